What follows belongs to an exercise in optimizing a design on an open flow for small area and few clock cycles; a production flow would make more cautious choices. At most, simulation tests tie the RTL to the original design; equivalence was not proved. Order is by start time. A run may have started before the one above it ended, and the first run may already hold edits. Some runs may be left out. An edit can pass the tests and still lose a function that they never use. Only the layout flow was run in runs 2 to 8; the RTL was not checked for function there. The flow treats the clock pin as an ideal source, which a real chip does not have. No activity file was given, so power comes from the tool's default toggle rates.

$ cat flow/run.sh
#!/bin/bash
# synth_recipe.tcl (not shown) runs the flow's synth.tcl, then flattens the netlist and writes it again
# the make line also repeats each setting of config.mk as NAME=value (left out here)
make -C /OpenROAD-flow-scripts/flow DESIGN_CONFIG=/design/flow/config.mk WORK_HOME=/design/flow/orfs CLKGATE_MAP_FILE= SYNTH_SCRIPT=/design/flow/synth_recipe.tcl finish
$ cat flow/config.mk
export PLATFORM = sky130hd
export DESIGN_NAME = fdc_top
export DESIGN_NICKNAME = fdc_top
export VERILOG_FILES = /design/flow/design.v
export SDC_FILE = /design/flow/constraint.sdc
export NUM_CORES = 4
export LEC_CHECK = 0
export CAP_MARGIN = 20
export CORE_MARGIN = 2
export CORE_UTILIZATION = 40
export SLEW_MARGIN = 20
$ cat flow/constraint.sdc
create_clock -name core_clock -period 10.0 [get_ports {clk}]
set_input_delay 2.0000 -clock core_clock [delete_from_list [all_inputs] [get_ports {clk}]]
set_output_delay 2.0000 -clock core_clock [all_outputs]
set_load 0.01 [all_outputs]
$ cat flow/design.v
module fdc_top (
    input  wire        clk,
    input  wire        rst,           
    input  wire        cpu_req,
    input  wire        cpu_we,
    input  wire [2:0]  cpu_port,
    input  wire [7:0]  cpu_wdata,
    output reg         cpu_ack,
    output reg  [7:0]  cpu_rdata,
    input  wire        host_load,
    input  wire        host_eject,
    input  wire [20:0] med_size,
    output reg         med_re,
    output reg         med_we,
    output reg  [20:0] med_addr,
    output reg  [7:0]  med_wdata,
    input  wire [7:0]  med_rdata,
    output wire        irq,
    output wire        io_active,
    output reg         flush
);
    localparam PH_IDLE = 2'd0, PH_CMD = 2'd1, PH_EXEC = 2'd2, PH_RES = 2'd3;
    localparam DIR_NONE = 2'd0, DIR_TOHOST = 2'd1, DIR_FROMHOST = 2'd2;
    localparam S_READY = 2'd0, S_RDWAIT = 2'd1, S_FMT = 2'd2;
    localparam H_INVALID = 4'd0,  H_RDTRACK = 4'd1, H_SPECIFY = 4'd2,
               H_SENSEDRV = 4'd3, H_WRDATA = 4'd4,  H_RDDATA = 4'd5,
               H_RECAL = 4'd6,    H_SENSEINT = 4'd7, H_WRDEL = 4'd8,
               H_READID = 4'd9,   H_RDDEL = 4'd10,  H_FORMAT = 4'd11,
               H_SEEK = 4'd12,    H_SCAN = 4'd13;
    function [3:0] cmd_handler(input [4:0] c);
        case (c)
            5'h02: cmd_handler = H_RDTRACK;
            5'h03: cmd_handler = H_SPECIFY;
            5'h04: cmd_handler = H_SENSEDRV;
            5'h05: cmd_handler = H_WRDATA;
            5'h06: cmd_handler = H_RDDATA;
            5'h07: cmd_handler = H_RECAL;
            5'h08: cmd_handler = H_SENSEINT;
            5'h09: cmd_handler = H_WRDEL;
            5'h0A: cmd_handler = H_READID;
            5'h0C: cmd_handler = H_RDDEL;
            5'h0D: cmd_handler = H_FORMAT;
            5'h0F: cmd_handler = H_SEEK;
            5'h11, 5'h19, 5'h1D: cmd_handler = H_SCAN;
            default: cmd_handler = H_INVALID;
        endcase
    endfunction
    function [3:0] cmd_len(input [3:0] h);
        case (h)
            H_RDTRACK, H_WRDATA, H_RDDATA, H_WRDEL, H_RDDEL, H_SCAN: cmd_len = 4'd9;
            H_SPECIFY, H_SEEK:                     cmd_len = 4'd3;
            H_SENSEDRV, H_RECAL, H_READID:         cmd_len = 4'd2;
            H_FORMAT:                              cmd_len = 4'd6;
            default:                               cmd_len = 4'd1;
        endcase
    endfunction
    function [3:0] res_len(input [3:0] h);
        case (h)
            H_SPECIFY, H_RECAL, H_SEEK: res_len = 4'd0;
            H_SENSEDRV, H_INVALID:      res_len = 4'd1;
            H_SENSEINT:                 res_len = 4'd2;
            default:                    res_len = 4'd7;
        endcase
    endfunction
    reg [1:0]  state;
    reg [8:0]  fmt_cnt;
    reg [1:0]  phase;
    reg [3:0]  idx;
    reg [71:0] cmdbuf;            
    reg [55:0] resbuf;            
    reg [3:0]  reslen;
    reg [7:0]  st0;
    reg [9:0]  pending;
    reg [1:0]  xferdir;
    reg signed [23:0] off;
    reg signed [15:0] lba;
    reg [7:0]  cur_c, cur_h, cur_r, cur_n;
    reg [7:0]  pcn;
    reg        irq_q;
    reg        nondma;
    reg        present;
    reg        changed;
    assign irq       = irq_q;
    assign io_active = present && (phase != PH_IDLE || pending != 10'd0);
    wire is_data_port = (cpu_port == 3'd0) || (cpu_port == 3'd1);
    wire is_port5     = (cpu_port == 3'd5);
    wire in_exec      = (phase == PH_EXEC);
    wire no_pending   = (pending == 10'd0);
    wire acc_stub = (is_data_port || is_port5) && in_exec && no_pending;
    wire acc_xfer_rd = !cpu_we && !acc_stub && !no_pending && xferdir == DIR_TOHOST &&
                       (is_data_port || (is_port5 && in_exec));
    wire acc_xfer_wr =  cpu_we && !acc_stub && !no_pending && xferdir == DIR_FROMHOST &&
                       (is_data_port || (is_port5 && in_exec));
    wire off_in_range = !off[23] && (off[22:0] < {2'b00, med_size});
    wire acc_cmd_byte = cpu_we && is_port5 && (phase == PH_IDLE || phase == PH_CMD);
    wire [3:0] cmd_idx = (phase == PH_IDLE) ? 4'd0 : idx;
    wire [3:0] cmd_h   = cmd_handler((phase == PH_IDLE) ? cpu_wdata[4:0] : cmdbuf[4:0]);
    wire [3:0] cmd_l   = cmd_len(cmd_h);
    wire       cmd_run = acc_cmd_byte && (cmd_idx + 4'd1 >= cmd_l);
    wire [71:0] cbuf;
    genvar g;
    generate
        for (g = 0; g < 9; g = g + 1) begin : g_cb
            assign cbuf[8*g +: 8] = (cmd_idx == g) ? cpu_wdata : cmdbuf[8*g +: 8];
        end
    endgenerate
    wire [7:0] cb1 = cbuf[15:8];
    wire [7:0] cb2 = cbuf[23:16];
    wire [7:0] cb3 = cbuf[31:24];
    wire [7:0] cb4 = cbuf[39:32];
    wire [7:0] cb5 = cbuf[47:40];
    wire signed [15:0] chs_lba = $signed({8'd0, cb2}) * 16'sd36 +
                                 $signed({8'd0, cb3}) * 16'sd18 +
                                 $signed({8'd0, cb4}) - 16'sd1;
    wire signed [15:0] rd_lba  = (chs_lba < 0) ? 16'sd0 :
                                 (chs_lba > 16'sd2879) ? 16'sd2879 : chs_lba;
    reg [8:0] adv_c, adv_h, adv_r;
    always @(*) begin
        adv_c = {1'b0, cb2};
        adv_h = {1'b0, cb3};
        adv_r = {1'b0, cb4} + 9'd1;
        if (adv_r > 9'd18) begin
            adv_r = 9'd1;
            adv_h = adv_h + 9'd1;
            if (adv_h > 9'd1) begin
                adv_h = 9'd0;
                adv_c = adv_c + 9'd1;
                if (adv_c > 9'd79)
                    adv_c = 9'd0;
            end
        end
    end
    wire signed [24:0] fmt_off = {lba, fmt_cnt};
    wire fmt_in_range = !fmt_off[24] && (fmt_off[23:0] < {3'b000, med_size});
    wire acc_soft_reset = cpu_we && ((cpu_port == 3'd2 && !cpu_wdata[2]) ||
                                     (cpu_port == 3'd4 &&  cpu_wdata[7]));
    wire rd_needs_mem = acc_xfer_rd && present && off_in_range;
    wire fmt_start = cmd_run && cmd_h == H_FORMAT;
    wire [7:0] msr = {1'b1,
                      (phase == PH_RES) || (in_exec && xferdir == DIR_TOHOST),
                      in_exec,
                      phase != PH_IDLE,
                      4'b0000};
    always @(*) begin
        cpu_ack   = 1'b0;
        cpu_rdata = 8'h00;
        med_re    = 1'b0;
        med_we    = 1'b0;
        med_addr  = off[20:0];
        med_wdata = cpu_wdata;
        flush     = 1'b0;
        case (state)
            S_READY: if (cpu_req) begin
                if (rd_needs_mem) begin
                    med_re = 1'b1;
                end else if (fmt_start) begin
                end else begin
                    cpu_ack = 1'b1;
                    if (!cpu_we) begin
                        case (cpu_port)
                            3'd2: cpu_rdata = {!no_pending, 7'd0};
                            3'd3: cpu_rdata = {irq_q, 7'd0};
                            3'd4: cpu_rdata = msr;
                            3'd5: if (phase == PH_RES) cpu_rdata = resbuf[8*idx[2:0] +: 8];
                            3'd7: cpu_rdata = {changed, 7'd0};
                            default: cpu_rdata = 8'h00;
                        endcase
                    end
                    if (acc_xfer_wr) begin
                        med_we = present && off_in_range;
                        flush  = present && pending == 10'd1;
                    end
                end
            end
            S_RDWAIT: begin
                cpu_ack   = cpu_req;
                cpu_rdata = med_rdata;
            end
            S_FMT: begin
                med_addr  = fmt_off[20:0];
                med_wdata = cmdbuf[47:40];
                med_we    = present && fmt_in_range;
                if (fmt_cnt == 9'd511) begin
                    cpu_ack = cpu_req;
                    flush   = cpu_req && present;
                end
            end
            default: ;
        endcase
    end
    task soft_reset;
        begin
            phase   <= PH_IDLE;
            idx     <= 4'd0;
            cmdbuf  <= 72'd0;
            resbuf  <= 56'd0;
            reslen  <= 4'd0;
            pending <= 10'd0;
            xferdir <= DIR_NONE;
            off     <= 24'sd0;
        end
    endtask
    task exec_done;
        begin
            irq_q <= 1'b1;
            idx   <= 4'd0;
            phase <= (reslen == 4'd0) ? PH_IDLE : PH_RES;
        end
    endtask
    task xfer_step;
        begin
            if (!present) changed <= 1'b1;
            off     <= off + 24'sd1;
            pending <= pending - 10'd1;
            if (pending == 10'd1 && in_exec) exec_done;
        end
    endtask
    task set_results(input [7:0] r3, input [7:0] r4, input [7:0] r5, input [7:0] r6);
        begin
            resbuf[7:0] <= {5'd0, cb1[2:0]};
            resbuf[15:8] <= 8'h00;
            resbuf[23:16] <= 8'h00;
            resbuf[31:24] <= r3;
            resbuf[39:32] <= r4;
            resbuf[47:40] <= r5;
            resbuf[55:48] <= r6;
            st0       <= {5'd0, cb1[2:0]};
        end
    endtask
    task conclude_xfer;
        begin
            idx   <= 4'd0;
            phase <= nondma ? PH_EXEC : PH_RES;
            irq_q <= 1'b1;
        end
    endtask
    task run_handler;
        begin
            reslen <= res_len(cmd_h);
            idx    <= 4'd0;
            case (cmd_h)
                H_SPECIFY: begin
                    nondma <= cb2[0];
                    phase  <= PH_IDLE;
                end
                H_SENSEINT: begin
                    irq_q     <= 1'b0;
                    resbuf[7:0] <= st0;
                    resbuf[15:8] <= pcn;
                    phase     <= PH_RES;
                end
                H_SENSEDRV: begin
                    resbuf[7:0] <= 8'h08 | {5'd0, cb1[2:0]} |
                                 ((pcn == 8'd0) ? 8'h10 : 8'h00) |
                                 (present ? 8'h20 : 8'h00);
                    phase     <= PH_RES;
                end
                H_RECAL: begin
                    pcn   <= 8'd0;
                    st0   <= 8'h20 | {6'd0, cb1[1:0]};
                    irq_q <= 1'b1;
                    phase <= PH_IDLE;
                end
                H_SEEK: begin
                    pcn   <= cb2;
                    st0   <= 8'h20 | {5'd0, cb1[2:0]};
                    irq_q <= 1'b1;
                    phase <= PH_IDLE;
                end
                H_RDDATA, H_WRDATA: begin
                    if (cmd_h == H_RDDATA) begin
                        lba     <= rd_lba;
                        off     <= {{8{rd_lba[15]}}, rd_lba} <<< 9;
                        xferdir <= DIR_TOHOST;
                    end else begin
                        lba     <= chs_lba;
                        off     <= {{8{chs_lba[15]}}, chs_lba} <<< 9;
                        xferdir <= DIR_FROMHOST;
                    end
                    pending <= 10'd512;
                    cur_c   <= adv_c[7:0];
                    cur_h   <= adv_h[7:0];
                    cur_r   <= adv_r[7:0];
                    cur_n   <= cb5;
                    set_results(adv_c[7:0], adv_h[7:0], adv_r[7:0], cb5);
                    conclude_xfer;
                end
                H_RDTRACK, H_RDDEL, H_WRDEL, H_SCAN: begin
                    xferdir <= (cmd_h == H_RDTRACK || cmd_h == H_RDDEL) ? DIR_TOHOST
                                                                        : DIR_FROMHOST;
                    pending <= 10'd0;
                    set_results(cb2, cb3, cb4, cb5);
                    conclude_xfer;
                end
                H_READID: begin
                    if (!present) begin
                        reslen <= 4'd0;
                        phase  <= PH_IDLE;
                    end else begin
                        set_results(cur_c, cur_h, cur_r, cur_n);
                        irq_q <= 1'b1;
                        phase <= PH_RES;
                    end
                end
                default: begin  
                    st0       <= 8'h80;
                    resbuf[7:0] <= 8'h80;
                    phase     <= PH_RES;
                end
            endcase
        end
    endtask
    always @(posedge clk) begin
        if (rst) begin
            state   <= S_READY;
            fmt_cnt <= 9'd0;
            soft_reset;
            st0     <= 8'h00;
            lba     <= 16'sd0;
            cur_c   <= 8'd0;
            cur_h   <= 8'd0;
            cur_r   <= 8'd1;
            cur_n   <= 8'd2;
            pcn     <= 8'd0;
            irq_q   <= 1'b0;
            nondma  <= 1'b1;
            present <= 1'b0;
            changed <= 1'b0;
        end else begin
            case (state)
                S_READY: begin
                    if (cpu_req) begin
                        if (rd_needs_mem) begin
                            state <= S_RDWAIT;
                        end else if (fmt_start) begin
                            cmdbuf[8*cmd_idx +: 8] <= cpu_wdata;
                            fmt_cnt <= 9'd0;
                            state   <= S_FMT;
                        end else if (cpu_we) begin
                            case (cpu_port)
                                3'd0, 3'd1: begin
                                    if (acc_stub) exec_done;
                                    else if (acc_xfer_wr) xfer_step;
                                end
                                3'd2, 3'd4: if (acc_soft_reset) soft_reset;
                                3'd5: begin
                                    if (acc_cmd_byte) begin
                                        cmdbuf[8*cmd_idx +: 8] <= cpu_wdata;
                                        idx   <= cmd_idx + 4'd1;
                                        phase <= PH_CMD;
                                        if (cmd_run) run_handler;
                                    end else if (acc_stub) exec_done;
                                    else if (acc_xfer_wr) xfer_step;
                                end
                                default: ;
                            endcase
                        end else begin
                            case (cpu_port)
                                3'd0, 3'd1: begin
                                    if (acc_stub) exec_done;
                                    else if (acc_xfer_rd) xfer_step;
                                end
                                3'd5: begin
                                    if (phase == PH_RES) begin
                                        idx <= idx + 4'd1;
                                        if (idx + 4'd1 == reslen) begin
                                            phase <= PH_IDLE;
                                            idx   <= 4'd0;
                                            irq_q <= 1'b0;
                                        end
                                    end else if (acc_stub) exec_done;
                                    else if (acc_xfer_rd) xfer_step;
                                end
                                3'd7: changed <= 1'b0;
                                default: ;
                            endcase
                        end
                    end else if (host_eject) begin
                        if (present) begin
                            present <= 1'b0;
                            changed <= 1'b1;
                            phase   <= PH_IDLE;
                            idx     <= 4'd0;
                            reslen  <= 4'd0;
                            pending <= 10'd0;
                            xferdir <= DIR_NONE;
                            off     <= 24'sd0;
                        end
                    end else if (host_load) begin
                        present <= 1'b1;
                        changed <= 1'b1;
                        off     <= 24'sd0;
                    end
                end
                S_RDWAIT: begin
                    if (cpu_req) begin
                        xfer_step;
                        state <= S_READY;
                    end
                end
                S_FMT: begin
                    if (!present) changed <= 1'b1;
                    if (fmt_cnt != 9'd511) begin
                        fmt_cnt <= fmt_cnt + 9'd1;
                    end else if (cpu_req) begin
                        reslen    <= 4'd7;
                        resbuf[7:0] <= {5'd0, cmdbuf[10:8]};
                        resbuf[15:8] <= 8'h00;
                        resbuf[23:16] <= 8'h00;
                        resbuf[31:24] <= cur_c;
                        resbuf[39:32] <= cur_h;
                        resbuf[47:40] <= cur_r;
                        resbuf[55:48] <= cmdbuf[23:16];
                        st0       <= {5'd0, cmdbuf[10:8]};
                        irq_q     <= 1'b1;
                        idx       <= 4'd0;
                        phase     <= PH_RES;
                        state     <= S_READY;
                    end
                end
                default: state <= S_READY;
            endcase
        end
    end
endmodule
==> impl_metrics.yaml, run 1 <==
outcome:
  status: "complete, no violations"
synth:
  synth_top_cells_by_area: "dfxtp_1 (24%), ha_1 (8.1%), nor2_1 (5.3%), a21oi_1 (4.5%), nand2_1 (4.4%)"
  ys.flop_type: "dfxtp_1"
  synth_edf_count: 0
  syn_inst: 2290
  synth_common_cells: "nor2_1 (245), dfxtp_1 (208), nand2_1 (206), a21oi_1 (155), inv_1 (123)"
  synth.cell_area_um2: 17400
  syn_area_per_cell_um2: 7.59
  synth.ff_latch_count: 208
  yosys_warnings: 1
  synthArstFlopShare_pct: 0
  synth_top_area_share_pct: 24.0
  ys_types: 107
  yosysTopAreaCell: "dfxtp_1"
  syn_nets: 2458
  yosysMostFrequentCell: "nor2_1"
  ys_seq_area_share_pct: 24.0
detailed_routing:
  drt-total-wl_um: 65600
  first_pass_iters: 8
  ant_nets: 0
  via_per_inst: 6.24
  drc: 0
  vias: 18100
  drtIter0Drc: 1585
  wl_per_cell_um: 22.5
pwr:
  p_leak_nw: 7.31
  power_switching_share_pct: 28.3
  switchingPower_uw: 612
  pwr-share-seq_pct: 39.5
  p_int_mw: 1.55
  p_per_area_nw_per_um2: 110
  vdd_ir_drop_max_mv: 0.120
  comb_power_share_pct: 13.2
  total_power_mw: 2.16
  power.share.clock_pct: 47.4
cts:
  cts_setup_buffers: 0
  clock_latency_ns: 0.57
  cts.sinks: 208
  cts_tree: "built"
  cts-hold-fix-buffers: 0
  clockBufferDepth: 3
  htreeDepth: 1
  clk_pin_slew_ns: 0.06
  cts_buffers: 27
  cts.repair.resized: 0
  root_buffer: "clkbuf_16"
sta:
  tightest_slew_ns: 1.13
  hold_violations: 0
  finalSetupViolCount: 0
  fin_tns_setup_ns: 0
  max_freq_ghz: 0.112
  timing.final.crit_share_pct: 89.6
  rsz0062_at_grt: "no"
  fin_skew_ns: 0.0204
  drv_slew: 0
  fin_crit_ns: 8.96
  max-slew-margin-rel_pct: 24.1
worst_setup_path:
  ff2ff_path_depth: 32
  crit_type: "in2out"
  worstPathMaxFanout: 12
  cp-start-kind: "input pin"
  setup.worst_path.end_class: "primary output"
  critPathRequiredTime_ns: 8.00
  crit_arrival_ns: 6.96
  cp-startpoint: "cpu_wdata[0]"
  r2r-start: "phase[1]$_SDFFE_PP0P_"
layout:
  final_nets: 2470
  drive_gt1_share_pct: 8.01
  stdcell_area_um2: 19600
  syn2layout_area_growth_pct: 12.9
  fillers: 4382
  final_core_util_pct: 45.7
job:
  cap_violations: 0
die:
  die_h_um: 212
  die-area_um2: 45100
  row_count: 76
  ioPinCount: 89
  core_um2: 43000
  initial_utilization_pct: 40.4
  die-width_um: 212
hold_path:
  hp-class: "reg2reg"
  holdPathStages: 2
  hold_start: "lba[15]$_SDFFE_PP0P_"
placed_design:
  dpl.hpwl_um: 49300
  post_dp_cell_area_um2: 18700
  place_congestion: 0.980
  io_buffer_count: 88
grt:
  grt_pass1_vias: 17300
  grt.total_usage_pct: 28.6
  grt_start_max_net_pins: 80
  grt_antenna_before_repair: 0
  grt-ovfl-total: 0
  grt_pass1_wl_um: 101000
flip-flops by register name (all words and copies together), names as in the netlist, 3 cells and up:
signal,cells
resbuf,47
idx,4
cur_c,8
fmt_cnt,9
cur_r,8
reslen,3
pcn,8
st0,5
cur_h,8
cur_n,8
pending,10
off,24
cmdbuf,40
lba,16
metrics by stage:
step                setup WS, ns  hold WS (ns)  cells
CTS                         1.10         0.453   2908
floorplan                   2.40         0.431   2290
finish                      1.04         0.451   2909
global route               0.833         0.483   2908
detailed placement          1.12         0.445   2858
global placement            1.15         0.438   2858
cells in the final DEF (no fill, tap or decap), types with 17 or more instances in the layout:
cell	count
nor4_1	22
mux2_2	35
nand2_1	206
nand4_1	31
o21a_1	17
a21oi_1	155
a21o_1	33
nand3_1	86
nor2_1	245
nor2b_1	19
a22oi_1	46
xor2_1	25
clkdlybuf4s50_1	87
a31oi_1	27
a32oi_1	25
o211ai_1	20
o32ai_1	17
inv_1	123
clkbuf_16	27
mux2i_1	61
buf_4	46
xnor2_1	37
and3_1	25
ha_1	112
nor3_1	62
a211oi_1	61
a221oi_1	18
and2_1	25
o21ai_0	102
a311oi_1	21
dfxtp_1	208
power by group through the flow:
stage	Combinational (mW)	Sequential, mW	Clock [mW]
CTS	0.279	0.852	1.04
global placement	0.278	0.870	0
detailed placement	0.277	0.871	0
floorplan	0.180	0.866	0
finish	0.285	0.853	1.02
global route	0.305	0.854	1.07
critical path: stages:
cell and delay [ns]:
clkdlybuf4s50_1 0.55, or3b_2 0.47, nand2_1 0.13, inv_1 0.09, ha_1 0.23, a21boi_2 0.19, o32a_1 0.38, a21oi_1 0.24
and3_1 0.48, nor4_1 0.13, ha_1 0.30, a21o_1 0.16, a21o_1 0.18, a21o_1 0.26, nand4_4 0.21, nand2_1 0.10
o21ai_0 0.16, and3b_1 0.17, clkdlybuf4s50_1 0.54
worst paths after layout:
kind | end | slack (ns)
worst max-delay path | cpu_ack | 1.04
worst min-delay path | lba[15]$_SDFFE_PP0P_ | 0.45
worst max register to register | off[11]$_SDFFE_PP0P_ | 1.84
worst min register to register | lba[15]$_SDFFE_PP0P_ | 0.45
logic make-up (layout without fill, tap and decap cells):
family          count (synthesis)  after routing  synth area share [%]
simple gates                  815            815                  22.7
compound gates                707            707                  28.5
buf+inv                       276            309                  6.49
flops                         208            208                  24.0
fa+ha+maj                     124            124                  9.29
mux                            98             98                  5.99
xor+xnor                       62             62                  3.12
other cells                     0              1                     0
layer usage:
metal | wire [um] | global-route usage, %
met1 | 27900 | 37.1
met2 | 29600 | 46.3
met3 | 4500 | 4.06
met4 | 3560 | 14.7
met5 | 0 | 0
final cells by class:
type	instances	area (um^2)	area share, %
multi-input cells	1806	12100	61.7
flip-flops and latches	208	4160	21.2
repair buffers	133	1220	6.20
clock buffers	34	752	3.83
well taps	585	732	3.73
inverters	126	473	2.41
clock inverters	16	179	0.912
diodes	1	2.50	0.0128
Testbench counts, summed over its fixed seeds: cycles 140,548.
==> run 2: changes to the inputs <==
==> flow/design.v (replaced) <==
module fdc_top (
    input  wire        clk,
    input  wire        rst,           
    input  wire        cpu_req,
    input  wire        cpu_we,
    input  wire [2:0]  cpu_port,
    input  wire [7:0]  cpu_wdata,
    output reg         cpu_ack,
    output reg  [7:0]  cpu_rdata,
    input  wire        host_load,
    input  wire        host_eject,
    input  wire [20:0] med_size,
    output reg         med_re,
    output reg         med_we,
    output reg  [20:0] med_addr,
    output reg  [7:0]  med_wdata,
    input  wire [7:0]  med_rdata,
    output wire        irq,
    output wire        io_active,
    output reg         flush
);
    localparam PH_IDLE = 2'd0, PH_CMD = 2'd1, PH_EXEC = 2'd2, PH_RES = 2'd3;
    localparam S_READY = 2'd0, S_RDWAIT = 2'd1, S_FMT = 2'd2;
    localparam H_INVALID = 4'b0000, H_SENSEINT = 4'b0001,
               H_SPECIFY = 4'b0010, H_SEEK     = 4'b0011,
               H_SENSEDRV = 4'b0100, H_RECAL   = 4'b0101,
               H_READID  = 4'b0110, H_FORMAT   = 4'b0111,
               H_WRDEL   = 4'b1000, H_RDTRACK  = 4'b1001, H_SCAN     = 4'b1010,
               H_RDDEL   = 4'b1011, H_WRDATA   = 4'b1100, H_RDDATA   = 4'b1101;
    reg [1:0]  state;
    reg [1:0]  phase;
    reg [3:0]  idx;
    reg [3:0]  hq;                
    reg [2:0]  cb1_q;
    reg [7:0]  cb2_q, cb3_q, cb4_q, cb5_q;
    reg [4:0]  st0_q;             
    reg        sd_present;        
    reg [9:0]  moved;
    reg        tohost;            
    reg [11:0] lba;
    reg        lba_oob;
    reg [8:0]  off_lo;
    reg        off_zhi;
    reg        off_ok;            
    reg        rd_ok;             
    reg [7:0]  cur_c, cur_h, cur_r, cur_n;
    reg [7:0]  pcn;
    reg        irq_q;
    reg        nondma;
    reg        present;
    reg        changed;
    wire no_pending = moved[9];
    wire last_byte  = !moved[9] && (moved[8:0] == 9'd511);
    assign irq       = irq_q;
    assign io_active = present && (phase != PH_IDLE || !no_pending);
    wire ready        = (state == S_READY);
    wire req          = ready && cpu_req;
    wire is_data_port = (cpu_port[2:1] == 2'd0);
    wire is_port5     = (cpu_port == 3'd5);
    wire in_idle      = (phase == PH_IDLE);
    wire in_exec      = (phase == PH_EXEC);
    wire in_res       = (phase == PH_RES);
    wire acc_stub = (is_data_port || is_port5) && in_exec && no_pending;
    wire xfer_port   = is_data_port || (is_port5 && in_exec);
    wire acc_xfer_rd = !cpu_we && !no_pending &&  tohost && xfer_port;
    wire acc_xfer_wr =  cpu_we && !no_pending && !tohost && xfer_port;
    wire acc_cmd_byte = cpu_we && is_port5 && (in_idle || phase == PH_CMD);
    wire [4:0] wc = cpu_wdata[4:0];
    wire [3:0] idle_h =
        (wc == 5'h02) ? H_RDTRACK  : (wc == 5'h03) ? H_SPECIFY :
        (wc == 5'h04) ? H_SENSEDRV : (wc == 5'h05) ? H_WRDATA  :
        (wc == 5'h06) ? H_RDDATA   : (wc == 5'h07) ? H_RECAL   :
        (wc == 5'h08) ? H_SENSEINT : (wc == 5'h09) ? H_WRDEL   :
        (wc == 5'h0A) ? H_READID   : (wc == 5'h0C) ? H_RDDEL   :
        (wc == 5'h0D) ? H_FORMAT   : (wc == 5'h0F) ? H_SEEK    :
        (wc == 5'h11 || wc == 5'h19 || wc == 5'h1D) ? H_SCAN : H_INVALID;
    wire hq_last = hq[3] ? (idx == 4'd8) :
                   (hq[2:1] == 2'b01) ? (idx == 4'd2) :
                   (hq == H_FORMAT) ? (idx == 4'd5) : (idx == 4'd1);
    wire       idle_senseint = (idle_h == H_SENSEINT);
    wire       idle_run = (idle_h == H_INVALID) || idle_senseint;
    wire [3:0] cmd_h   = in_idle ? (idle_senseint ? H_SENSEINT : H_INVALID) : hq;
    wire       cmd_run = acc_cmd_byte && (in_idle ? idle_run : hq_last);
    wire [2:0] cb1     = (idx == 4'd1) ? cpu_wdata[2:0] : cb1_q;
    reg [15:0] chs_t, chs_18t, chs_r1, chs_lba;
    reg [15:0] ra, rb;
    reg        cy;
    integer    i;
    always @(*) begin
        ra = {7'd0, cb2_q, 1'b0};
        rb = {8'd0, cb3_q};
        cy = 1'b0;
        for (i = 0; i < 16; i = i + 1) begin
            chs_t[i] = ra[i] ^ rb[i] ^ cy;
            cy = (ra[i] & rb[i]) | (ra[i] & cy) | (rb[i] & cy);
        end
        ra = {chs_t[11:0], 4'd0};
        rb = {chs_t[14:0], 1'b0};
        cy = 1'b0;
        for (i = 0; i < 16; i = i + 1) begin
            chs_18t[i] = ra[i] ^ rb[i] ^ cy;
            cy = (ra[i] & rb[i]) | (ra[i] & cy) | (rb[i] & cy);
        end
        rb = {8'd0, cb4_q};
        cy = 1'b1;
        for (i = 0; i < 16; i = i + 1) begin
            chs_r1[i] = rb[i] ^ cy;
            cy = cy & ~rb[i];
        end
        ra = chs_18t;
        rb = chs_r1;
        cy = 1'b0;
        for (i = 0; i < 16; i = i + 1) begin
            chs_lba[i] = ra[i] ^ rb[i] ^ cy;
            cy = (ra[i] & rb[i]) | (ra[i] & cy) | (rb[i] & cy);
        end
    end
    wire        chs_neg = chs_lba[15];
    wire [11:0] rd_lba  = chs_neg ? 12'd0 : (chs_lba[14:0] > 15'd2879) ? 12'd2879 : chs_lba[11:0];
    wire        wr_oob  = (chs_lba[15:12] != 4'd0);
    wire       r_wrap = (cb4_q >= 8'd18);
    wire       h_wrap = r_wrap && (cb3_q != 8'd0);
    wire [7:0] adv_r  = r_wrap ? 8'd1 : cb4_q + 8'd1;
    wire [7:0] adv_h  = r_wrap ? {7'd0, !h_wrap} : cb3_q;
    wire [7:0] adv_c  = !h_wrap ? cb2_q : (cb2_q >= 8'd79) ? 8'd0 : {1'b0, cb2_q[6:0] + 7'd1};
    wire acc_soft_reset = cpu_we && ((cpu_port == 3'd2 && !cpu_wdata[2]) ||
                                     (cpu_port == 3'd4 &&  cpu_wdata[7]));
    wire fmt_start = req && cmd_run && cmd_h == H_FORMAT;
    wire fmt_mode  = fmt_start || (state == S_FMT);
    wire [8:0] fmt_cnt = {cb4_q[0], cb3_q};
    wire fmt_last  = (fmt_cnt == 9'd511);
    wire rd_wait = req && acc_xfer_rd && !rd_ok;
    wire xfer_mem = present && off_ok;
    wire wr_step = req && acc_xfer_wr;
    wire rd_step = (req && acc_xfer_rd && rd_ok) || (state == S_RDWAIT && cpu_req);
    wire step    = wr_step || rd_step;
    wire data_run = req && cmd_run && (cmd_h == H_RDDATA || cmd_h == H_WRDATA);
    wire do_load  = ready && !cpu_req && !host_eject && host_load;
    wire [8:0] off_inc   = off_lo + 9'd1;
    wire       off_clr   = data_run || do_load;
    wire       off_zhi_n = do_load || (off_zhi && !data_run);
    wire [8:0] off_lo_n  = off_clr ? 9'd0 : step ? off_inc : off_lo;
    wire        hi_zero = off_zhi_n && !fmt_mode;
    wire [8:0]  addr_lo = fmt_start ? 9'd0 : (state == S_FMT) ? fmt_cnt : wr_step ? off_lo : off_lo_n;
    wire [20:0] addr    = {hi_zero ? 12'd0 : lba, addr_lo};
    reg         addr_lt;
    integer     j;
    always @(*) begin
        addr_lt = 1'b0;      
        for (j = 0; j < 21; j = j + 1)
            addr_lt = (~addr[j] & med_size[j]) | (~(addr[j] ^ med_size[j]) & addr_lt);
    end
    wire        addr_in = !(lba_oob && !hi_zero) && addr_lt;
    wire [7:0] msr = {1'b1, in_res || (in_exec && tohost), in_exec, !in_idle, 4'b0000};
    wire       res_cur = (hq == H_RDDATA || hq == H_WRDATA ||
                          hq == H_READID || hq == H_FORMAT);
    reg  [7:0] res_byte;
    always @(*) begin
        case (idx[2:0])
            3'd0: res_byte = (hq == H_SENSEDRV) ?
                             {2'b00, sd_present, pcn == 8'd0, 1'b1, cb1_q} :
                             {st0_q[4], 1'b0, st0_q[3], 2'b00, st0_q[2:0]};
            3'd1: res_byte = (hq == H_SENSEINT) ? pcn : 8'h00;
            3'd3: res_byte = res_cur ? cur_c : cb2_q;
            3'd4: res_byte = res_cur ? cur_h : cb3_q;
            3'd5: res_byte = res_cur ? cur_r : cb4_q;
            3'd6: res_byte = (hq == H_FORMAT) ? cb2_q : res_cur ? cur_n : cb5_q;
            default: res_byte = 8'h00;
        endcase
    end
    always @(*) begin
        cpu_ack   = 1'b0;
        cpu_rdata = 8'h00;
        med_re    = present && addr_in && !fmt_mode && !wr_step;
        med_we    = present && addr_in && (fmt_mode || wr_step);
        med_addr  = addr;
        med_wdata = (state == S_FMT) ? cb5_q : cpu_wdata;
        flush     = 1'b0;
        case (state)
            S_READY: if (cpu_req) begin
                cpu_ack = !rd_wait && !fmt_start;
                if (acc_xfer_rd) begin
                    if (xfer_mem) cpu_rdata = med_rdata;
                end else if (!cpu_we) begin
                    case (cpu_port)
                        3'd2: cpu_rdata = {!no_pending, 7'd0};
                        3'd3: cpu_rdata = {irq_q, 7'd0};
                        3'd4: cpu_rdata = msr;
                        3'd5: if (in_res) cpu_rdata = res_byte;
                        3'd7: cpu_rdata = {changed, 7'd0};
                        default: cpu_rdata = 8'h00;
                    endcase
                end
                flush = acc_xfer_wr && present && last_byte;
            end
            S_RDWAIT: begin
                cpu_ack = cpu_req;
                if (xfer_mem) cpu_rdata = med_rdata;
            end
            S_FMT: begin
                if (fmt_last) begin
                    cpu_ack = cpu_req;
                    flush   = cpu_req && present;
                end
            end
            default: ;
        endcase
    end
    always @(posedge clk) begin
        off_lo  <= off_lo_n;
        off_zhi <= off_zhi_n;
        off_ok  <= addr_in;
        rd_ok   <= !fmt_mode && !wr_step && !data_run && !host_load;
        if (req && acc_cmd_byte) begin
            if (in_idle) hq <= idle_h;
            case (idx)
                4'd1: cb1_q <= cpu_wdata[2:0];
                4'd2: cb2_q <= cpu_wdata;
                4'd3: cb3_q <= cpu_wdata;
                4'd4: cb4_q <= cpu_wdata;
                4'd5: cb5_q <= cpu_wdata;
                default: ;
            endcase
        end
        if (fmt_start)
            {cb4_q[0], cb3_q} <= 9'd1;
        else if (state == S_FMT)
            {cb4_q[0], cb3_q} <= fmt_cnt + 9'd1;
        if (step) begin
            if (!present) changed <= 1'b1;
            moved <= moved + 10'd1;
            if (last_byte && in_exec) begin
                irq_q <= 1'b1;
                idx   <= 4'd0;
                phase <= PH_RES;
            end
        end
        case (state)
            S_READY: begin
                if (cpu_req) begin
                    if (rd_wait) begin
                        state <= S_RDWAIT;
                    end else if (fmt_start) begin
                        state <= S_FMT;
                    end else if (acc_stub) begin
                        irq_q <= 1'b1;
                        idx   <= 4'd0;
                        phase <= PH_RES;
                    end else if (cpu_we) begin
                        if (acc_soft_reset) begin
                            phase    <= PH_IDLE;
                            moved[9] <= 1'b1;
                        end
                        if (acc_cmd_byte) begin
                            idx   <= idx + 4'd1;
                            if (in_idle) idx <= 4'd1;
                            phase <= PH_CMD;
                            if (cmd_run) begin
                                idx <= 4'd0;
                                case (cmd_h)
                                    H_SPECIFY: begin
                                        nondma <= cpu_wdata[0];
                                        phase  <= PH_IDLE;
                                    end
                                    H_SENSEINT: begin
                                        irq_q <= 1'b0;
                                        phase <= PH_RES;
                                    end
                                    H_SENSEDRV: begin
                                        sd_present <= present;
                                        phase      <= PH_RES;
                                    end
                                    H_RECAL: begin
                                        pcn   <= 8'd0;
                                        st0_q <= {2'b01, 1'b0, cb1[1:0]};
                                        irq_q <= 1'b1;
                                        phase <= PH_IDLE;
                                    end
                                    H_SEEK: begin
                                        pcn   <= cpu_wdata;
                                        st0_q <= {2'b01, cb1};
                                        irq_q <= 1'b1;
                                        phase <= PH_IDLE;
                                    end
                                    H_RDDATA, H_WRDATA: begin
                                        tohost  <= (cmd_h == H_RDDATA);
                                        moved   <= 10'd0;
                                        if (cmd_h == H_RDDATA) begin
                                            lba     <= rd_lba;
                                            lba_oob <= 1'b0;
                                        end else begin
                                            lba     <= chs_lba[11:0];
                                            lba_oob <= wr_oob;
                                        end
                                        cur_c <= adv_c;
                                        cur_h <= adv_h;
                                        cur_r <= adv_r;
                                        cur_n <= cb5_q;
                                        st0_q <= {2'b00, cb1};
                                        irq_q <= 1'b1;
                                        phase <= nondma ? PH_EXEC : PH_RES;
                                    end
                                    H_RDTRACK, H_RDDEL, H_WRDEL, H_SCAN: begin
                                        tohost   <= (cmd_h == H_RDTRACK || cmd_h == H_RDDEL);
                                        moved[9] <= 1'b1;
                                        st0_q <= {2'b00, cb1};
                                        irq_q <= 1'b1;
                                        phase <= nondma ? PH_EXEC : PH_RES;
                                    end
                                    H_READID: begin
                                        if (!present) begin
                                            phase <= PH_IDLE;
                                        end else begin
                                            st0_q <= {2'b00, cb1};
                                            irq_q <= 1'b1;
                                            phase <= PH_RES;
                                        end
                                    end
                                    default: begin  
                                        st0_q <= 5'b10000;
                                        phase <= PH_RES;
                                    end
                                endcase
                            end
                        end
                    end else begin
                        if (cpu_port == 3'd5 && in_res) begin
                            idx <= idx + 4'd1;
                            if (idx[2:0] == ((hq == H_SENSEDRV || hq == H_INVALID) ? 3'd0 :
                                             (hq == H_SENSEINT) ? 3'd1 : 3'd6)) begin
                                phase <= PH_IDLE;
                                irq_q <= 1'b0;
                            end
                        end
                        if (cpu_port == 3'd7) changed <= 1'b0;
                    end
                end else if (host_eject) begin
                    if (present) begin
                        present  <= 1'b0;
                        changed  <= 1'b1;
                        phase    <= PH_IDLE;
                        moved[9] <= 1'b1;
                    end
                end else if (host_load) begin
                    present <= 1'b1;
                    changed <= 1'b1;
                end
            end
            S_RDWAIT: begin
                if (cpu_req) state <= S_READY;
            end
            S_FMT: begin
                if (!present) changed <= 1'b1;
                if (fmt_last && cpu_req) begin
                    st0_q <= {2'b00, cb1_q};
                    irq_q <= 1'b1;
                    idx   <= 4'd0;
                    phase <= PH_RES;
                    state <= S_READY;
                end
            end
            default: state <= S_READY;
        endcase
        if (rst) begin
            state    <= S_READY;
            phase    <= PH_IDLE;
            moved[9] <= 1'b1;
            st0_q    <= 5'd0;
            lba      <= 12'd0;
            lba_oob  <= 1'b0;
            cur_c    <= 8'd0;
            cur_h    <= 8'd0;
            cur_r    <= 8'd1;
            cur_n    <= 8'd2;
            pcn      <= 8'd0;
            irq_q    <= 1'b0;
            nondma   <= 1'b1;
            present  <= 1'b0;
            changed  <= 1'b0;
        end
    end
endmodule
==> flow/flow/run.sh (new file) <==
#!/bin/bash
# Own layout flow: the standard flow (standard.sh) with two changes.
#  1. After the standard synthesis, the combinational logic between the
#     registers is mapped again by ABC with an area-oriented script
#     (remap.abc). The registers stay exactly as the standard synthesis made
#     them: the same cells with the same names.
#  2. ORFS settings (extra.mk): port buffers as buf_1 cells, and a clock tree
#     of clkbuf_4/clkbuf_8 cells without dummy loads.
# Each step writes its full output to a log file of its own here.
set -euo pipefail
WORK=$PWD
RES=$WORK/orfs/results/$FLOW_PLATFORM/fdc_top/base
LIB=$FLOW_HOME/platforms/$FLOW_PLATFORM/lib/sky130_fd_sc_hd__tt_025C_1v80.lib

cat flow/extra.mk >> config.mk

# 1. the standard synthesis
bash standard.sh synth > log_1_synth.txt 2>&1
cp "$RES/1_2_yosys.v" "$WORK/synth_standard.v"

# 2. map the combinational logic again, keeping the registers
DONT_USE=$(awk '/^export DONT_USE_CELLS/ {on=1} on {print} on && !/\\$/ {on=0}' \
    "$FLOW_HOME/platforms/$FLOW_PLATFORM/config.mk" | sed 's/export DONT_USE_CELLS *+= *//; s/\\//g' | tr -s ' \n' ' ')
DU_ARGS=""
for c in $DONT_USE; do DU_ARGS="$DU_ARGS -dont_use $c"; done
cat > remap.ys <<YS
read_liberty -ignore_miss_func $LIB
read_verilog $WORK/synth_standard.v
hierarchy -top $FLOW_TOP
blackbox sky130_fd_sc_hd__*df*
flatten
opt_clean -purge
techmap
opt -fast
abc -script $WORK/flow/remap.abc -liberty $LIB $DU_ARGS
opt_clean -purge
hilomap -singleton -hicell sky130_fd_sc_hd__conb_1 HI -locell sky130_fd_sc_hd__conb_1 LO
insbuf -buf sky130_fd_sc_hd__buf_4 A X
opt_clean -purge
select -module $FLOW_TOP
stat -liberty $LIB
write_verilog -noattr -nohex -nodec -selected $WORK/synth_remapped.v
YS
yosys -s remap.ys > log_2_remap.txt 2>&1
regs() { grep -oE 'sky130_fd_sc_hd__[a-z]*df[a-z0-9_]* +[^ (]+' "$1" | sort; }
if ! cmp -s <(regs "$WORK/synth_standard.v") <(regs "$WORK/synth_remapped.v"); then
    echo "remapped netlist changed the registers" >&2
    exit 1
fi
cp "$WORK/synth_remapped.v" "$RES/1_2_yosys.v"
touch "$RES/1_2_yosys.v"

# 3. the rest of the standard flow, from the new netlist
bash standard.sh > log_3_layout.txt 2>&1
==> flow/flow/extra.mk (new file) <==

# own flow settings (flow/extra.mk)
export BUFFER_PORTS_ARGS = -buffer_cell sky130_fd_sc_hd__buf_1
export CTS_ARGS = -sink_clustering_enable -repair_clock_nets -dont_use_dummy_load -sink_clustering_size 30 -sink_clustering_max_diameter 100 -buf_list {sky130_fd_sc_hd__clkbuf_4 sky130_fd_sc_hd__clkbuf_8}
export RECOVER_POWER = 100
==> flow/flow/remap.abc (new file) <==
strash
&get -n
&deepsyn -T 60
&put
dch -f
amap
==> flow/standard.sh (new file) <==
#!/bin/bash
# synth_recipe.tcl (not shown) runs the flow's synth.tcl, then flattens the netlist and writes it again
# the make line also repeats each setting of config.mk as NAME=value (left out here)
make -C /OpenROAD-flow-scripts/flow DESIGN_CONFIG=/design/flow/config.mk WORK_HOME=/design/flow/orfs CLKGATE_MAP_FILE= SYNTH_SCRIPT=/design/flow/synth_recipe.tcl "${@:-finish}"
--- a/flow/config.mk
+++ b/flow/config.mk
@@ -9,3 +9,8 @@
 export CORE_MARGIN = 2
-export CORE_UTILIZATION = 40
+export CORE_UTILIZATION = 65
 export SLEW_MARGIN = 20
+
+# own flow settings (flow/extra.mk)
+export BUFFER_PORTS_ARGS = -buffer_cell sky130_fd_sc_hd__buf_1
+export CTS_ARGS = -sink_clustering_enable -repair_clock_nets -dont_use_dummy_load -sink_clustering_size 30 -sink_clustering_max_diameter 100 -buf_list {sky130_fd_sc_hd__clkbuf_4 sky130_fd_sc_hd__clkbuf_8}
+export RECOVER_POWER = 100
removed: flow/run.sh
==> run 2 against run 1 <==
The layout now fails its checks (capacitance limit, slew limit). Via count decreased by 56%. Final cell count decreased by 57%. Clock power decreased by 67%. Wire length decreased by 63%. Critical path type is now reg2out. Critical endpoint is now med_re.
==> impl_metrics.yaml, run 2 <==
worst_setup_path:
  critPathRequiredTime_ns: 8.00
  worstPathMaxFanout: 9
  crit_type: "reg2out"
  max_stage_delay_ns: 0.57
  crit_arrival_ns: 7.17
  setup.worst_path.end_class: "primary output"
  crit_top_cell: "nor2_1"
  cp-start-kind: "flop"
  slowest_stage: "edfxtp_1"
grt:
  grt_antenna_before_repair: 0
  grt_pass1_vias: 7087
  grt_pass1_wl_um: 36600
  grt.total_usage_pct: 41.0
  grt-ovfl-total: 0
  grt_start_max_net_pins: 26
layout:
  final_cell_mix: "clkinv_1 (181), nor2_1 (160), dfxtp_1 (101)"
  top_register: "lba"
  final_nets: 1151
  regArea_um2: 2980
  drive_gt1_share_pct: 1.90
  mostFrequentLayoutCell: "clkinv_1"
  fillers: 884
  reg.largest.list: "lba: 12 flops, moved: 10 flops, off_lo: 9 flops"
  fin_cells: 1243
  largest_reg_flops: 12
  syn2layout_area_growth_pct: 10.8
  multi_input_area_um2: 3630
  diodes: 0
sta:
  setup_slack_ns: 0.832
  drv_slew: 10
  hold_ws_ns: 0.442
  fin_tns_setup_ns: 0
  hold_violations: 0
  rsz0062_at_grt: "no"
  timing.final.crit_share_pct: 91.7
  tightest_slew_ns: 1.57
  max-slew-margin-rel_pct: -5.50
  finalSetupViolCount: 0
  fin_crit_ns: 9.17
  fin_skew_ns: 0.0179
  max_freq_ghz: 0.109
pwr:
  vdd_ir_drop_max_mv: 0.108
  p_per_area_nw_per_um2: 153
  p_leak_nw: 2.65
  total_power_mw: 1.24
placed_design:
  dpl.hpwl_um: 18600
  place_congestion: 0.997
  post-place-ws_ns: 1.09
  post-place-cells: 1226
  io_buffer_count: 88
detailed_routing:
  via_per_inst: 6.46
  drc: 0
  wl_per_cell_um: 19.6
  vias: 8031
  ant_nets: 0
  drt-total-wl_um: 24300
  drtIter0Drc: 1151
  first_pass_iters: 8
cts:
  cts_buffers: 17
  cts-hold-fix-buffers: 0
  cts_setup_buffers: 0
  cts.sinks: 133
  clk_pin_slew_ns: 0.07
  clock_latency_ns: 0.47
  clockBufferDepth: 2
  htreeDepth: 4
  cts_tree: "built"
  cts.repair.resized: 0
  root_buffer: "clkbuf_8"
die:
  ioPinCount: 89
  die-width_um: 110
  core_um2: 10900
  die_h_um: 110
  row_count: 38
  initial_utilization_pct: 67.0
  die-area_um2: 12100
job:
  cap_violations: 1
outcome:
  status: "complete, but fails checks"
  violations: "capacitance limit, slew limit"
synth:
  syn_area_per_cell_um2: 7.37
  synth.cell_area_um2: 7290
  syn_nets: 1035
  syn_inst: 989
  yosys_warnings: 1
hold_path:
  hp-class: "reg2reg"
-- run 2: layout make-up --
cell class                      instances  share of cell area [%]
Tap cell                              140                    2.17
Sequential cell                       133                    36.9
Inverter                              181                    8.41
Timing Repair Buffer                   97                    4.69
Clock buffer                           17                    2.90
Multi-Input combinational cell        675                    44.9
-- run 2: path summary, 6_finish.rpt --
kind / startpoint / to / slack, ns / depth (start not counted)
worst min register to register: cur_r[6]$_SDFFE_PP0P_ / cur_r[6]$_SDFFE_PP0P_ / 0.44 / 2
worst max register to register: hq[2]$_DFFE_PP_ / off_ok$_DFF_P_ / 3.57 / 32
worst min-delay path: cur_r[6]$_SDFFE_PP0P_ / cur_r[6]$_SDFFE_PP0P_ / 0.44 / 2
worst max-delay path: hq[2]$_DFFE_PP_ / med_re / 0.83 / 35
-- run 2: routing by layer --
layer | GRT usage [%] | wire [um] | up-vias
met3 | 10.7 | 2840 | 95
met1 | 52.2 | 9460 | 3609
met5 | 0 | 0 | -
li1 | - | - | 3796
met4 | 19.7 | 1100 | 0
met2 | 64.9 | 11000 | 531
-- run 2: where the power goes --
group / leakage, nW / internal [mW] / switching (mW) / total, mW
Combinational: 1.42 / 0.0968 / 0.201 / 0.298
Clock: 0.122 / 0.149 / 0.182 / 0.332
Sequential: 1.11 / 0.577 / 0.0314 / 0.609
-- run 2: worst max-delay path: cells and delay by family (launching register included) --
kind,cells,cell delay (ns)
DFF,1,0.57
buffers and inverters,7,1.82
AOI/OAI and AO/OA,14,2.56
and+or+nand+nor,14,1.77
-- run 2: metrics by stage --
step | util, % | instance area (um^2)
5_1_grt | 74.2 | 8080
6_report | 74.2 | 8080
2_1_floorplan | - | 7290
4_1_cts | 74.4 | 8100
3_5_place_dp | 72.3 | 7870
3_3_place_gp | 72.3 | 7870
==> run 3: changes to the inputs <==
==> flow/flow/remap.abc (replaced) <==
strash
&get -n
&deepsyn -T 60
&put
dch -f
amap -m -F 4 -A 8
--- a/flow/config.mk
+++ b/flow/config.mk
@@ -9,3 +9,3 @@
 export CORE_MARGIN = 2
-export CORE_UTILIZATION = 65
+export CORE_UTILIZATION = 40
 export SLEW_MARGIN = 20
==> run 3 against run 2 <==
Still fails the layout checks on capacitance limit, slew limit. Flip-flop and latch count unchanged. Largest power group unchanged. Combinational power down 32%. Largest cell class unchanged. Clock skew down 0.0017 ns. Die area up 57%. Wire length up 1.1%.
==> impl_metrics.yaml, run 3 <==
worst_setup_path:
  crit_arrival_ns: 6.87
  crit_top_cell: "nor2_1"
  crit_family: "simple AND/OR/NAND/NOR gates"
  path_buf_inv: 7
  max_stage_delay_ns: 0.46
  critPathRequiredTime_ns: 8.00
  setup.worst_path.end_class: "primary output"
  cp-start-kind: "input pin"
  slowest_stage: "nor3_1"
  crit_type: "in2out"
  worstPathMaxFanout: 7
layout:
  final_cell_mix: "clkinv_1 (183), nor2_1 (170), dfxtp_1 (101)"
  diodes: 0
  final_nets: 1119
  final_core_util_pct: 46.3
  fin_cells: 1296
  reg.largest.list: "lba: 12 flops, moved: 10 flops, off_lo: 9 flops"
  stdcell_area_um2: 8060
  mostFrequentLayoutCell: "clkinv_1"
  top_register: "lba"
  drive_gt1_share_pct: 2.05
  largest_reg_flops: 12
  syn2layout_area_growth_pct: 12.5
pwr:
  power.share.clock_pct: 29.3
  p_per_area_nw_per_um2: 141
  pwr-share-seq_pct: 52.9
  p_int_uw: 789
  vdd_ir_drop_max_mv: 0.0871
  comb_power_share_pct: 17.8
  power_switching_share_pct: 30.5
  total_power_mw: 1.14
  switchingPower_uw: 346
  p_leak_nw: 2.65
sta:
  fin_tns_setup_ns: 0
  setup_slack_ns: 1.13
  rsz0062_at_grt: "no"
  fin_skew_ns: 0.0162
  tightest_slew_ns: 2.10
  max-slew-margin-rel_pct: -39.7
  finalSetupViolCount: 0
  hold_ws_ns: 0.470
  drv_slew: 44
  max_freq_ghz: 0.113
  fin_crit_ns: 8.87
  hold_violations: 0
  timing.final.crit_share_pct: 88.7
die:
  die-width_um: 138
  row_count: 48
  ioPinCount: 89
  initial_utilization_pct: 41.2
  die_h_um: 138
  core_um2: 17400
  die-area_um2: 19000
placed_design:
  place_congestion: 0.931
  io_buffer_count: 88
  dpl.hpwl_um: 18900
  post-place-cells: 1278
  post_dp_cell_area_um2: 7830
  post-place-ws_ns: 1.31
grt:
  grt_antenna_before_repair: 0
  grt_pass1_wl_um: 37500
  grt_start_max_net_pins: 44
  grt-ovfl-total: 0
  grt.total_usage_pct: 26.6
  grt_pass1_vias: 6698
detailed_routing:
  wl_per_cell_um: 19.0
  first_pass_iters: 8
  drtIter0Drc: 669
  drc: 0
  ant_nets: 0
  vias: 7497
  via_per_inst: 5.78
  drt-total-wl_um: 24600
cts:
  clockBufferDepth: 2
  cts_setup_buffers: 0
  cts_buffers: 17
  clock_latency_ns: 0.45
  cts.sinks: 133
  cts.repair.resized: 0
  root_buffer: "clkbuf_8"
  cts_tree: "built"
  htreeDepth: 4
  clk_pin_slew_ns: 0.07
  cts-hold-fix-buffers: 0
hold_path:
  hp-class: "reg2reg"
job:
  cap_violations: 1
synth:
  syn_inst: 958
  synth.cell_area_um2: 7170
  yosys_warnings: 1
  syn_area_per_cell_um2: 7.48
  syn_nets: 1004
outcome:
  violations: "capacitance limit, slew limit"
  status: "complete, but fails checks"
run 3: cell type report:
| type | instances | area, um^2 |
|---|---|---|
| timing repair buffer | 96 | 373 |
| multi-input combinational | 642 | 3500 |
| tap | 225 | 282 |
| sequential | 133 | 2980 |
| inverter | 183 | 687 |
| fill | 1834 | 9360 |
| clock buffer | 17 | 234 |
run 3: path summary, 6_finish.rpt:
path / end / from / slack [ns] / cells after the start
hold reg to reg: moved[1]$_DFF_P_ / moved[1]$_DFF_P_ / 0.47 / 2
setup reg to reg: lba[4]$_SDFFE_PP0P_ / cb3_q[2]$_SDFFE_PP0P_ / 3.64 / 31
hold / removal: moved[1]$_DFF_P_ / moved[1]$_DFF_P_ / 0.47 / 2
setup / recovery: med_we / cpu_req / 1.13 / 33
run 3: power by group through the flow:
stage / combinational (mW) / clock [mW] / sequential [mW]
6_report: 0.202 / 0.333 / 0.600
5_1_grt: 0.226 / 0.361 / 0.603
4_1_cts: 0.199 / 0.339 / 0.600
3_5_place_dp: 0.198 / 0 / 0.612
3_3_place_gp: 0.197 / 0 / 0.611
2_1_floorplan: 0.137 / 0 / 0.602
run 3: tightest hold or removal path: stages, from the launching register on:
cell and delay [ns]:
dfxtp_1 0.32, clkinv_1 0.05, a211oi_1 0.05
run 3: layer usage:
| layer | up-vias | GRT usage [%] | wire length (um) |
|---|---|---|---|
| met1 | 3414 | 35.6 | 10700 |
| met4 | 0 | 9.64 | 683 |
| met2 | 319 | 41.2 | 11100 |
| met5 | - | 0 | 0 |
| met3 | 42 | 7.31 | 2110 |
| li1 | 3722 | - | - |
==> run 4: changes to the inputs <==
--- a/flow/design.v
+++ b/flow/design.v
@@ -130,3 +130,3 @@
     wire [8:0] fmt_cnt = {cb4_q[0], cb3_q};
-    wire fmt_last  = (fmt_cnt == 9'd511);
+    wire fmt_last  = (fmt_cnt == 9'h100);    
     wire rd_wait = req && acc_xfer_rd && !rd_ok;
@@ -143,3 +143,3 @@
     wire        hi_zero = off_zhi_n && !fmt_mode;
-    wire [8:0]  addr_lo = fmt_start ? 9'd0 : (state == S_FMT) ? fmt_cnt : wr_step ? off_lo : off_lo_n;
+    wire [8:0]  addr_lo = fmt_start ? 9'h1ff : (state == S_FMT) ? fmt_cnt : wr_step ? off_lo : off_lo_n;
     wire [20:0] addr    = {hi_zero ? 12'd0 : lba, addr_lo};
@@ -225,5 +225,5 @@
         if (fmt_start)
-            {cb4_q[0], cb3_q} <= 9'd1;
+            {cb4_q[0], cb3_q} <= 9'd0;
         else if (state == S_FMT)
-            {cb4_q[0], cb3_q} <= fmt_cnt + 9'd1;
+            {cb4_q[0], cb3_q} <= {fmt_cnt[7:0], ~(fmt_cnt[8] ^ fmt_cnt[4])};
         if (step) begin
--- a/flow/flow/run.sh
+++ b/flow/flow/run.sh
@@ -4,6 +4,7 @@
 #     registers is mapped again by ABC with an area-oriented script
-#     (remap.abc). The registers stay exactly as the standard synthesis made
-#     them: the same cells with the same names.
+#     (remap.abc), from four random seeds in parallel; the smallest result is
+#     kept. The registers stay exactly as the standard synthesis made them:
+#     the same cells with the same names.
 #  2. ORFS settings (extra.mk): port buffers as buf_1 cells, and a clock tree
-#     of clkbuf_4/clkbuf_8 cells without dummy loads.
+#     of clkbuf_4 cells without dummy loads.
 # Each step writes its full output to a log file of its own here.
@@ -25,3 +26,5 @@
 for c in $DONT_USE; do DU_ARGS="$DU_ARGS -dont_use $c"; done
-cat > remap.ys <<YS
+for S in 1 2 3 4; do
+    sed "s/@SEED@/$S/" flow/remap.abc > remap_$S.abc
+    cat > remap_$S.ys <<YS
 read_liberty -ignore_miss_func $LIB
@@ -34,3 +37,3 @@
 opt -fast
-abc -script $WORK/flow/remap.abc -liberty $LIB $DU_ARGS
+abc -script $WORK/remap_$S.abc -liberty $LIB $DU_ARGS
 opt_clean -purge
@@ -40,6 +43,23 @@
 select -module $FLOW_TOP
-stat -liberty $LIB
-write_verilog -noattr -nohex -nodec -selected $WORK/synth_remapped.v
+tee -o $WORK/remap_$S.area stat -liberty $LIB
+write_verilog -noattr -nohex -nodec -selected $WORK/synth_remapped_$S.v
 YS
-yosys -s remap.ys > log_2_remap.txt 2>&1
+    yosys -s remap_$S.ys > log_2_remap_$S.txt 2>&1 &
+done
+wait
+BEST=""
+BEST_AREA=""
+for S in 1 2 3 4; do
+    A=$(grep 'Chip area' remap_$S.area | awk '{print $NF}' || true)
+    echo "seed $S: area $A" >> log_2_remap.txt
+    [[ -n "$A" && -f synth_remapped_$S.v ]] || continue
+    if [[ -z "$BEST" ]] || awk -v a="$A" -v b="$BEST_AREA" 'BEGIN {exit !(a < b)}'; then
+        BEST=$S
+        BEST_AREA=$A
+    fi
+done
+[[ -n "$BEST" ]] || { echo "no remapped netlist" >&2; exit 1; }
+echo "kept seed $BEST" >> log_2_remap.txt
+cp "synth_remapped_$BEST.v" "$WORK/synth_remapped.v"
+
 regs() { grep -oE 'sky130_fd_sc_hd__[a-z]*df[a-z0-9_]* +[^ (]+' "$1" | sort; }
==> flow/flow/extra.mk (replaced) <==

# own flow settings (flow/extra.mk)
export BUFFER_PORTS_ARGS = -buffer_cell sky130_fd_sc_hd__buf_1
export CTS_ARGS = -sink_clustering_enable -repair_clock_nets -dont_use_dummy_load -buf_list {sky130_fd_sc_hd__clkbuf_4}
==> flow/flow/remap.abc (replaced) <==
strash
&get -n
&deepsyn -T 75 -S @SEED@
&put
dch -f
amap -m -F 4 -A 8
--- a/flow/config.mk
+++ b/flow/config.mk
@@ -14,3 +14,2 @@
 export BUFFER_PORTS_ARGS = -buffer_cell sky130_fd_sc_hd__buf_1
-export CTS_ARGS = -sink_clustering_enable -repair_clock_nets -dont_use_dummy_load -sink_clustering_size 30 -sink_clustering_max_diameter 100 -buf_list {sky130_fd_sc_hd__clkbuf_4 sky130_fd_sc_hd__clkbuf_8}
-export RECOVER_POWER = 100
+export CTS_ARGS = -sink_clustering_enable -repair_clock_nets -dont_use_dummy_load -buf_list {sky130_fd_sc_hd__clkbuf_4}
==> run 4 against run 3 <==
Now clean on timing, DRC and antenna. Clock skew is 0.016 ns higher. First-iteration DRC count is 20% higher. Flip-flop and latch count stayed put. Combinational power is 46% lower. Clock power is 26% lower. Sequential share of layout area is 0.21 points lower. Via count is 2.6% higher. Synthesized cell count is 0.84% lower. Fmax is 6.9% lower. Hold slack worse by 0.011 ns. Largest cell class unchanged.
==> impl_metrics.yaml, run 4 <==
sta:
  tightest_slew_ns: 1.15
  max_freq_ghz: 0.105
  max-slew-margin-rel_pct: 23.2
  drv_slew: 0
  timing.final.crit_share_pct: 95.3
  finalSetupViolCount: 0
  hold_violations: 0
  fin_skew_ns: 0.0319
  fin_crit_ns: 9.53
  setup_slack_ns: 0.472
placed_design:
  io_buffer_count: 88
  dpl.hpwl_um: 19000
  place_congestion: 0.963
  post-place-ws_ns: 0.0784
synth:
  syn_nets: 996
  synth.cell_area_um2: 7170
  yosys_warnings: 1
  syn_inst: 950
  syn_area_per_cell_um2: 7.55
grt:
  grt_antenna_before_repair: 1
  grt_start_max_net_pins: 25
  grt-ovfl-total: 0
  grt.total_usage_pct: 26.5
  grt_pass1_wl_um: 37900
  grt_pass1_vias: 6911
pwr:
  p_per_area_nw_per_um2: 114
  vdd_ir_drop_max_mv: 0.0791
  switchingPower_uw: 256
  p_int_uw: 667
  power.share.clock_pct: 26.9
  power_switching_share_pct: 27.7
  total_power_uw: 923
  pwr-share-seq_pct: 61.2
  comb_power_share_pct: 11.9
  p_leak_nw: 2.57
worst_setup_path:
  crit_type: "in2out"
  crit_arrival_ns: 7.53
  path_buf_inv: 7
  slowest_stage: "or3_1"
  crit_family: "compound AO/OA/AOI/OAI gates"
  worstReg2RegEnd: "lba[11]$_SDFFE_PP0P_"
  ff2ff_path_depth: 32
  worstPathMaxFanout: 6
  r2r-start: "cb3_q[2]$_SDFFE_PP0P_"
  cp-start-kind: "input pin"
  setup.worst_path.end_class: "primary output"
  crit_top_cell: "nand2_1"
  critPathRequiredTime_ns: 8.00
  r2r_slack_ns: 2.74
  max_stage_delay_ns: 0.42
cts:
  htreeDepth: 4
  clock_latency_ns: 0.56
  root_buffer: "clkbuf_4"
  cts-hold-fix-buffers: 0
  clockBufferDepth: 2
  cts_tree: "built"
  cts_buffers: 17
  cts.sinks: 133
  clk_pin_slew_ns: 0.09
detailed_routing:
  drc: 0
  via_per_inst: 5.93
  wl_met1_um: 10500
  top_layer: "met4"
  drt-total-wl_um: 24800
  wl_per_cell_um: 19.1
  vias: 7695
  drtIter0Drc: 800
  wl_met3_um: 2230
  ant_nets: 0
  wl_met2_um: 11300
  first_pass_iters: 7
layout:
  mostFrequentLayoutCell: "clkinv_1"
  final_cell_mix: "clkinv_1 (172), nor2_1 (140), dfxtp_1 (101)"
  final_nets: 1119
  syn2layout_area_growth_pct: 13.1
  largest_reg_flops: 12
  reg.largest.list: "lba: 12 flops, moved: 10 flops, off_lo: 9 flops"
  drive_gt1_share_pct: 4.39
  top_register: "lba"
  fillers: 1816
hold_path:
  hold_start: "lba[7]$_SDFFE_PP0P_"
  holdPathStages: 2
  hp-class: "reg2reg"
  hold_end: "lba[7]$_SDFFE_PP0P_"
die:
  die_h_um: 138
  die-area_um2: 19000
  die-width_um: 138
  ioPinCount: 89
  row_count: 48
  core_um2: 17400
  initial_utilization_pct: 41.2
job:
  cap_violations: 0
outcome:
  status: "complete, no violations"
## run 4: changes by cell type in the layout (fill, tap and decap cells not counted), moves of 13 or more
cell / delta
nor2_1: -30
clkbuf_4: +17
clkbuf_8: -17
o21ai_0: +27
nor3_1: -13
buf_4: +13
## run 4: what timing repair did
action | 4_1_cts | 5_1_grt
gates resized for setup | 0 | 16
setup buffers | 0 | 1
endpoints found under the setup margin | 0 | 2
## run 4: worst reg2reg max path: cells and delay by family, from the launching register on
family	cells	cell delay [ns]
buf+inv	2	0.49
simple gates	11	1.75
compound gates	19	4.43
flops	1	0.44
## run 4: worst max-delay path by stage
stage                 from      to  cells after the start
6_report       cpu_port[2]  med_we                     38
3_5_place_dp   cpu_port[2]  med_re                     36
3_3_place_gp   cpu_port[2]  med_re                     36
5_1_grt        cpu_port[2]  med_re                     36
4_1_cts        cpu_port[2]  med_re                     36
2_1_floorplan  cpu_port[2]  med_re                     35
## run 4: area by class of cell
type	instances	area [um^2]	area share [%]
multi-input combinational	643	3610	44.5
timing repair buffer	104	453	5.59
antenna	1	2.50	0.0309
clock buffer	17	128	1.57
sequential	133	2980	36.8
inverter	174	653	8.06
tap	225	282	3.47
## run 4: layer usage
metal,global-route usage [%],vias to the layer above
li1,-,3725
met1,35.4,3552
met2,41.9,367
met3,6.83,51
met4,9.01,0
met5,0,-
## run 4: stage by stage
stage	cells	util (%)	TNS, ns	hold slack, ns	instance area (um^2)
final	1297	46.6	0	0.459	8110
after floorplan	950	-	0	0.418	7170
after detailed placement	1278	45.4	0	0.446	7910
after CTS	1295	46.1	0	0.465	8030
after global routing	1297	46.6	-0.00893	0.479	8110
after global placement	1278	45.4	0	0.437	7910
## run 4: power groups by stage
stage	combinational, mW	sequential (mW)	clock [mW]
3_5_place_dp	0.106	0.577	0
5_1_grt	0.123	0.566	0.274
3_3_place_gp	0.106	0.577	0
4_1_cts	0.107	0.565	0.251
2_1_floorplan	0.0696	0.573	0
6_report	0.110	0.565	0.248
==> run 5: changes to the inputs <==
--- a/flow/config.mk
+++ b/flow/config.mk
@@ -9,3 +9,3 @@
 export CORE_MARGIN = 2
-export CORE_UTILIZATION = 40
+export CORE_UTILIZATION = 55
 export SLEW_MARGIN = 20
==> run 5 against run 4 <==
Die area decreased by 27%. Clock power about the same. Synthesized cell count unchanged. Critical endpoint unchanged. Global-route usage rose by 7.2 points. Synthesized area did not move. Setup slack improved by 0.11 ns. Hold slack improved by 0.0036 ns. Combinational power barely moved. Highest routed layer is now met5.
==> impl_metrics.yaml, run 5 <==
outcome:
  status: "complete, no violations"
sta:
  finalSetupViolCount: 0
  tightest_slew_ns: 1.16
  fin_crit_ns: 9.42
  timing.final.crit_share_pct: 94.2
  max-slew-margin-rel_pct: 22.4
  hold_ws_ns: 0.463
  max_freq_ghz: 0.106
  drv_slew: 0
  fin_tns_setup_ns: 0
  fin_skew_ns: 0.0424
  hold_violations: 0
cts:
  htreeDepth: 4
  cts_tree: "built"
  cts.sinks: 133
  root_buffer: "clkbuf_4"
  clockBufferDepth: 2
  clk_pin_slew_ns: 0.08
  clock_latency_ns: 0.57
  cts_buffers: 17
grt:
  grt-ovfl-total: 0
  grt_pass1_vias: 7042
  grt.total_usage_pct: 33.7
  grt_start_max_net_pins: 25
  grt_pass1_wl_um: 36600
  grt_antenna_before_repair: 2
die:
  die-area_um2: 14000
  initial_utilization_pct: 56.6
  core_um2: 12700
  die_h_um: 118
  die-width_um: 118
  ioPinCount: 89
  row_count: 41
worst_setup_path:
  path_buf_inv: 7
  critPathRequiredTime_ns: 8.00
  cp-start-kind: "input pin"
  path_depth: 38
  crit_arrival_ns: 7.42
  r2r_slack_ns: 2.76
  ff2ff_path_depth: 32
  crit_type: "in2out"
  endpoint: "med_we"
  cp-startpoint: "cpu_port[0]"
  r2r-start: "cb3_q[2]$_SDFFE_PP0P_"
  slowest_stage: "or3_1"
  crit_family: "compound AO/OA/AOI/OAI gates"
  max_stage_delay_ns: 0.43
  worstReg2RegEnd: "lba[2]$_SDFFE_PP0P_"
  worstPathMaxFanout: 6
  setup.worst_path.end_class: "primary output"
layout:
  diodes: 0
  syn2layout_area_growth_pct: 11.3
  drive_gt1_share_pct: 3.75
  final_nets: 1114
  fillers: 1217
  mostFrequentLayoutCell: "clkinv_1"
  fin_cells: 1238
  reg.largest.list: "lba: 12 flops, moved: 10 flops, off_lo: 9 flops"
  final_cell_mix: "clkinv_1 (171), nor2_1 (141), dfxtp_1 (101)"
  top_register: "lba"
  largest_reg_flops: 12
detailed_routing:
  first_pass_iters: 6
  ant_nets: 0
  wl_met2_um: 10800
  wl_met3_um: 2460
  vias: 7715
  drtIter0Drc: 792
  wl_per_cell_um: 19.2
  top_layer: "met5"
  drc: 0
  wl_met1_um: 9820
  via_per_inst: 6.23
  drt-total-wl_um: 23800
synth:
  syn_area_per_cell_um2: 7.55
  syn_inst: 950
  yosys_warnings: 1
  syn_nets: 996
  synth.cell_area_um2: 7170
pwr:
  power_switching_share_pct: 27.6
  pwr-share-seq_pct: 61.3
  power.share.clock_pct: 27.0
  p_int_uw: 667
  switchingPower_uw: 255
  p_leak_nw: 2.52
  comb_power_share_pct: 11.7
  vdd_ir_drop_max_mv: 0.0588
  p_per_area_nw_per_um2: 115
job:
  cap_violations: 0
placed_design:
  io_buffer_count: 88
  dpl.hpwl_um: 18000
  post-place-cells: 1221
  place_congestion: 1.02
hold_path:
  hp-class: "reg2reg"
run 5: worst min-delay path, stage by stage, from the launching register on:
cell and delay (ns):
dfxtp_1 0.30, clkinv_1 0.05, o22ai_1 0.06
run 5: cell type report:
class                           count  area (um^2)  area share [%]
Multi-Input combinational cell    643         3590            44.9
Sequential cell                   133         2980            37.4
Inverter                          174          653            8.19
Timing Repair Buffer               99          414            5.19
Tap cell                          172          215            2.70
Clock buffer                       17          128            1.60
run 5: through the flow:
step	area, um^2	setup WS, ns	power (mW)	utilization, %
final	7980	0.577	0.921	63.0
after floorplan	7170	0.411	0.642	-
after detailed placement	7810	0.478	0.681	61.6
after global routing	7980	-0.0722	0.954	63.0
after CTS	7940	0.452	0.918	62.6
after global placement	7810	0.661	0.680	61.6
run 5: metal layers:
metal  vias up  track usage, %
met4         2            14.8
met5         -               0
met1      3493            43.8
li1       3710               -
met2       440            52.1
met3        70            10.0
run 5: worst min path at each step:
stage | startpoint | endpoint | cells past startpoint
6_report | lba[7]$_SDFFE_PP0P_ | lba[7]$_SDFFE_PP0P_ | 2
5_1_grt | lba[7]$_SDFFE_PP0P_ | lba[7]$_SDFFE_PP0P_ | 2
4_1_cts | lba[7]$_SDFFE_PP0P_ | lba[7]$_SDFFE_PP0P_ | 2
3_5_place_dp | cur_c[2]$_SDFFE_PP0P_ | cur_c[2]$_SDFFE_PP0P_ | 2
3_3_place_gp | cur_c[5]$_SDFFE_PP0P_ | cur_c[5]$_SDFFE_PP0P_ | 2
2_1_floorplan | off_zhi$_DFF_P_ | off_zhi$_DFF_P_ | 2
run 5: repair_timing:
item	in CTS	in global routing
setup endpoints to repair	0	2
resized for setup	0	12
hold buffers	0	0
setup buffers	0	0
run 5: power by group through the flow:
stage	sequential [mW]	clock, mW	combinational (mW)
floorplan	0.573	0	0.0696
global placement	0.577	0	0.103
detailed placement	0.577	0	0.104
CTS	0.565	0.248	0.105
global route	0.566	0.268	0.120
finish	0.565	0.248	0.108
==> run 6: changes to the inputs <==
--- a/flow/design.v
+++ b/flow/design.v
@@ -130,3 +130,3 @@
     wire [8:0] fmt_cnt = {cb4_q[0], cb3_q};
-    wire fmt_last  = (fmt_cnt == 9'h100);    
+    wire fmt_last  = (fmt_cnt == 9'd511);
     wire rd_wait = req && acc_xfer_rd && !rd_ok;
@@ -143,3 +143,3 @@
     wire        hi_zero = off_zhi_n && !fmt_mode;
-    wire [8:0]  addr_lo = fmt_start ? 9'h1ff : (state == S_FMT) ? fmt_cnt : wr_step ? off_lo : off_lo_n;
+    wire [8:0]  addr_lo = fmt_start ? 9'd0 : (state == S_FMT) ? fmt_cnt : wr_step ? off_lo : off_lo_n;
     wire [20:0] addr    = {hi_zero ? 12'd0 : lba, addr_lo};
@@ -225,5 +225,5 @@
         if (fmt_start)
-            {cb4_q[0], cb3_q} <= 9'd0;
+            {cb4_q[0], cb3_q} <= 9'd1;
         else if (state == S_FMT)
-            {cb4_q[0], cb3_q} <= {fmt_cnt[7:0], ~(fmt_cnt[8] ^ fmt_cnt[4])};
+            {cb4_q[0], cb3_q} <= fmt_cnt + 9'd1;
         if (step) begin
--- a/flow/flow/run.sh
+++ b/flow/flow/run.sh
@@ -4,7 +4,7 @@
 #     registers is mapped again by ABC with an area-oriented script
-#     (remap.abc), from four random seeds in parallel; the smallest result is
-#     kept. The registers stay exactly as the standard synthesis made them:
-#     the same cells with the same names.
+#     (remap.abc). The registers stay exactly as the standard synthesis made
+#     them: the same cells with the same names.
 #  2. ORFS settings (extra.mk): port buffers as buf_1 cells, and a clock tree
-#     of clkbuf_4 cells without dummy loads.
+#     of clkbuf_4 cells without dummy loads, whose buffers with a slow output
+#     become clkbuf_8 cells after the clock tree is built (post_cts.tcl).
 # Each step writes its full output to a log file of its own here.
@@ -16,2 +16,3 @@
 cat flow/extra.mk >> config.mk
+echo "export POST_CTS_TCL = $WORK/flow/post_cts.tcl" >> config.mk
 
@@ -26,5 +27,3 @@
 for c in $DONT_USE; do DU_ARGS="$DU_ARGS -dont_use $c"; done
-for S in 1 2 3 4; do
-    sed "s/@SEED@/$S/" flow/remap.abc > remap_$S.abc
-    cat > remap_$S.ys <<YS
+cat > remap.ys <<YS
 read_liberty -ignore_miss_func $LIB
@@ -37,3 +36,3 @@
 opt -fast
-abc -script $WORK/remap_$S.abc -liberty $LIB $DU_ARGS
+abc -script $WORK/flow/remap.abc -liberty $LIB $DU_ARGS
 opt_clean -purge
@@ -43,23 +42,6 @@
 select -module $FLOW_TOP
-tee -o $WORK/remap_$S.area stat -liberty $LIB
-write_verilog -noattr -nohex -nodec -selected $WORK/synth_remapped_$S.v
+stat -liberty $LIB
+write_verilog -noattr -nohex -nodec -selected $WORK/synth_remapped.v
 YS
-    yosys -s remap_$S.ys > log_2_remap_$S.txt 2>&1 &
-done
-wait
-BEST=""
-BEST_AREA=""
-for S in 1 2 3 4; do
-    A=$(grep 'Chip area' remap_$S.area | awk '{print $NF}' || true)
-    echo "seed $S: area $A" >> log_2_remap.txt
-    [[ -n "$A" && -f synth_remapped_$S.v ]] || continue
-    if [[ -z "$BEST" ]] || awk -v a="$A" -v b="$BEST_AREA" 'BEGIN {exit !(a < b)}'; then
-        BEST=$S
-        BEST_AREA=$A
-    fi
-done
-[[ -n "$BEST" ]] || { echo "no remapped netlist" >&2; exit 1; }
-echo "kept seed $BEST" >> log_2_remap.txt
-cp "synth_remapped_$BEST.v" "$WORK/synth_remapped.v"
-
+yosys -s remap.ys > log_2_remap.txt 2>&1
 regs() { grep -oE 'sky130_fd_sc_hd__[a-z]*df[a-z0-9_]* +[^ (]+' "$1" | sort; }
==> flow/flow/post_cts.tcl (new file) <==
estimate_parasitics -placement
set fdc_upsized 0
foreach inst [get_cells *] {
  if {[get_property [get_lib_cells -of_objects $inst] name] ne "sky130_fd_sc_hd__clkbuf_4"} { continue }
  set pin [get_pins -of_objects $inst -filter "direction == output"]
  set slew [get_property $pin slew_max]
  if {$slew > 0.100} {
    replace_cell $inst sky130_fd_sc_hd__clkbuf_8
    incr fdc_upsized
  }
}
puts "post_cts: $fdc_upsized clock buffers upsized to clkbuf_8"
if {$fdc_upsized > 0} {
  detailed_placement
  check_placement -verbose
  estimate_parasitics -placement
}
==> flow/flow/remap.abc (replaced) <==
strash
&get -n
&deepsyn -T 60
&put
dch -f
amap -m -F 4 -A 8
--- a/flow/config.mk
+++ b/flow/config.mk
@@ -9,3 +9,3 @@
 export CORE_MARGIN = 2
-export CORE_UTILIZATION = 55
+export CORE_UTILIZATION = 40
 export SLEW_MARGIN = 20
@@ -15 +15,2 @@
 export CTS_ARGS = -sink_clustering_enable -repair_clock_nets -dont_use_dummy_load -buf_list {sky130_fd_sc_hd__clkbuf_4}
+export POST_CTS_TCL = /design/flow/flow/post_cts.tcl
==> run 6 against run 5 <==
The flow now stops in 4_1_cts. Synthesized cell count up 1.8%. Synthesized area up 0.56%.
==> impl_metrics.yaml, run 6 <==
outcome:
  status: "did not finish"
  failing_step: "4_1_cts"
  error: "[ERROR STA-2201] get_property -object_type must be specified with object name argument."
synth:
  yosys_warnings: 1
  synth.cell_area_um2: 7210
  syn_nets: 1013
  syn_area_per_cell_um2: 7.46
  syn_inst: 967
placed_design:
  place_congestion: 0.951
  dpl.hpwl_um: 18900
  post-place-ws_ns: 1.26
  io_buffer_count: 88
die:
  ioPinCount: 89
  die_h_um: 138
  initial_utilization_pct: 40.4
  die-width_um: 138
  row_count: 49
==> run 6: through the flow <==
step,cells,area [um^2]
2_1_floorplan,967,7210
3_5_place_dp,1292,7890
3_3_place_gp,1292,7890
==> run 6: worst max-delay path by stage <==
stage	startpoint	endpoint	slack, ns	cells after the start
after global placement	cpu_port[2]	med_re	1.43	30
after floorplan	cpu_port[1]	med_re	1.83	27
after detailed placement	cpu_port[2]	med_re	1.26	30
==> run 6: power by group through the flow <==
stage                     Clock (mW)  Combinational (mW)  Sequential [mW]
after detailed placement           0               0.323            0.634
after floorplan                    0               0.240            0.620
after global placement             0               0.323            0.634
==> run 7: changes to the inputs <==
--- a/flow/design.v
+++ b/flow/design.v
@@ -130,3 +130,3 @@
     wire [8:0] fmt_cnt = {cb4_q[0], cb3_q};
-    wire fmt_last  = (fmt_cnt == 9'd511);
+    wire fmt_last  = (fmt_cnt == 9'h100);    
     wire rd_wait = req && acc_xfer_rd && !rd_ok;
@@ -143,3 +143,3 @@
     wire        hi_zero = off_zhi_n && !fmt_mode;
-    wire [8:0]  addr_lo = fmt_start ? 9'd0 : (state == S_FMT) ? fmt_cnt : wr_step ? off_lo : off_lo_n;
+    wire [8:0]  addr_lo = fmt_start ? 9'h1ff : (state == S_FMT) ? fmt_cnt : wr_step ? off_lo : off_lo_n;
     wire [20:0] addr    = {hi_zero ? 12'd0 : lba, addr_lo};
@@ -225,5 +225,5 @@
         if (fmt_start)
-            {cb4_q[0], cb3_q} <= 9'd1;
+            {cb4_q[0], cb3_q} <= 9'd0;
         else if (state == S_FMT)
-            {cb4_q[0], cb3_q} <= fmt_cnt + 9'd1;
+            {cb4_q[0], cb3_q} <= {fmt_cnt[7:0], ~(fmt_cnt[8] ^ fmt_cnt[4])};
         if (step) begin
==> flow/flow/post_cts.tcl (replaced) <==
estimate_parasitics -placement
set fdc_upsized 0
foreach inst [[ord::get_db_block] getInsts] {
  if {[[$inst getMaster] getName] ne "sky130_fd_sc_hd__clkbuf_4"} { continue }
  set name [$inst getName]
  set slew [get_property [get_pins $name/X] slew_max]
  if {$slew > 0.100} {
    replace_cell [get_cells $name] sky130_fd_sc_hd__clkbuf_8
    incr fdc_upsized
  }
}
puts "post_cts: $fdc_upsized clock buffers upsized to clkbuf_8"
if {$fdc_upsized > 0} {
  detailed_placement
  check_placement -verbose
  estimate_parasitics -placement
}
==> run 7 against run 6 <==
Now clean on timing, DRC and antenna. Synthesized area about the same. Synthesized cell count grew 0.41%.
==> impl_metrics.yaml, run 7 <==
layout:
  drive_gt1_share_pct: 4.23
  reg.largest.list: "lba: 12 flops, moved: 10 flops, off_lo: 9 flops"
  diodes: 0
  largest_reg_flops: 12
  mostFrequentLayoutCell: "clkinv_1"
  top_register: "lba"
  final_nets: 1135
  final_core_util_pct: 45.7
  final_cell_mix: "clkinv_1 (177), nor2_1 (136), dfxtp_1 (101)"
  syn2layout_area_growth_pct: 13.0
detailed_routing:
  vias: 7807
  drc: 0
  via_per_inst: 5.93
  ant_nets: 0
  drt-total-wl_um: 26100
  first_pass_iters: 6
  wl_per_cell_um: 19.8
  drtIter0Drc: 913
worst_setup_path:
  critPathRequiredTime_ns: 8.00
  crit_arrival_ns: 7.42
  setup.worst_path.end_class: "primary output"
  worstPathMaxFanout: 8
  cp-start-kind: "input pin"
  crit_type: "in2out"
  ff2ff_path_depth: 33
  worstReg2RegEnd: "lba[10]$_SDFFE_PP0P_"
  r2r-start: "cb3_q[2]$_SDFFE_PP0P_"
  slowest_stage: "clkinv_1"
  max_stage_delay_ns: 0.27
  r2r_slack_ns: 3.14
sta:
  max-slew-margin-rel_pct: 28.7
  fin_tns_setup_ns: 0
  finalSetupViolCount: 0
  timing.final.crit_share_pct: 94.2
  tightest_slew_ns: 1.07
  fin_skew_ns: 0.0318
  max_freq_ghz: 0.106
  hold_ws_ns: 0.446
  drv_slew: 0
  fin_crit_ns: 9.42
  hold_violations: 0
die:
  row_count: 49
  initial_utilization_pct: 40.4
  ioPinCount: 89
  die-area_um2: 19100
  die_h_um: 138
  die-width_um: 138
  core_um2: 17800
pwr:
  total_power_uw: 933
  vdd_ir_drop_max_mv: 0.0730
  p_leak_nw: 2.71
  p_per_area_nw_per_um2: 114
cts:
  cts_tree: "built"
  clk_pin_slew_ns: 0.08
  clock_latency_ns: 0.45
  cts.sinks: 133
grt:
  grt_pass1_vias: 7212
  grt_start_max_net_pins: 29
  grt_antenna_before_repair: 0
  grt-ovfl-total: 0
  grt.total_usage_pct: 26.7
  grt_pass1_wl_um: 39900
synth:
  syn_inst: 971
  syn_nets: 1017
  yosys_warnings: 1
  synth.cell_area_um2: 7210
  syn_area_per_cell_um2: 7.43
hold_path:
  hp-class: "reg2reg"
  holdPathStages: 2
  hold_start: "cur_r[5]$_SDFFE_PP0P_"
  hold_end: "cur_r[5]$_SDFFE_PP0P_"
placed_design:
  io_buffer_count: 88
  dpl.hpwl_um: 20000
  place_congestion: 0.976
job:
  cap_violations: 0
outcome:
  status: "complete, no violations"
run 7: layout make-up:
type	count	area, um^2
timing repair buffer	99	413
clock buffer	17	178
multi-input combinational	656	3600
inverter	182	687
fill	1842	9690
tap	229	287
sequential	133	2980
run 7: metal layers:
layer	global-route usage, %	part of all wire, %
met3	5.44	8.4
met5	0	0
met4	10.7	3.1
met2	41.3	45
met1	36.9	44
run 7: metrics by stage:
step                      instance area, um^2  worst slack, ns  std cells
after floorplan                          7210             1.08        971
final                                    8150            0.581       1316
after global placement                   7890            0.307       1296
after detailed placement                 7890            0.182       1296
after global routing                     8150          -0.0393       1316
run 7: worst max-delay path, delay by kind of cell:
family | cells | cell delay [ns]
AO/OA/AOI/OAI | 19 | 2.61
AND/OR/NAND/NOR | 17 | 1.81
buffers and inverters | 7 | 0.99
run 7: worst max-delay path by stage:
stage,startpoint,endpoint,slack [ns]
floorplan,cpu_req,med_re,1.08
finish,cpu_port[1],med_we,0.58
detailed placement,cpu_port[0],med_we,0.18
global placement,cpu_port[0],med_re,0.31
global route,cpu_port[1],med_we,-0.04
run 7: report_power, final:
part	internal, mW	total, mW	switching (mW)
logic	0.0238	0.0824	0.0586
registers	0.553	0.558	0.00462
clock network	0.112	0.293	0.181
total	0.689	0.933	0.244
==> run 8: changes to the inputs <==
--- a/flow/design.v
+++ b/flow/design.v
@@ -37,3 +37,4 @@
     reg        sd_present;        
-    reg [9:0]  moved;
+    reg        win_closed;
+    reg [8:0]  win_pos;
     reg        tohost;            
@@ -51,4 +52,4 @@
     reg        changed;
-    wire no_pending = moved[9];
-    wire last_byte  = !moved[9] && (moved[8:0] == 9'd511);
+    wire no_pending = win_closed;
+    wire last_byte  = !win_closed && (win_pos == 9'h100);
     assign irq       = irq_q;
@@ -230,3 +231,4 @@
             if (!present) changed <= 1'b1;
-            moved <= moved + 10'd1;
+            win_pos <= (win_pos == 9'h1ff) ? 9'd0 : {win_pos[7:0], ~(win_pos[8] ^ win_pos[4])};
+            if (last_byte) win_closed <= 1'b1;
             if (last_byte && in_exec) begin
@@ -251,3 +253,3 @@
                             phase    <= PH_IDLE;
-                            moved[9] <= 1'b1;
+                            win_closed <= 1'b1;
                         end
@@ -286,3 +288,4 @@
                                         tohost  <= (cmd_h == H_RDDATA);
-                                        moved   <= 10'd0;
+                                        win_closed <= 1'b0;
+                                        win_pos <= 9'h1ff;
                                         if (cmd_h == H_RDDATA) begin
@@ -304,3 +307,3 @@
                                         tohost   <= (cmd_h == H_RDTRACK || cmd_h == H_RDDEL);
-                                        moved[9] <= 1'b1;
+                                        win_closed <= 1'b1;
                                         st0_q <= {2'b00, cb1};
@@ -341,3 +344,3 @@
                         phase    <= PH_IDLE;
-                        moved[9] <= 1'b1;
+                        win_closed <= 1'b1;
                     end
@@ -366,3 +369,3 @@
             phase    <= PH_IDLE;
-            moved[9] <= 1'b1;
+            win_closed <= 1'b1;
             st0_q    <= 5'd0;
==> run 8 against run 7 <==
First-iteration DRC count up 0.11%. Clock power about the same. Hold slack worse by 0.0011 ns. Cell area up 5.0%. Via count up 1.6%. Largest cell class unchanged. Sequential power up 3%. Non-clock buffer count up 26. Setup slack worse by 0.13 ns.
==> impl_metrics.yaml, run 8 <==
layout:
  syn2layout_area_growth_pct: 17.2
  fin_cells: 1347
  mostFrequentLayoutCell: "clkinv_1"
  largest_reg_flops: 12
  final_cell_mix: "clkinv_1 (208), nor2_1 (137), dfxtp_1 (101)"
  reg.largest.list: "lba: 12 flops, off_lo: 9 flops, win_pos: 9 flops"
  top_register: "lba"
  final_nets: 1166
  multi_input_area_um2: 3670
  drive_gt1_share_pct: 8.77
  fillers: 1848
  diodes: 0
  regArea_um2: 2980
  final_core_util_pct: 47.6
die:
  initial_utilization_pct: 40.6
  core_um2: 18000
  row_count: 49
  die-width_um: 139
  die-area_um2: 19300
  ioPinCount: 89
  die_h_um: 139
sta:
  fin_tns_setup_ns: 0
  max-slew-margin-rel_pct: 29.2
  timing.final.crit_share_pct: 95.5
  rsz0062_at_grt: "yes"
  hold_violations: 0
  tightest_slew_ns: 1.05
  fin_skew_ns: 0.0361
  drv_slew: 0
  finalSetupViolCount: 0
  max_freq_ghz: 0.105
  fin_crit_ns: 9.55
synth:
  syn_nets: 1022
  yosys_warnings: 1
  synth.cell_area_um2: 7300
  syn_inst: 976
  syn_area_per_cell_um2: 7.48
pwr:
  p_per_area_nw_per_um2: 120
  p_leak_nw: 2.81
  total_power_mw: 1.03
  vdd_ir_drop_max_mv: 0.0737
worst_setup_path:
  max_stage_delay_ns: 0.42
  crit_type: "in2out"
  worstPathMaxFanout: 4
  critPathRequiredTime_ns: 8.00
  crit_top_cell: "o21ai_1"
  path_buf_inv: 6
  cp-start-kind: "input pin"
  crit_arrival_ns: 7.55
  slowest_stage: "a222oi_1"
  crit_family: "compound AO/OA/AOI/OAI gates"
  setup.worst_path.end_class: "primary output"
cts:
  cts.sinks: 133
  cts_tree: "built"
  clk_pin_slew_ns: 0.07
  clock_latency_ns: 0.44
detailed_routing:
  first_pass_iters: 7
  vias: 7930
  drt-total-wl_um: 25800
  via_per_inst: 5.89
  drtIter0Drc: 914
  ant_nets: 0
  wl_per_cell_um: 19.2
  drc: 0
grt:
  grt_start_max_net_pins: 43
  grt-ovfl-total: 0
  grt.total_usage_pct: 26.2
  grt_pass1_wl_um: 39600
  grt_antenna_before_repair: 0
  grt_pass1_vias: 7162
placed_design:
  dpl.hpwl_um: 20000
  post-place-cells: 1320
  place_congestion: 0.988
  io_buffer_count: 88
hold_path:
  hp-class: "reg2reg"
job:
  cap_violations: 0
outcome:
  status: "complete, no violations"
run 8: path summary, 6_finish.rpt:
path                           end  cells past startpoint                   from  slack (ns)
max                         med_re                     46            cpu_port[1]        0.45
min          cur_r[6]$_SDFFE_PP0P_                      2  cur_r[6]$_SDFFE_PP0P_        0.44
max reg2reg         off_ok$_DFF_P_                     39         idx[2]$_DFF_P_        3.82
min reg2reg  cur_r[6]$_SDFFE_PP0P_                      2  cur_r[6]$_SDFFE_PP0P_        0.44
run 8: area by class of cell:
class / instances / area share, %
Multi-Input combinational cell: 626 / 42.9
Sequential cell: 133 / 34.9
Inverter: 217 / 9.55
Timing Repair Buffer: 125 / 7.24
Tap cell: 229 / 3.35
Clock buffer: 17 / 2.08
run 8: per-layer routing:
metal	vias to the layer above	GRT usage, %	routed length (um)
li1	3831	-	-
met1	3670	35.5	11000
met2	377	43.6	12200
met3	52	4.35	2010
met4	0	6.75	559
met5	-	0	0
run 8: worst reg2reg max path: cells and delay by family (launching register included):
family          cells  cell delay (ns)
compound gates     27             3.63
buf+inv             3             0.62
flops               1             0.47
simple gates        9             1.41
run 8: through the flow:
stage                     setup slack (ns)  hold WS (ns)  cell area [um^2]
final                                0.448         0.445              8560
after global routing                -0.154         0.459              8560
after detailed placement           -0.0823         0.439              8130
after global placement            -0.00741         0.425              8130
after floorplan                      0.143         0.404              7300
run 8: power breakdown:
group          internal, mW  switching, mW
sequential            0.558         0.0141
clock                 0.113          0.179
combinational        0.0539          0.110
total                 0.724          0.303

==> what the ideal ports hide <==
The flow's constraints put no driver on any port. The routed layouts listed below were extracted and timed again, unchanged, in two steps. Step 1 assumes that a clkbuf_16 drives the clock port and a buf_2 every other input. Step 2 times the ports against the registers' clock, not the clock port: input delays grow and output delays shrink by t, the midpoint of the rising clock arrivals with the driver on. a / b / c = ideal / step 1 / step 2; a / b = the first two.
| run | t, ns | setup slack, ns | worst hold slack (ns) | worst slew at a driven data input, ns |
|---|---|---|---|---|
| run 1 | 0.619 | 1.036 / 1.009 / 1.009 | 0.451 / 0.451 / 0.451 | 0.07 |
| run 2 | 0.494 | 0.832 / 0.795 / 0.975 | 0.442 / 0.442 / 0.442 | 0.04 |
| run 3 | 0.485 | 1.125 / 1.100 / 1.100 | 0.470 / 0.470 / 0.470 | 0.03 |
| run 4 | 0.581 | 0.472 / 0.448 / 0.448 | 0.459 / 0.459 / 0.459 | 0.04 |
| run 5 | 0.583 | 0.577 / 0.557 / 0.557 | 0.463 / 0.463 / 0.463 | 0.04 |
| run 7 | 0.470 | 0.581 / 0.555 / 0.555 | 0.446 / 0.446 / 0.446 | 0.05 |
| run 8 | 0.460 | 0.448 / 0.418 / 0.418 | 0.445 / 0.445 / 0.445 | 0.04 |
The setup slack of run 8, which loses most, moves by -0.030 ns with the drivers and by -0.030 ns with both steps.
